Context: an optimization exercise on an open-source flow, tuned for small area, a short achievable clock period and few clock cycles per item. The choices shown serve that exercise and are no tape-out recipe.
Where RTL was checked, it was by simulation tests only, not by an equivalence proof against the original.
Runs are listed by start time; runs that overlapped did not see each other's results, and the first one shown may already differ from the original design.
Some runs may be left out. An edit can pass the tests and still lose a function that they never use.
Only the layout flow was run in runs 1 and 3; the RTL was not checked for function there.
Power is estimated from default activity; no workload was simulated.

==> flow/config.mk <==
export PLATFORM = sky130hd
export DESIGN_NAME = bqfi_biquad
export DESIGN_NICKNAME = bqfi_biquad
export VERILOG_FILES = /design/flow/design.v
export SDC_FILE = /design/flow/constraint.sdc
export NUM_CORES = 4
export LEC_CHECK = 0
export CAP_MARGIN = 20
export CORE_MARGIN = 2
export CORE_UTILIZATION = 30
export PLACE_DENSITY = 0.55
export SLEW_MARGIN = 20
==> flow/constraint.sdc <==
create_clock -name core_clock -period 18.0 [get_ports {clk}]
set_input_delay 3.6000 -clock core_clock [delete_from_list [all_inputs] [get_ports {clk}]]
set_output_delay 3.6000 -clock core_clock [all_outputs]
set_load 0.01 [all_outputs]
==> flow/design.v <==
module fp_unpack (
    input  wire [31:0]       w,
    output wire              s,
    output wire signed [9:0] x,
    output wire [23:0]       m,
    output wire [4:0]        tz,
    output wire              zero,
    output wire              inf,
    output wire              nan
);
    wire [7:0]  e = w[30:23];
    wire [22:0] f = w[22:0];
    wire        ez = (e == 8'd0);
    wire        eo = (e == 8'hFF);
    wire        fz = (f == 23'd0);
    assign s    = w[31];
    assign zero = ez & fz;
    assign inf  = eo & fz;
    assign nan  = eo & ~fz;
    wire [23:0] raw = {~ez, f};
    reg [4:0] lz;
    integer i;
    always @(*) begin
        lz = 5'd0;
        for (i = 0; i < 24; i = i + 1)
            if (raw[i]) lz = 5'd23 - i[4:0];
    end
    assign m = raw << lz;
    assign x = ez ? (10'sd1 - $signed({5'd0, lz})) : $signed({2'b00, e});
    reg [4:0] t;
    always @(*) begin
        t = 5'd0;
        for (i = 23; i >= 0; i = i - 1)
            if (m[i]) t = i[4:0];
    end
    assign tz = t;
endmodule
module fp_mul (
    input  wire              sa,
    input  wire signed [9:0] xa,
    input  wire [23:0]       ma,
    input  wire [4:0]        tza,
    input  wire              za, ia, na,
    input  wire              sb,
    input  wire signed [9:0] xb,
    input  wire [23:0]       mb,
    input  wire [4:0]        tzb,
    input  wire              zb, ib, nb,
    output reg  [31:0]       y
);
    wire sy = sa ^ sb;
    wire [47:0] P = ma * mb;
    wire signed [10:0] E0  = $signed({xa[9], xa}) + $signed({xb[9], xb}) - 11'sd127;
    wire signed [10:0] E1  = E0 + 11'sd1;
    wire               nrm = (E0 > 11'sd0);
    wire signed [10:0] nE0 = -E0;
    wire [4:0]         sh  = (E0 < -11'sd31) ? 5'd31 : nE0[4:0];
    wire [47:0] R = nrm ? (P[47] ? P : {P[46:0], 1'b0}) : (P >> sh);
    wire [5:0] tzs = {1'b0, tza} + {1'b0, tzb};
    wire [6:0] pos = nrm ? (7'd22 + {6'd0, P[47]}) : (7'd23 + {2'd0, sh});
    wire       sticky = ({1'b0, tzs} < pos);
    wire       guard  = R[23];
    wire       rnd_up = guard & (sticky | R[24]);
    wire [7:0] ef = nrm ? (P[47] ? E1[7:0] : E0[7:0]) : {7'd0, R[47]};
    wire       ovf = nrm & (P[47] ? (E1 > 11'sd254) : (E0 > 11'sd254));
    wire [30:0] packed_word = {ef, R[46:24]} + {30'd0, rnd_up};
    always @(*) begin
        if (na || nb || (ia && zb) || (ib && za))
            y = 32'h7FC00000;
        else if (ia || ib || ovf)
            y = {sy, 8'hFF, 23'd0};
        else if (za || zb)
            y = {sy, 31'd0};
        else
            y = {sy, packed_word};
    end
endmodule
module fp_add (
    input  wire [31:0] a,
    input  wire [31:0] b,
    output reg  [31:0] y
);
    wire a_nan = (a[30:23] == 8'hFF) && (a[22:0] != 0);
    wire b_nan = (b[30:23] == 8'hFF) && (b[22:0] != 0);
    wire a_inf = (a[30:23] == 8'hFF) && (a[22:0] == 0);
    wire b_inf = (b[30:23] == 8'hFF) && (b[22:0] == 0);
    wire        swap = (b[30:0] > a[30:0]);
    wire [31:0] p = swap ? b : a;
    wire [31:0] q = swap ? a : b;
    wire        pz = (p[30:23] == 8'd0);
    wire        qz = (q[30:23] == 8'd0);
    wire [23:0] mp = {~pz, p[22:0]};
    wire [23:0] mq = {~qz, q[22:0]};
    wire [7:0]  xp = pz ? 8'd1 : p[30:23];
    wire [7:0]  xq = qz ? 8'd1 : q[30:23];
    wire [7:0]  d  = xp - xq;
    wire [26:0] wq_full = {mq, 3'b000};
    reg  [26:0] wq;
    reg         st;
    integer i;
    always @(*) begin
        if (d >= 8'd27) begin
            wq = 27'd0;
            st = |mq;
        end else begin
            wq = wq_full >> d;
            st = 1'b0;
            for (i = 0; i < 27; i = i + 1)
                if (i < d && wq_full[i]) st = 1'b1;
        end
    end
    wire [26:0] wqs = {wq[26:1], wq[0] | st};
    wire [26:0] wp  = {mp, 3'b000};
    wire        sub = p[31] ^ q[31];
    wire [27:0] sum = sub ? ({1'b0, wp} - {1'b0, wqs}) : ({1'b0, wp} + {1'b0, wqs});
    wire [7:0]  lim = xp - 8'd1;
    wire [26:0] marker = (lim > 8'd26) ? 27'd0 : (27'h4000000 >> lim);
    wire [26:0] cz = sum[26:0] | marker;
    reg  [4:0]  lz;
    always @(*) begin
        lz = 5'd0;
        for (i = 0; i < 27; i = i + 1)
            if (cz[i]) lz = 5'd26 - i[4:0];
    end
    wire [26:0] ls = sum[26:0] << lz;
    wire        cy = sum[27];
    wire [23:0] mant = cy ? sum[27:4] : ls[26:3];
    wire        g    = cy ? sum[3] : ls[2];
    wire        stk  = cy ? (|sum[2:0]) : (|ls[1:0]);
    wire [8:0]  ex   = cy ? ({1'b0, xp} + 9'd1) : (ls[26] ? ({1'b0, xp} - {4'd0, lz}) : 9'd0);
    wire        rnd  = g & (stk | mant[0]);
    wire [30:0] packed_word = {ex[7:0], mant[22:0]} + {30'd0, rnd};
    wire        ovf  = (ex >= 9'd255);
    always @(*) begin
        if (a_nan || b_nan || (a_inf && b_inf && (a[31] != b[31])))
            y = 32'h7FC00000;
        else if (a_inf)
            y = a;
        else if (b_inf)
            y = b;
        else if (sum == 28'd0)
            y = {a[31] & b[31], 31'd0};
        else if (ovf)
            y = {p[31], 8'hFF, 23'd0};
        else
            y = {p[31], packed_word};
    end
endmodule
module bqfi_biquad (
    input  wire        clk,
    input  wire        rst,
    input  wire        in_valid,
    output wire        in_ready,
    input  wire [2:0]  in_op,
    input  wire        in_ch,
    input  wire [31:0] in_data,
    output wire        out_valid,
    output reg         out_ch,
    output wire [31:0] out_y
);
    reg [31:0] cf [0:9];
    reg [9:0]  cv;
    reg [31:0] x1 [0:1];
    reg [31:0] x2 [0:1];
    reg [31:0] y1 [0:1];
    reg [31:0] y2 [0:1];
    reg [1:0]  x1v, x2v, y1v, y2v;
    reg [6:0]  ph;
    reg        ch0;      
    reg        ch1;      
    reg [31:0] x;
    wire busy = ph[0] | ph[1] | ph[2] | ph[3];
    assign in_ready = ~busy;
    wire acc_cmd  = in_valid & ~busy & ~rst;
    wire acc_filt = acc_cmd & (in_op == 3'd0);
    reg [31:0] fa, fb;
    integer k;
    always @(*) begin
        fa = 32'd0;
        for (k = 0; k < 5; k = k + 1)
            if (ph[k]) fa = fa | ((ch0 ? (cv[5+k] ? cf[5+k] : 32'd0)
                                       : (cv[k]   ? cf[k]   : 32'd0)));
    end
    always @(*) begin
        case (1'b1)
            ph[1]:   fb = x1v[ch0] ? x1[ch0] : 32'd0;
            ph[2]:   fb = x2v[ch0] ? x2[ch0] : 32'd0;
            ph[3]:   fb = y1v[ch0] ? y1[ch0] : 32'd0;
            ph[4]:   fb = y2v[ch0] ? y2[ch0] : 32'd0;
            default: fb = x;
        endcase
    end
    wire              ua_s, ub_s, ua_z, ub_z, ua_i, ub_i, ua_n, ub_n;
    wire signed [9:0] ua_x, ub_x;
    wire [23:0]       ua_m, ub_m;
    wire [4:0]        ua_t, ub_t;
    fp_unpack u_ua (.w(fa), .s(ua_s), .x(ua_x), .m(ua_m), .tz(ua_t), .zero(ua_z), .inf(ua_i), .nan(ua_n));
    fp_unpack u_ub (.w(fb), .s(ub_s), .x(ub_x), .m(ub_m), .tz(ub_t), .zero(ub_z), .inf(ub_i), .nan(ub_n));
    reg              oa_s, ob_s, oa_z, ob_z, oa_i, ob_i, oa_n, ob_n;
    reg signed [9:0] oa_x, ob_x;
    reg [23:0]       oa_m, ob_m;
    reg [4:0]        oa_t, ob_t;
    always @(posedge clk) begin
        oa_s <= ua_s; oa_x <= ua_x; oa_m <= ua_m; oa_t <= ua_t; oa_z <= ua_z; oa_i <= ua_i; oa_n <= ua_n;
        ob_s <= ub_s; ob_x <= ub_x; ob_m <= ub_m; ob_t <= ub_t; ob_z <= ub_z; ob_i <= ub_i; ob_n <= ub_n;
    end
    wire [31:0] mul_y;
    fp_mul u_mul (
        .sa(oa_s), .xa(oa_x), .ma(oa_m), .tza(oa_t), .za(oa_z), .ia(oa_i), .na(oa_n),
        .sb(ob_s), .xb(ob_x), .mb(ob_m), .tzb(ob_t), .zb(ob_z), .ib(ob_i), .nb(ob_n),
        .y(mul_y));
    reg [31:0] prod;
    reg        neg;      
    always @(posedge clk) begin
        prod <= mul_y;
        neg  <= ph[4] | ph[5];
    end
    reg  [31:0] acc;
    wire [31:0] add_y;
    fp_add u_add (.a(acc), .b({prod[31] ^ neg, prod[30:0]}), .y(add_y));
    always @(posedge clk) begin
        if (ph[2])
            acc <= prod;
        else if (ph[3] | ph[4] | ph[5] | ph[6])
            acc <= add_y;
    end
    assign out_y = acc;
    integer c;
    always @(posedge clk) begin
        if (rst) begin
            ph  <= 7'd0;
            cv  <= 10'd0;
            x1v <= 2'd0; x2v <= 2'd0; y1v <= 2'd0; y2v <= 2'd0;
        end else begin
            ph <= {ph[5:0], acc_filt};
            if (acc_cmd) begin
                for (c = 0; c < 10; c = c + 1)
                    if (in_op == (c % 5) + 1 && in_ch == (c / 5)) cv[c] <= 1'b1;
            end
            if (ph[2]) begin
                x1v[ch0] <= 1'b1;
                x2v[ch0] <= x1v[ch0];
            end
            if (ph[6]) begin
                y1v[ch1] <= 1'b1;
                y2v[ch1] <= y1v[ch1];
            end
        end
    end
    assign out_valid = ph_out;
    reg ph_out;
    always @(posedge clk) begin
        if (rst) ph_out <= 1'b0;
        else     ph_out <= ph[6];
    end
    always @(posedge clk) begin
        if (acc_filt) begin
            x   <= in_data;
            ch0 <= in_ch;
        end
        if (ph[4]) ch1 <= ch0;
        if (ph[6]) out_ch <= ch1;
        if (acc_cmd) begin
            for (c = 0; c < 10; c = c + 1)
                if (in_op == (c % 5) + 1 && in_ch == (c / 5)) cf[c] <= in_data;
        end
        if (ph[2]) begin
            x1[ch0] <= x;
            x2[ch0] <= x1[ch0];
        end
        if (ph[6]) begin
            y1[ch1] <= add_y;
            y2[ch1] <= y1[ch1];
        end
    end
endmodule
==> flow/run.sh <==
#!/bin/bash
# synth_recipe.tcl (not shown) runs the flow's synth.tcl, then flattens the netlist and writes it again
# the make line also repeats each setting of config.mk as NAME=value (left out here)
make -C /OpenROAD-flow-scripts/flow DESIGN_CONFIG=/design/flow/config.mk WORK_HOME=/design/flow/orfs CLKGATE_MAP_FILE= SYNTH_SCRIPT=/design/flow/synth_recipe.tcl finish
==> impl_metrics.yaml, run 1 <==
synthesis:
  synth_cell_types: 117
  netlist_instances: 7122
  yosysTopAreaCell: "edfxtp_1"
  synth_common_cells: "869 x nand2_1, 679 x inv_1, 643 x edfxtp_1"
  synth-edff-count: 643
  postSynthAreaPerCell_um2: 9.49
  synth-warning-count: 5
  synthFlopType: "edfxtp_1"
  synth_most_common_cell: "nand2_1"
  synth_top_area_share: 0.286
  synth.area.top_cells: "edfxtp_1 29%, fa_1 14%, ha_1 5.4%"
  async_flop_share: 0
  synth_seq_area_share: 0.329
  ys_ff_latch: 788
  syn_area_um2: 67600
hold_path:
  hp-class: "reg -> reg"
outcome:
  run_status: "finished clean"
setup_path:
  start_kind: "flip-flop"
  end_kind: "flip-flop"
  crit_arrival_ns: 17.45
  crit_type: "reg -> reg"
  crit_top_cell: "ha_1"
  slowest_stage: "a22o_1"
  crit_fanout: 44
  critPathMaxStageDelay_ns: 0.82
  required_ns: 18.48
die:
  rows: 174
  die_y_um: 479
  core-area_um2: 224000
  dieArea_um2: 229000
  num_io_pins: 74
  initial_core_util: 0.301
  die_w_um: 479
cts:
  cts_tree: "done"
  postCtsSetupBuffers: 0
  htreeDepth: 3
  path_clk_slew_ns: 0.06
  clockBufferDepth: 3
  root_buffer: "clkbuf_16"
  cts_num_sinks: 788
  cts_inserted_buffers: 80
  cts_resized: 0
  clock_latency_ns: 0.69
  cts_hold_buf: 0
placement:
  gp_congestion: 0.966
  placed_area_um2: 72000
  dp_hpwl_mm: 181
  pre_cts_ws_ns: 1.53
  port_buffers: 73
timing:
  setup_ws_ns: 1.03
  slew_viol_final: 0
  period_share: 0.943
  max_freq_mhz: 58.9
  fin_tns_setup_ns: 0
  min_period_ns: 16.97
  worst_hold_slack_ns: 0.457
  setup_viol: 0
  tightest_slew_ns: 1.21
  finClkSkew_ns: 0.0590
  grt_setup_unrepaired: "false"
  maxSlewHeadroom: 0.195
  hold_viol_final: 0
detailed_routing:
  ant_nets: 0
  drt-total-wl_mm: 248
  wl_per_cell_um: 24.6
  drtPass1Iterations: 7
  drc: 0
  vias: 56800
  vias_per_cell: 5.62
  drtIter0Drc: 5854
layout:
  area_delta_synth_final_pct: 10.3
  drive_above_1_share: 0.0821
  fin_nets: 7861
  postLayoutCellArea_um2: 74600
grt:
  grtUsageTotal: 0.211
  antenna_found_initial: 4
  grt_pass1_wl_mm: 372
  grt_pass1_vias: 56000
  grt_overflow: 0
  grt_max_degree: 67
job:
  cap_violations: 0
power_and_ir_drop:
  p_leak_nw: 29.0
  p_per_area_nw_per_um2: 77.6
  finalPower_w: 0.00579
  ir_drop_mv: 0.0691
## stage by stage
step,utilization,instances
floorplan,-,7122
global placement,0.321,9944
detailed placement,0.321,9949
CTS,0.332,10100
global route,0.332,10100
finish,0.332,10100
## area by class of cell
class	instances	area, um^2
diodes	2	5.00
clock buffers	102	2140
clock inverters	45	433
fillers	22900	150000
inverters	690	2590
multi-input cells	5235	41400
flip-flops and latches	788	22200
well taps	2992	3740
repair buffers	249	2040
## state kept, by name, summed over array words and instances (netlist names), 10 cells and up, named ones only
signal and count:
acc 32, cf 320, cv 10, oa_m 24
ob_m 24, prod 32, x 32, x1 64
x2 64, y1 64, y2 64
## path summary, 6_finish.rpt
check / from / to / slack (ns) / cells after the start
max reg2reg: acc[3]$_DFFE_PP_ / acc[14]$_DFFE_PP_ / 1.03 / 47
min: ph[5]$_SDFF_PP0_ / neg$_DFF_P_ / 0.46 / 1
min reg2reg: ph[5]$_SDFF_PP0_ / neg$_DFF_P_ / 0.46 / 1
max: acc[3]$_DFFE_PP_ / acc[14]$_DFFE_PP_ / 1.03 / 47
## power by group
group          switching (W)  total (W)  internal (W)
Sequential         0.0000224    0.00204       0.00202
Combinational        0.00148    0.00210      0.000624
Clock               0.000730    0.00164      0.000909
## critical path: cells and delay by family (launching register included)
kind                     cells  cell delay [ns]
AO/OA/AOI/OAI               17             6.54
flip-flops                   1             0.50
adder cells (fa/ha/maj)      6             2.10
buffers and inverters        6             1.92
XOR/XNOR                     1             0.14
AND/OR/NAND/NOR             16             5.18
multiplexers                 1             0.30
## cell usage in the layout (no fill, tap or decap), types with 34 or more instances in the layout
cell / netlist / layout
nand2_1: 869 / 868
inv_1: 679 / 679
edfxtp_1: 643 / 643
fa_1: 485 / 485
nor2_1: 484 / 476
a21oi_1: 312 / 312
ha_1: 293 / 292
o21ai_0: 264 / 262
and2_1: 254 / 252
mux2i_1: 183 / 183
nand3_1: 176 / 176
buf_4: 2 / 166
a22o_1: 160 / 160
nor3_1: 158 / 153
dfxtp_1: 145 / 138
mux2_2: 124 / 124
xnor2_1: 87 / 85
clkbuf_16: 0 / 81
clkdlybuf4s50_1: 0 / 73
o22ai_1: 72 / 72
a31oi_1: 70 / 70
a211oi_1: 68 / 68
nand4_1: 62 / 62
o31ai_1: 61 / 60
a21o_1: 57 / 57
a222oi_1: 53 / 53
o211ai_1: 50 / 50
and3_1: 49 / 49
or3_1: 49 / 49
nor4_1: 51 / 46
xor2_1: 41 / 40
a221oi_1: 40 / 40
nand2b_1: 38 / 38
o21a_1: 38 / 38
a22oi_1: 37 / 37
or2_2: 34 / 34
## kinds of logic after synthesis
kind of cell / count (synthesis) / share of synthesized area
adder cells (fa/ha/maj): 779 / 0.198
AO/OA/AOI/OAI: 1624 / 0.170
buffers and inverters: 1099 / 0.0616
AND/OR/NAND/NOR: 2361 / 0.166
multiplexers: 342 / 0.0592
XOR/XNOR: 129 / 0.0168
flip-flops: 788 / 0.329
## routing by layer
layer / share of wire / GRT usage
met5: 0.00011 / 0
met4: 0.034 / 0.0679
met3: 0.070 / 0.0289
met2: 0.46 / 0.343
met1: 0.43 / 0.289
==> run 2, diff against run 1 <==
--- a/flow/design.v
+++ b/flow/design.v
@@ -38,2 +38,3 @@
 module fp_mul (
+    input  wire              clk,
     input  wire              sa,
@@ -50,5 +51,15 @@
 );
-    wire sy = sa ^ sb;
-    wire [47:0] P = ma * mb;
-    wire signed [10:0] E0  = $signed({xa[9], xa}) + $signed({xb[9], xb}) - 11'sd127;
+    reg [47:0]        P;       
+    reg signed [10:0] E0;      
+    reg [5:0]         tzs;     
+    reg               sy, rnan, rinf, rzero;
+    always @(posedge clk) begin
+        P     <= ma * mb;
+        E0    <= $signed({xa[9], xa}) + $signed({xb[9], xb}) - 11'sd127;
+        tzs   <= {1'b0, tza} + {1'b0, tzb};
+        sy    <= sa ^ sb;
+        rnan  <= na | nb | (ia & zb) | (ib & za);
+        rinf  <= ia | ib;
+        rzero <= za | zb;
+    end
     wire signed [10:0] E1  = E0 + 11'sd1;
@@ -58,3 +69,2 @@
     wire [47:0] R = nrm ? (P[47] ? P : {P[46:0], 1'b0}) : (P >> sh);
-    wire [5:0] tzs = {1'b0, tza} + {1'b0, tzb};
     wire [6:0] pos = nrm ? (7'd22 + {6'd0, P[47]}) : (7'd23 + {2'd0, sh});
@@ -67,7 +77,7 @@
     always @(*) begin
-        if (na || nb || (ia && zb) || (ib && za))
+        if (rnan)
             y = 32'h7FC00000;
-        else if (ia || ib || ovf)
+        else if (rinf || ovf)
             y = {sy, 8'hFF, 23'd0};
-        else if (za || zb)
+        else if (rzero)
             y = {sy, 31'd0};
@@ -82,55 +92,82 @@
 );
-    wire a_nan = (a[30:23] == 8'hFF) && (a[22:0] != 0);
-    wire b_nan = (b[30:23] == 8'hFF) && (b[22:0] != 0);
-    wire a_inf = (a[30:23] == 8'hFF) && (a[22:0] == 0);
-    wire b_inf = (b[30:23] == 8'hFF) && (b[22:0] == 0);
-    wire        swap = (b[30:0] > a[30:0]);
-    wire [31:0] p = swap ? b : a;
-    wire [31:0] q = swap ? a : b;
-    wire        pz = (p[30:23] == 8'd0);
-    wire        qz = (q[30:23] == 8'd0);
-    wire [23:0] mp = {~pz, p[22:0]};
-    wire [23:0] mq = {~qz, q[22:0]};
-    wire [7:0]  xp = pz ? 8'd1 : p[30:23];
-    wire [7:0]  xq = qz ? 8'd1 : q[30:23];
-    wire [7:0]  d  = xp - xq;
-    wire [26:0] wq_full = {mq, 3'b000};
-    reg  [26:0] wq;
-    reg         st;
-    integer i;
-    always @(*) begin
-        if (d >= 8'd27) begin
-            wq = 27'd0;
-            st = |mq;
-        end else begin
-            wq = wq_full >> d;
-            st = 1'b0;
-            for (i = 0; i < 27; i = i + 1)
-                if (i < d && wq_full[i]) st = 1'b1;
-        end
-    end
-    wire [26:0] wqs = {wq[26:1], wq[0] | st};
-    wire [26:0] wp  = {mp, 3'b000};
-    wire        sub = p[31] ^ q[31];
-    wire [27:0] sum = sub ? ({1'b0, wp} - {1'b0, wqs}) : ({1'b0, wp} + {1'b0, wqs});
-    wire [7:0]  lim = xp - 8'd1;
-    wire [26:0] marker = (lim > 8'd26) ? 27'd0 : (27'h4000000 >> lim);
-    wire [26:0] cz = sum[26:0] | marker;
+    wire        sa = a[31], sb = b[31];
+    wire [7:0]  ea = a[30:23], eb = b[30:23];
+    wire        eaz = (ea == 8'd0), ebz = (eb == 8'd0);
+    wire [23:0] ma = {~eaz, a[22:0]};
+    wire [23:0] mb = {~ebz, b[22:0]};
+    wire [7:0]  xa = {ea[7:1], ea[0] | eaz};
+    wire [7:0]  xb = {eb[7:1], eb[0] | ebz};
+    wire a_nan = (ea == 8'hFF) && (a[22:0] != 0);
+    wire b_nan = (eb == 8'hFF) && (b[22:0] != 0);
+    wire a_inf = (ea == 8'hFF) && (a[22:0] == 0);
+    wire b_inf = (eb == 8'hFF) && (b[22:0] == 0);
+    wire       sub = sa ^ sb;
+    wire [8:0] dab = {1'b0, xa} - {1'b0, xb};
+    wire [8:0] dba = {1'b0, xb} - {1'b0, xa};
+    wire       age = (ea >= eb);               
+    wire [7:0] d   = age ? dab[7:0] : dba[7:0];
+    wire       d0  = (xa == xb);
+    wire       da1 = (dab == 9'd1);
+    wire       db1 = (dba == 9'd1);
+    wire [23:0] mB = age ? ma : mb;
+    wire [23:0] mS = age ? mb : ma;
+    wire [7:0]  xB = age ? xa : xb;
+    wire        sB = age ? sa : sb;
+    function [4:0] tzc24(input [23:0] v);
+        integer i;
+        begin
+            tzc24 = 5'd24;
+            for (i = 23; i >= 0; i = i - 1)
+                if (v[i]) tzc24 = i[4:0];
+        end
+    endfunction
+    wire [4:0] tza = tzc24(ma), tzb = tzc24(mb);
+    wire [4:0] tzS = age ? tzb : tza;
+    wire       mSz = age ? ebz & (b[22:0] == 0) : eaz & (a[22:0] == 0);
+    wire [26:0] wS0 = {mS, 3'b000} >> d;
+    wire        stk = ~mSz & ({3'b000, tzS} + 8'd3 < d);
+    wire [26:0] wS  = {wS0[26:1], wS0[0] | stk};
+    wire [27:0] F   = sub ? ({1'b0, mB, 3'b000} - {1'b0, wS})
+                          : ({1'b0, mB, 3'b000} + {1'b0, wS});
+    wire [23:0] m2 = F[27:4], m1 = F[26:3], m0 = F[25:2];
+    wire        r2 = F[3] & ((|F[2:0]) | F[4]);
+    wire        r1 = F[2] & ((|F[1:0]) | F[3]);
+    wire        r0 = F[1] & (F[0] | F[2]);
+    wire [8:0]  e2 = {1'b0, xB} + 9'd1;
+    wire [8:0]  e0 = {1'b0, xB} - 9'd1;
+    wire [30:0] p2 = {e2[7:0], m2[22:0]};
+    wire [30:0] p1 = {(m1[23] ? xB : 8'd0), m1[22:0]};
+    wire [30:0] p0 = {e0[7:0], m0[22:0]};
+    wire [30:0] q2 = p2 + {30'd0, r2};
+    wire [30:0] q1 = p1 + {30'd0, r1};
+    wire [30:0] q0 = p0 + {30'd0, r0};
+    wire        c2 = F[27];
+    wire        c1 = ~F[27] & (F[26] | ~sub);
+    wire [30:0] fr  = c2 ? q2 : c1 ? q1 : q0;
+    wire        fov = c2 & (e2 >= 9'd255);
+    wire [24:0] nab = {1'b0, ma} - {1'b0, mb};
+    wire [24:0] nba = {1'b0, mb} - {1'b0, ma};
+    wire [24:0] n1a = {ma, 1'b0} - {1'b0, mb};
+    wire [24:0] n1b = {mb, 1'b0} - {1'b0, ma};
+    wire        altb = nab[24];              
+    wire [24:0] N = d0  ? (altb ? {nba[23:0], 1'b0} : {nab[23:0], 1'b0})
+                  : da1 ? n1a : n1b;
+    wire        nsg = d0 ? (altb ? sb : sa) : sB;
+    wire [7:0]  lim = xB - 8'd1;
+    wire [24:0] mk  = (lim > 8'd24) ? 25'd0 : (25'h1000000 >> lim);
+    wire [24:0] nz  = N | mk;
     reg  [4:0]  lz;
+    integer j;
     always @(*) begin
         lz = 5'd0;
-        for (i = 0; i < 27; i = i + 1)
-            if (cz[i]) lz = 5'd26 - i[4:0];
-    end
-    wire [26:0] ls = sum[26:0] << lz;
-    wire        cy = sum[27];
-    wire [23:0] mant = cy ? sum[27:4] : ls[26:3];
-    wire        g    = cy ? sum[3] : ls[2];
-    wire        stk  = cy ? (|sum[2:0]) : (|ls[1:0]);
-    wire [8:0]  ex   = cy ? ({1'b0, xp} + 9'd1) : (ls[26] ? ({1'b0, xp} - {4'd0, lz}) : 9'd0);
-    wire        rnd  = g & (stk | mant[0]);
-    wire [30:0] packed_word = {ex[7:0], mant[22:0]} + {30'd0, rnd};
-    wire        ovf  = (ex >= 9'd255);
-    always @(*) begin
-        if (a_nan || b_nan || (a_inf && b_inf && (a[31] != b[31])))
+        for (j = 0; j < 25; j = j + 1)
+            if (nz[j]) lz = 5'd24 - j[4:0];
+    end
+    wire [24:0] nl  = N << lz;
+    wire [7:0]  nf  = nl[24] ? (xB - {3'd0, lz}) : 8'd0;
+    wire [30:0] nr  = {nf, nl[23:1]};
+    wire        nzero = (N == 25'd0);
+    wire use_near = sub & (d0 | ((da1 | db1) & ~N[24]));
+    always @(*) begin
+        if (a_nan || b_nan || (a_inf && b_inf && sub))
             y = 32'h7FC00000;
@@ -140,8 +177,8 @@
             y = b;
-        else if (sum == 28'd0)
-            y = {a[31] & b[31], 31'd0};
-        else if (ovf)
-            y = {p[31], 8'hFF, 23'd0};
+        else if (use_near)
+            y = nzero ? {sa & sb, 31'd0} : {nsg, nr};
+        else if (fov)
+            y = {sB, 8'hFF, 23'd0};
         else
-            y = {p[31], packed_word};
+            y = {sB, fr};
     end
@@ -167,3 +204,3 @@
     reg [1:0]  x1v, x2v, y1v, y2v;
-    reg [6:0]  ph;
+    reg [7:0]  ph;
     reg        ch0;      
@@ -208,2 +245,3 @@
     fp_mul u_mul (
+        .clk(clk),
         .sa(oa_s), .xa(oa_x), .ma(oa_m), .tza(oa_t), .za(oa_z), .ia(oa_i), .na(oa_n),
@@ -215,3 +253,3 @@
         prod <= mul_y;
-        neg  <= ph[4] | ph[5];
+        neg  <= ph[5] | ph[6];
     end
@@ -221,5 +259,5 @@
     always @(posedge clk) begin
-        if (ph[2])
+        if (ph[3])
             acc <= prod;
-        else if (ph[3] | ph[4] | ph[5] | ph[6])
+        else if (ph[4] | ph[5] | ph[6] | ph[7])
             acc <= add_y;
@@ -234,3 +272,3 @@
         end else begin
-            ph <= {ph[5:0], acc_filt};
+            ph <= {ph[6:0], acc_filt};
             if (acc_cmd) begin
@@ -243,3 +281,3 @@
             end
-            if (ph[6]) begin
+            if (ph[7]) begin
                 y1v[ch1] <= 1'b1;
@@ -253,3 +291,3 @@
         if (rst) ph_out <= 1'b0;
-        else     ph_out <= ph[6];
+        else     ph_out <= ph[7];
     end
@@ -261,3 +299,3 @@
         if (ph[4]) ch1 <= ch0;
-        if (ph[6]) out_ch <= ch1;
+        if (ph[7]) out_ch <= ch1;
         if (acc_cmd) begin
@@ -270,3 +308,3 @@
         end
-        if (ph[6]) begin
+        if (ph[7]) begin
             y1[ch1] <= add_y;
--- a/flow/config.mk
+++ b/flow/config.mk
@@ -9,4 +9,4 @@
 export CORE_MARGIN = 2
-export CORE_UTILIZATION = 30
-export PLACE_DENSITY = 0.55
+export CORE_UTILIZATION = 55
+export PLACE_DENSITY = 0.7
 export SLEW_MARGIN = 20
==> run 2 against run 1 <==
Net effect: via count rose by 15%; synthesized cell count is 12% higher; clock power up 13%; clock-buffer cell count is 12 higher; first-iteration DRC count up 56%; flip-flop and latch count rose by 48; utilization rose by 26 points; clock skew fell by 0.0011 ns.
==> impl_metrics.yaml, run 2 <==
outcome:
  run_status: "finished clean"
cts:
  cts_hold_buf: 0
  htreeDepth: 3
  path_clk_slew_ns: 0.07
  cts_inserted_buffers: 86
  postCtsSetupBuffers: 0
  cts_resized: 0
  clockBufferDepth: 3
  cts_num_sinks: 836
  root_buffer: "clkbuf_16"
  cts_tree: "done"
  clock_latency_ns: 0.70
setup_path:
  slowest_stage: "nor4_2"
  startpoint: "acc[24]$_DFFE_PP_"
  rr_worst_depth: 41
  end_kind: "flip-flop"
  critPathCapture: "acc[23]$_DFFE_PP_"
  required_ns: 18.37
  critPathMaxStageDelay_ns: 0.86
  start_kind: "flip-flop"
  crit_fanout: 22
  reg2reg_from: "acc[24]$_DFFE_PP_"
  crit_type: "reg -> reg"
  r2r-end: "acc[23]$_DFFE_PP_"
  crit_arrival_ns: 12.06
  rrSetupSlack_ns: 6.30
placement:
  post-place-cells: 9540
  placed_area_um2: 76200
  dp_hpwl_mm: 195
  gp_congestion: 1.10
  port_buffers: 73
timing:
  maxSlewHeadroom: 0.196
  slew_viol_final: 0
  grt_setup_unrepaired: "false"
  tightest_slew_ns: 1.21
  finClkSkew_ns: 0.0579
  min_period_ns: 11.70
  max_freq_mhz: 85.5
  setup_viol: 0
  hold_viol_final: 0
  period_share: 0.650
  fin_tns_setup_ns: 0
hold_path:
  hp-class: "reg -> reg"
detailed_routing:
  drtIter0Drc: 9145
  vias: 65100
  vias_per_cell: 6.71
  ant_nets: 0
  wl_per_cell_um: 27.5
  drc: 0
  drt-total-wl_mm: 267
  drtPass1Iterations: 7
power_and_ir_drop:
  pwr-share-comb: 0.272
  switching_share: 0.336
  p_int_w: 0.00365
  ir_drop_mv: 0.0938
  p_sw_w: 0.00185
  sequentialPowerShare: 0.390
  clkPwrFrac: 0.337
  p_per_area_nw_per_um2: 69.3
  p_leak_nw: 31.4
layout:
  fin_cells: 9709
  final_cell_mix: "915 x nand2_1, 723 x inv_1, 643 x edfxtp_1"
  regMostFlops: "cf"
  mostFrequentLayoutCell: "nand2_1"
  area_delta_synth_final_pct: 7.60
  largest_reg_flops: 320
  fin_nets: 8768
  postLayoutCellArea_um2: 79300
  drive_above_1_share: 0.0761
die:
  die_y_um: 370
  num_io_pins: 74
  die_w_um: 370
  dieArea_um2: 137000
  initial_core_util: 0.553
  core-area_um2: 133000
  rows: 134
synthesis:
  synth_seq_area_share: 0.315
  yosysTopAreaCell: "edfxtp_1"
  async_flop_share: 0
  synth-edff-count: 643
  synth.area.top_cells: "edfxtp_1 26%, fa_1 13%, ha_1 6.4%"
  postSynthAreaPerCell_um2: 9.24
  netlist_instances: 7968
  synth_cell_types: 123
  synthFlopType: "edfxtp_1"
  ys_ff_latch: 836
  synth_common_cells: "915 x nand2_1, 723 x inv_1, 643 x edfxtp_1"
  synth-warning-count: 5
  synth_top_area_share: 0.262
  synth_most_common_cell: "nand2_1"
  syn_area_um2: 73700
grt:
  grt_overflow: 0
  grt_pass1_wl_mm: 395
  grt_pass1_vias: 62000
  antenna_found_initial: 15
  grt_max_degree: 89
  grtUsageTotal: 0.382
job:
  cap_violations: 0
## run 2: cell types whose count changed after synthesis, moves of 36 or more
cell and change:
a21oi_1 +110, a22o_1 -97, a22oi_1 +71, dfxtp_1 +48
ha_1 +85, inv_1 +44, mux2i_1 +47, nand2_1 +46
nor2b_1 +39, o21ai_0 +78, o22ai_1 +42, xnor2_1 +70
xor2_1 +36
## run 2: cell type report
cell class	count	area (um^2)
fill	11600	53900
multi-input combinational	5942	46000
sequential	836	23200
inverter	740	2780
clock buffer	114	2410
tap	1768	2210
timing repair buffer	254	2080
clock inverter	46	577
antenna	9	22.5
## run 2: worst min-delay path by stage
stage	start	cells past startpoint	end	slack, ns
6_report	ob_s$_DFF_P_	1	u_mul.sy$_DFF_P_	0.43
5_1_grt	ob_s$_DFF_P_	1	u_mul.sy$_DFF_P_	0.45
4_1_cts	ob_s$_DFF_P_	1	u_mul.sy$_DFF_P_	0.44
3_5_place_dp	ob_n$_DFF_P_	2	u_mul.rnan$_DFF_P_	0.42
3_3_place_gp	ob_n$_DFF_P_	2	u_mul.rnan$_DFF_P_	0.42
2_1_floorplan	oa_n$_DFF_P_	2	u_mul.rnan$_DFF_P_	0.40
## run 2: power by group through the flow
stage / clock, W / combinational (W) / sequential [W]
after floorplan: 0 / 0.000963 / 0.00217
after global placement: 0 / 0.00142 / 0.00218
after detailed placement: 0 / 0.00141 / 0.00218
after CTS: 0.00187 / 0.00142 / 0.00214
after global routing: 0.00195 / 0.00156 / 0.00214
final: 0.00185 / 0.00150 / 0.00214
## run 2: per-layer routing
metal  up-vias  global-route usage  wire [um]
met3       681               0.120      36600
met2      4371               0.539     110000
met5         -                   0         62
met1     31900               0.550     110000
li1      28200                   -          -
met4        10               0.137      10800
## run 2: cells by family after synthesis
logic type	share of synthesized area
adders and majority gates	0.198
and+or+nand+nor	0.169
AOI/OAI and AO/OA	0.176
xor gates and xnor gates	0.0284
buffers and inverters	0.0630
DFF	0.315
other	0.0000509
muxes	0.0510
## run 2: through the flow
step           total power (W)  hold slack [ns]  utilization  setup slack (ns)
2_1_floorplan          0.00313            0.396            -              8.23
3_3_place_gp           0.00360            0.415        0.573              6.76
3_5_place_dp           0.00359            0.424        0.573              6.71
4_1_cts                0.00543            0.436        0.595              6.66
5_1_grt                0.00566            0.448        0.595              5.47
6_report               0.00549            0.432        0.595              6.30
## run 2: critical path: cells and delay by family (launching register included)
kind,cells,cell delay (ns)
buffers and inverters,2,0.72
DFF,1,0.55
adders and majority gates,3,1.13
AOI/OAI and AO/OA,20,4.45
and+or+nand+nor,14,3.64
xor gates and xnor gates,1,0.67
muxes,1,0.21
Testbench counts for the RTL of run 2, summed over its fixed seeds: cycles 24,160, items 5,272.
==> run 3, diff against run 2 <==
--- a/flow/design.v
+++ b/flow/design.v
@@ -51,2 +51,4 @@
 );
+    wire [47:0] prod;
+    mul24 u_m (.a(ma), .b(mb), .p(prod));
     reg [47:0]        P;       
@@ -56,3 +58,3 @@
     always @(posedge clk) begin
-        P     <= ma * mb;
+        P     <= prod;
         E0    <= $signed({xa[9], xa}) + $signed({xb[9], xb}) - 11'sd127;
@@ -87,2 +89,1052 @@
 endmodule
+module mul24 (
+    input  wire [23:0] a,
+    input  wire [23:0] b,
+    output wire [47:0] p
+);
+    wire [26:0] bx = {2'b00, b, 1'b0};
+    wire one0, two0, neg0;
+    assign one0 = bx[0] ^ bx[1];
+    assign two0 = (bx[2] & ~bx[1] & ~bx[0]) | (~bx[2] & bx[1] & bx[0]);
+    assign neg0 = bx[2];
+    wire [24:0] pp0;
+    assign pp0[0] = (one0 & a[0]) ^ neg0;
+    genvar g0;
+    generate for (g0 = 1; g0 < 24; g0 = g0 + 1) begin : s0
+        assign pp0[g0] = ((one0 & a[g0]) | (two0 & a[g0-1])) ^ neg0;
+    end endgenerate
+    assign pp0[24] = (two0 & a[23]) ^ neg0;
+    wire one1, two1, neg1;
+    assign one1 = bx[2] ^ bx[3];
+    assign two1 = (bx[4] & ~bx[3] & ~bx[2]) | (~bx[4] & bx[3] & bx[2]);
+    assign neg1 = bx[4];
+    wire [24:0] pp1;
+    assign pp1[0] = (one1 & a[0]) ^ neg1;
+    genvar g1;
+    generate for (g1 = 1; g1 < 24; g1 = g1 + 1) begin : s1
+        assign pp1[g1] = ((one1 & a[g1]) | (two1 & a[g1-1])) ^ neg1;
+    end endgenerate
+    assign pp1[24] = (two1 & a[23]) ^ neg1;
+    wire one2, two2, neg2;
+    assign one2 = bx[4] ^ bx[5];
+    assign two2 = (bx[6] & ~bx[5] & ~bx[4]) | (~bx[6] & bx[5] & bx[4]);
+    assign neg2 = bx[6];
+    wire [24:0] pp2;
+    assign pp2[0] = (one2 & a[0]) ^ neg2;
+    genvar g2;
+    generate for (g2 = 1; g2 < 24; g2 = g2 + 1) begin : s2
+        assign pp2[g2] = ((one2 & a[g2]) | (two2 & a[g2-1])) ^ neg2;
+    end endgenerate
+    assign pp2[24] = (two2 & a[23]) ^ neg2;
+    wire one3, two3, neg3;
+    assign one3 = bx[6] ^ bx[7];
+    assign two3 = (bx[8] & ~bx[7] & ~bx[6]) | (~bx[8] & bx[7] & bx[6]);
+    assign neg3 = bx[8];
+    wire [24:0] pp3;
+    assign pp3[0] = (one3 & a[0]) ^ neg3;
+    genvar g3;
+    generate for (g3 = 1; g3 < 24; g3 = g3 + 1) begin : s3
+        assign pp3[g3] = ((one3 & a[g3]) | (two3 & a[g3-1])) ^ neg3;
+    end endgenerate
+    assign pp3[24] = (two3 & a[23]) ^ neg3;
+    wire one4, two4, neg4;
+    assign one4 = bx[8] ^ bx[9];
+    assign two4 = (bx[10] & ~bx[9] & ~bx[8]) | (~bx[10] & bx[9] & bx[8]);
+    assign neg4 = bx[10];
+    wire [24:0] pp4;
+    assign pp4[0] = (one4 & a[0]) ^ neg4;
+    genvar g4;
+    generate for (g4 = 1; g4 < 24; g4 = g4 + 1) begin : s4
+        assign pp4[g4] = ((one4 & a[g4]) | (two4 & a[g4-1])) ^ neg4;
+    end endgenerate
+    assign pp4[24] = (two4 & a[23]) ^ neg4;
+    wire one5, two5, neg5;
+    assign one5 = bx[10] ^ bx[11];
+    assign two5 = (bx[12] & ~bx[11] & ~bx[10]) | (~bx[12] & bx[11] & bx[10]);
+    assign neg5 = bx[12];
+    wire [24:0] pp5;
+    assign pp5[0] = (one5 & a[0]) ^ neg5;
+    genvar g5;
+    generate for (g5 = 1; g5 < 24; g5 = g5 + 1) begin : s5
+        assign pp5[g5] = ((one5 & a[g5]) | (two5 & a[g5-1])) ^ neg5;
+    end endgenerate
+    assign pp5[24] = (two5 & a[23]) ^ neg5;
+    wire one6, two6, neg6;
+    assign one6 = bx[12] ^ bx[13];
+    assign two6 = (bx[14] & ~bx[13] & ~bx[12]) | (~bx[14] & bx[13] & bx[12]);
+    assign neg6 = bx[14];
+    wire [24:0] pp6;
+    assign pp6[0] = (one6 & a[0]) ^ neg6;
+    genvar g6;
+    generate for (g6 = 1; g6 < 24; g6 = g6 + 1) begin : s6
+        assign pp6[g6] = ((one6 & a[g6]) | (two6 & a[g6-1])) ^ neg6;
+    end endgenerate
+    assign pp6[24] = (two6 & a[23]) ^ neg6;
+    wire one7, two7, neg7;
+    assign one7 = bx[14] ^ bx[15];
+    assign two7 = (bx[16] & ~bx[15] & ~bx[14]) | (~bx[16] & bx[15] & bx[14]);
+    assign neg7 = bx[16];
+    wire [24:0] pp7;
+    assign pp7[0] = (one7 & a[0]) ^ neg7;
+    genvar g7;
+    generate for (g7 = 1; g7 < 24; g7 = g7 + 1) begin : s7
+        assign pp7[g7] = ((one7 & a[g7]) | (two7 & a[g7-1])) ^ neg7;
+    end endgenerate
+    assign pp7[24] = (two7 & a[23]) ^ neg7;
+    wire one8, two8, neg8;
+    assign one8 = bx[16] ^ bx[17];
+    assign two8 = (bx[18] & ~bx[17] & ~bx[16]) | (~bx[18] & bx[17] & bx[16]);
+    assign neg8 = bx[18];
+    wire [24:0] pp8;
+    assign pp8[0] = (one8 & a[0]) ^ neg8;
+    genvar g8;
+    generate for (g8 = 1; g8 < 24; g8 = g8 + 1) begin : s8
+        assign pp8[g8] = ((one8 & a[g8]) | (two8 & a[g8-1])) ^ neg8;
+    end endgenerate
+    assign pp8[24] = (two8 & a[23]) ^ neg8;
+    wire one9, two9, neg9;
+    assign one9 = bx[18] ^ bx[19];
+    assign two9 = (bx[20] & ~bx[19] & ~bx[18]) | (~bx[20] & bx[19] & bx[18]);
+    assign neg9 = bx[20];
+    wire [24:0] pp9;
+    assign pp9[0] = (one9 & a[0]) ^ neg9;
+    genvar g9;
+    generate for (g9 = 1; g9 < 24; g9 = g9 + 1) begin : s9
+        assign pp9[g9] = ((one9 & a[g9]) | (two9 & a[g9-1])) ^ neg9;
+    end endgenerate
+    assign pp9[24] = (two9 & a[23]) ^ neg9;
+    wire one10, two10, neg10;
+    assign one10 = bx[20] ^ bx[21];
+    assign two10 = (bx[22] & ~bx[21] & ~bx[20]) | (~bx[22] & bx[21] & bx[20]);
+    assign neg10 = bx[22];
+    wire [24:0] pp10;
+    assign pp10[0] = (one10 & a[0]) ^ neg10;
+    genvar g10;
+    generate for (g10 = 1; g10 < 24; g10 = g10 + 1) begin : s10
+        assign pp10[g10] = ((one10 & a[g10]) | (two10 & a[g10-1])) ^ neg10;
+    end endgenerate
+    assign pp10[24] = (two10 & a[23]) ^ neg10;
+    wire one11, two11, neg11;
+    assign one11 = bx[22] ^ bx[23];
+    assign two11 = (bx[24] & ~bx[23] & ~bx[22]) | (~bx[24] & bx[23] & bx[22]);
+    assign neg11 = bx[24];
+    wire [24:0] pp11;
+    assign pp11[0] = (one11 & a[0]) ^ neg11;
+    genvar g11;
+    generate for (g11 = 1; g11 < 24; g11 = g11 + 1) begin : s11
+        assign pp11[g11] = ((one11 & a[g11]) | (two11 & a[g11-1])) ^ neg11;
+    end endgenerate
+    assign pp11[24] = (two11 & a[23]) ^ neg11;
+    wire one12, two12, neg12;
+    assign one12 = bx[24] ^ bx[25];
+    assign two12 = (bx[26] & ~bx[25] & ~bx[24]) | (~bx[26] & bx[25] & bx[24]);
+    assign neg12 = bx[26];
+    wire [24:0] pp12;
+    assign pp12[0] = (one12 & a[0]) ^ neg12;
+    genvar g12;
+    generate for (g12 = 1; g12 < 24; g12 = g12 + 1) begin : s12
+        assign pp12[g12] = ((one12 & a[g12]) | (two12 & a[g12-1])) ^ neg12;
+    end endgenerate
+    assign pp12[24] = (two12 & a[23]) ^ neg12;
+    wire w1, w2;
+    assign w1 = pp0[24] ^ pp1[22];
+    assign w2 = pp0[24] & pp1[22];
+    wire w3, w4;
+    assign w3 = ~neg0 ^ pp1[23] ^ pp2[21];
+    assign w4 = (~neg0 & pp1[23]) | (~neg0 & pp2[21]) | (pp1[23] & pp2[21]);
+    wire w5, w6;
+    assign w5 = pp1[24] ^ pp2[22];
+    assign w6 = pp1[24] & pp2[22];
+    wire w7, w8;
+    assign w7 = pp0[16] ^ pp1[14];
+    assign w8 = pp0[16] & pp1[14];
+    wire w9, w10;
+    assign w9 = pp0[17] ^ pp1[15];
+    assign w10 = pp0[17] & pp1[15];
+    wire w11, w12;
+    assign w11 = pp0[18] ^ pp1[16] ^ pp2[14];
+    assign w12 = (pp0[18] & pp1[16]) | (pp0[18] & pp2[14]) | (pp1[16] & pp2[14]);
+    wire w13, w14;
+    assign w13 = pp3[12] ^ pp4[10];
+    assign w14 = pp3[12] & pp4[10];
+    wire w15, w16;
+    assign w15 = pp0[19] ^ pp1[17] ^ pp2[15];
+    assign w16 = (pp0[19] & pp1[17]) | (pp0[19] & pp2[15]) | (pp1[17] & pp2[15]);
+    wire w17, w18;
+    assign w17 = pp3[13] ^ pp4[11];
+    assign w18 = pp3[13] & pp4[11];
+    wire w19, w20;
+    assign w19 = pp0[20] ^ pp1[18] ^ pp2[16];
+    assign w20 = (pp0[20] & pp1[18]) | (pp0[20] & pp2[16]) | (pp1[18] & pp2[16]);
+    wire w21, w22;
+    assign w21 = pp3[14] ^ pp4[12] ^ pp5[10];
+    assign w22 = (pp3[14] & pp4[12]) | (pp3[14] & pp5[10]) | (pp4[12] & pp5[10]);
+    wire w23, w24;
+    assign w23 = pp6[8] ^ pp7[6];
+    assign w24 = pp6[8] & pp7[6];
+    wire w25, w26;
+    assign w25 = pp0[21] ^ pp1[19] ^ pp2[17];
+    assign w26 = (pp0[21] & pp1[19]) | (pp0[21] & pp2[17]) | (pp1[19] & pp2[17]);
+    wire w27, w28;
+    assign w27 = pp3[15] ^ pp4[13] ^ pp5[11];
+    assign w28 = (pp3[15] & pp4[13]) | (pp3[15] & pp5[11]) | (pp4[13] & pp5[11]);
+    wire w29, w30;
+    assign w29 = pp6[9] ^ pp7[7];
+    assign w30 = pp6[9] & pp7[7];
+    wire w31, w32;
+    assign w31 = pp0[22] ^ pp1[20] ^ pp2[18];
+    assign w32 = (pp0[22] & pp1[20]) | (pp0[22] & pp2[18]) | (pp1[20] & pp2[18]);
+    wire w33, w34;
+    assign w33 = pp3[16] ^ pp4[14] ^ pp5[12];
+    assign w34 = (pp3[16] & pp4[14]) | (pp3[16] & pp5[12]) | (pp4[14] & pp5[12]);
+    wire w35, w36;
+    assign w35 = pp6[10] ^ pp7[8] ^ pp8[6];
+    assign w36 = (pp6[10] & pp7[8]) | (pp6[10] & pp8[6]) | (pp7[8] & pp8[6]);
+    wire w37, w38;
+    assign w37 = pp9[4] ^ pp10[2];
+    assign w38 = pp9[4] & pp10[2];
+    wire w39, w40;
+    assign w39 = pp0[23] ^ pp1[21] ^ pp2[19];
+    assign w40 = (pp0[23] & pp1[21]) | (pp0[23] & pp2[19]) | (pp1[21] & pp2[19]);
+    wire w41, w42;
+    assign w41 = pp3[17] ^ pp4[15] ^ pp5[13];
+    assign w42 = (pp3[17] & pp4[15]) | (pp3[17] & pp5[13]) | (pp4[15] & pp5[13]);
+    wire w43, w44;
+    assign w43 = pp6[11] ^ pp7[9] ^ pp8[7];
+    assign w44 = (pp6[11] & pp7[9]) | (pp6[11] & pp8[7]) | (pp7[9] & pp8[7]);
+    wire w45, w46;
+    assign w45 = pp9[5] ^ pp10[3];
+    assign w46 = pp9[5] & pp10[3];
+    wire w47, w48;
+    assign w47 = w1 ^ pp2[20] ^ pp3[18];
+    assign w48 = (w1 & pp2[20]) | (w1 & pp3[18]) | (pp2[20] & pp3[18]);
+    wire w49, w50;
+    assign w49 = pp4[16] ^ pp5[14] ^ pp6[12];
+    assign w50 = (pp4[16] & pp5[14]) | (pp4[16] & pp6[12]) | (pp5[14] & pp6[12]);
+    wire w51, w52;
+    assign w51 = pp7[10] ^ pp8[8] ^ pp9[6];
+    assign w52 = (pp7[10] & pp8[8]) | (pp7[10] & pp9[6]) | (pp8[8] & pp9[6]);
+    wire w53, w54;
+    assign w53 = pp10[4] ^ pp11[2] ^ pp12[0];
+    assign w54 = (pp10[4] & pp11[2]) | (pp10[4] & pp12[0]) | (pp11[2] & pp12[0]);
+    wire w55, w56;
+    assign w55 = w3 ^ pp3[19] ^ pp4[17];
+    assign w56 = (w3 & pp3[19]) | (w3 & pp4[17]) | (pp3[19] & pp4[17]);
+    wire w57, w58;
+    assign w57 = pp5[15] ^ pp6[13] ^ pp7[11];
+    assign w58 = (pp5[15] & pp6[13]) | (pp5[15] & pp7[11]) | (pp6[13] & pp7[11]);
+    wire w59, w60;
+    assign w59 = pp8[9] ^ pp9[7] ^ pp10[5];
+    assign w60 = (pp8[9] & pp9[7]) | (pp8[9] & pp10[5]) | (pp9[7] & pp10[5]);
+    wire w61, w62;
+    assign w61 = pp11[3] ^ pp12[1] ^ 1'b1;
+    assign w62 = (pp11[3] & pp12[1]) | (pp11[3] & 1'b1) | (pp12[1] & 1'b1);
+    wire w63, w64;
+    assign w63 = w5 ^ pp3[20] ^ pp4[18];
+    assign w64 = (w5 & pp3[20]) | (w5 & pp4[18]) | (pp3[20] & pp4[18]);
+    wire w65, w66;
+    assign w65 = pp5[16] ^ pp6[14] ^ pp7[12];
+    assign w66 = (pp5[16] & pp6[14]) | (pp5[16] & pp7[12]) | (pp6[14] & pp7[12]);
+    wire w67, w68;
+    assign w67 = pp8[10] ^ pp9[8] ^ pp10[6];
+    assign w68 = (pp8[10] & pp9[8]) | (pp8[10] & pp10[6]) | (pp9[8] & pp10[6]);
+    wire w69, w70;
+    assign w69 = pp11[4] ^ pp12[2] ^ 1'b1;
+    assign w70 = (pp11[4] & pp12[2]) | (pp11[4] & 1'b1) | (pp12[2] & 1'b1);
+    wire w71, w72;
+    assign w71 = ~neg1 ^ pp2[23] ^ pp3[21];
+    assign w72 = (~neg1 & pp2[23]) | (~neg1 & pp3[21]) | (pp2[23] & pp3[21]);
+    wire w73, w74;
+    assign w73 = pp4[19] ^ pp5[17] ^ pp6[15];
+    assign w74 = (pp4[19] & pp5[17]) | (pp4[19] & pp6[15]) | (pp5[17] & pp6[15]);
+    wire w75, w76;
+    assign w75 = pp7[13] ^ pp8[11] ^ pp9[9];
+    assign w76 = (pp7[13] & pp8[11]) | (pp7[13] & pp9[9]) | (pp8[11] & pp9[9]);
+    wire w77, w78;
+    assign w77 = pp10[7] ^ pp11[5] ^ pp12[3];
+    assign w78 = (pp10[7] & pp11[5]) | (pp10[7] & pp12[3]) | (pp11[5] & pp12[3]);
+    wire w79, w80;
+    assign w79 = pp2[24] ^ pp3[22] ^ pp4[20];
+    assign w80 = (pp2[24] & pp3[22]) | (pp2[24] & pp4[20]) | (pp3[22] & pp4[20]);
+    wire w81, w82;
+    assign w81 = pp5[18] ^ pp6[16] ^ pp7[14];
+    assign w82 = (pp5[18] & pp6[16]) | (pp5[18] & pp7[14]) | (pp6[16] & pp7[14]);
+    wire w83, w84;
+    assign w83 = pp8[12] ^ pp9[10] ^ pp10[8];
+    assign w84 = (pp8[12] & pp9[10]) | (pp8[12] & pp10[8]) | (pp9[10] & pp10[8]);
+    wire w85, w86;
+    assign w85 = pp11[6] ^ pp12[4];
+    assign w86 = pp11[6] & pp12[4];
+    wire w87, w88;
+    assign w87 = ~neg2 ^ pp3[23] ^ pp4[21];
+    assign w88 = (~neg2 & pp3[23]) | (~neg2 & pp4[21]) | (pp3[23] & pp4[21]);
+    wire w89, w90;
+    assign w89 = pp5[19] ^ pp6[17] ^ pp7[15];
+    assign w90 = (pp5[19] & pp6[17]) | (pp5[19] & pp7[15]) | (pp6[17] & pp7[15]);
+    wire w91, w92;
+    assign w91 = pp8[13] ^ pp9[11] ^ pp10[9];
+    assign w92 = (pp8[13] & pp9[11]) | (pp8[13] & pp10[9]) | (pp9[11] & pp10[9]);
+    wire w93, w94;
+    assign w93 = pp3[24] ^ pp4[22] ^ pp5[20];
+    assign w94 = (pp3[24] & pp4[22]) | (pp3[24] & pp5[20]) | (pp4[22] & pp5[20]);
+    wire w95, w96;
+    assign w95 = pp6[18] ^ pp7[16] ^ pp8[14];
+    assign w96 = (pp6[18] & pp7[16]) | (pp6[18] & pp8[14]) | (pp7[16] & pp8[14]);
+    wire w97, w98;
+    assign w97 = pp9[12] ^ pp10[10];
+    assign w98 = pp9[12] & pp10[10];
+    wire w99, w100;
+    assign w99 = ~neg3 ^ pp4[23] ^ pp5[21];
+    assign w100 = (~neg3 & pp4[23]) | (~neg3 & pp5[21]) | (pp4[23] & pp5[21]);
+    wire w101, w102;
+    assign w101 = pp6[19] ^ pp7[17] ^ pp8[15];
+    assign w102 = (pp6[19] & pp7[17]) | (pp6[19] & pp8[15]) | (pp7[17] & pp8[15]);
+    wire w103, w104;
+    assign w103 = pp4[24] ^ pp5[22] ^ pp6[20];
+    assign w104 = (pp4[24] & pp5[22]) | (pp4[24] & pp6[20]) | (pp5[22] & pp6[20]);
+    wire w105, w106;
+    assign w105 = pp7[18] ^ pp8[16];
+    assign w106 = pp7[18] & pp8[16];
+    wire w107, w108;
+    assign w107 = ~neg4 ^ pp5[23] ^ pp6[21];
+    assign w108 = (~neg4 & pp5[23]) | (~neg4 & pp6[21]) | (pp5[23] & pp6[21]);
+    wire w109, w110;
+    assign w109 = pp5[24] ^ pp6[22];
+    assign w110 = pp5[24] & pp6[22];
+    wire w111, w112;
+    assign w111 = pp0[10] ^ pp1[8];
+    assign w112 = pp0[10] & pp1[8];
+    wire w113, w114;
+    assign w113 = pp0[11] ^ pp1[9];
+    assign w114 = pp0[11] & pp1[9];
+    wire w115, w116;
+    assign w115 = pp0[12] ^ pp1[10] ^ pp2[8];
+    assign w116 = (pp0[12] & pp1[10]) | (pp0[12] & pp2[8]) | (pp1[10] & pp2[8]);
+    wire w117, w118;
+    assign w117 = pp3[6] ^ pp4[4];
+    assign w118 = pp3[6] & pp4[4];
+    wire w119, w120;
+    assign w119 = pp0[13] ^ pp1[11] ^ pp2[9];
+    assign w120 = (pp0[13] & pp1[11]) | (pp0[13] & pp2[9]) | (pp1[11] & pp2[9]);
+    wire w121, w122;
+    assign w121 = pp3[7] ^ pp4[5];
+    assign w122 = pp3[7] & pp4[5];
+    wire w123, w124;
+    assign w123 = pp0[14] ^ pp1[12] ^ pp2[10];
+    assign w124 = (pp0[14] & pp1[12]) | (pp0[14] & pp2[10]) | (pp1[12] & pp2[10]);
+    wire w125, w126;
+    assign w125 = pp3[8] ^ pp4[6] ^ pp5[4];
+    assign w126 = (pp3[8] & pp4[6]) | (pp3[8] & pp5[4]) | (pp4[6] & pp5[4]);
+    wire w127, w128;
+    assign w127 = pp6[2] ^ pp7[0];
+    assign w128 = pp6[2] & pp7[0];
+    wire w129, w130;
+    assign w129 = pp0[15] ^ pp1[13] ^ pp2[11];
+    assign w130 = (pp0[15] & pp1[13]) | (pp0[15] & pp2[11]) | (pp1[13] & pp2[11]);
+    wire w131, w132;
+    assign w131 = pp3[9] ^ pp4[7] ^ pp5[5];
+    assign w132 = (pp3[9] & pp4[7]) | (pp3[9] & pp5[5]) | (pp4[7] & pp5[5]);
+    wire w133, w134;
+    assign w133 = pp6[3] ^ pp7[1];
+    assign w134 = pp6[3] & pp7[1];
+    wire w135, w136;
+    assign w135 = w7 ^ pp2[12] ^ pp3[10];
+    assign w136 = (w7 & pp2[12]) | (w7 & pp3[10]) | (pp2[12] & pp3[10]);
+    wire w137, w138;
+    assign w137 = pp4[8] ^ pp5[6] ^ pp6[4];
+    assign w138 = (pp4[8] & pp5[6]) | (pp4[8] & pp6[4]) | (pp5[6] & pp6[4]);
+    wire w139, w140;
+    assign w139 = pp7[2] ^ pp8[0] ^ neg8;
+    assign w140 = (pp7[2] & pp8[0]) | (pp7[2] & neg8) | (pp8[0] & neg8);
+    wire w141, w142;
+    assign w141 = w9 ^ pp2[13] ^ pp3[11];
+    assign w142 = (w9 & pp2[13]) | (w9 & pp3[11]) | (pp2[13] & pp3[11]);
+    wire w143, w144;
+    assign w143 = pp4[9] ^ pp5[7] ^ pp6[5];
+    assign w144 = (pp4[9] & pp5[7]) | (pp4[9] & pp6[5]) | (pp5[7] & pp6[5]);
+    wire w145, w146;
+    assign w145 = pp7[3] ^ pp8[1] ^ w8;
+    assign w146 = (pp7[3] & pp8[1]) | (pp7[3] & w8) | (pp8[1] & w8);
+    wire w147, w148;
+    assign w147 = w11 ^ w13 ^ pp5[8];
+    assign w148 = (w11 & w13) | (w11 & pp5[8]) | (w13 & pp5[8]);
+    wire w149, w150;
+    assign w149 = pp6[6] ^ pp7[4] ^ pp8[2];
+    assign w150 = (pp6[6] & pp7[4]) | (pp6[6] & pp8[2]) | (pp7[4] & pp8[2]);
+    wire w151, w152;
+    assign w151 = pp9[0] ^ neg9 ^ w10;
+    assign w152 = (pp9[0] & neg9) | (pp9[0] & w10) | (neg9 & w10);
+    wire w153, w154;
+    assign w153 = w15 ^ w17 ^ pp5[9];
+    assign w154 = (w15 & w17) | (w15 & pp5[9]) | (w17 & pp5[9]);
+    wire w155, w156;
+    assign w155 = pp6[7] ^ pp7[5] ^ pp8[3];
+    assign w156 = (pp6[7] & pp7[5]) | (pp6[7] & pp8[3]) | (pp7[5] & pp8[3]);
+    wire w157, w158;
+    assign w157 = pp9[1] ^ w12 ^ w14;
+    assign w158 = (pp9[1] & w12) | (pp9[1] & w14) | (w12 & w14);
+    wire w159, w160;
+    assign w159 = w19 ^ w21 ^ w23;
+    assign w160 = (w19 & w21) | (w19 & w23) | (w21 & w23);
+    wire w161, w162;
+    assign w161 = pp8[4] ^ pp9[2] ^ pp10[0];
+    assign w162 = (pp8[4] & pp9[2]) | (pp8[4] & pp10[0]) | (pp9[2] & pp10[0]);
+    wire w163, w164;
+    assign w163 = neg10 ^ w16 ^ w18;
+    assign w164 = (neg10 & w16) | (neg10 & w18) | (w16 & w18);
+    wire w165, w166;
+    assign w165 = w25 ^ w27 ^ w29;
+    assign w166 = (w25 & w27) | (w25 & w29) | (w27 & w29);
+    wire w167, w168;
+    assign w167 = pp8[5] ^ pp9[3] ^ pp10[1];
+    assign w168 = (pp8[5] & pp9[3]) | (pp8[5] & pp10[1]) | (pp9[3] & pp10[1]);
+    wire w169, w170;
+    assign w169 = w20 ^ w22 ^ w24;
+    assign w170 = (w20 & w22) | (w20 & w24) | (w22 & w24);
+    wire w171, w172;
+    assign w171 = w31 ^ w33 ^ w35;
+    assign w172 = (w31 & w33) | (w31 & w35) | (w33 & w35);
+    wire w173, w174;
+    assign w173 = w37 ^ pp11[0] ^ neg11;
+    assign w174 = (w37 & pp11[0]) | (w37 & neg11) | (pp11[0] & neg11);
+    wire w175, w176;
+    assign w175 = w26 ^ w28 ^ w30;
+    assign w176 = (w26 & w28) | (w26 & w30) | (w28 & w30);
+    wire w177, w178;
+    assign w177 = w39 ^ w41 ^ w43;
+    assign w178 = (w39 & w41) | (w39 & w43) | (w41 & w43);
+    wire w179, w180;
+    assign w179 = w45 ^ pp11[1] ^ w32;
+    assign w180 = (w45 & pp11[1]) | (w45 & w32) | (pp11[1] & w32);
+    wire w181, w182;
+    assign w181 = w34 ^ w36 ^ w38;
+    assign w182 = (w34 & w36) | (w34 & w38) | (w36 & w38);
+    wire w183, w184;
+    assign w183 = w47 ^ w49 ^ w51;
+    assign w184 = (w47 & w49) | (w47 & w51) | (w49 & w51);
+    wire w185, w186;
+    assign w185 = w53 ^ neg12 ^ w40;
+    assign w186 = (w53 & neg12) | (w53 & w40) | (neg12 & w40);
+    wire w187, w188;
+    assign w187 = w42 ^ w44 ^ w46;
+    assign w188 = (w42 & w44) | (w42 & w46) | (w44 & w46);
+    wire w189, w190;
+    assign w189 = w55 ^ w57 ^ w59;
+    assign w190 = (w55 & w57) | (w55 & w59) | (w57 & w59);
+    wire w191, w192;
+    assign w191 = w61 ^ w2 ^ w48;
+    assign w192 = (w61 & w2) | (w61 & w48) | (w2 & w48);
+    wire w193, w194;
+    assign w193 = w50 ^ w52 ^ w54;
+    assign w194 = (w50 & w52) | (w50 & w54) | (w52 & w54);
+    wire w195, w196;
+    assign w195 = w63 ^ w65 ^ w67;
+    assign w196 = (w63 & w65) | (w63 & w67) | (w65 & w67);
+    wire w197, w198;
+    assign w197 = w69 ^ w4 ^ w56;
+    assign w198 = (w69 & w4) | (w69 & w56) | (w4 & w56);
+    wire w199, w200;
+    assign w199 = w58 ^ w60 ^ w62;
+    assign w200 = (w58 & w60) | (w58 & w62) | (w60 & w62);
+    wire w201, w202;
+    assign w201 = w71 ^ w73 ^ w75;
+    assign w202 = (w71 & w73) | (w71 & w75) | (w73 & w75);
+    wire w203, w204;
+    assign w203 = w77 ^ w6 ^ w64;
+    assign w204 = (w77 & w6) | (w77 & w64) | (w6 & w64);
+    wire w205, w206;
+    assign w205 = w66 ^ w68 ^ w70;
+    assign w206 = (w66 & w68) | (w66 & w70) | (w68 & w70);
+    wire w207, w208;
+    assign w207 = w79 ^ w81 ^ w83;
+    assign w208 = (w79 & w81) | (w79 & w83) | (w81 & w83);
+    wire w209, w210;
+    assign w209 = w85 ^ 1'b1 ^ w72;
+    assign w210 = (w85 & 1'b1) | (w85 & w72) | (1'b1 & w72);
+    wire w211, w212;
+    assign w211 = w74 ^ w76 ^ w78;
+    assign w212 = (w74 & w76) | (w74 & w78) | (w76 & w78);
+    wire w213, w214;
+    assign w213 = w87 ^ w89 ^ w91;
+    assign w214 = (w87 & w89) | (w87 & w91) | (w89 & w91);
+    wire w215, w216;
+    assign w215 = pp11[7] ^ pp12[5] ^ w80;
+    assign w216 = (pp11[7] & pp12[5]) | (pp11[7] & w80) | (pp12[5] & w80);
+    wire w217, w218;
+    assign w217 = w82 ^ w84 ^ w86;
+    assign w218 = (w82 & w84) | (w82 & w86) | (w84 & w86);
+    wire w219, w220;
+    assign w219 = w93 ^ w95 ^ w97;
+    assign w220 = (w93 & w95) | (w93 & w97) | (w95 & w97);
+    wire w221, w222;
+    assign w221 = pp11[8] ^ pp12[6] ^ 1'b1;
+    assign w222 = (pp11[8] & pp12[6]) | (pp11[8] & 1'b1) | (pp12[6] & 1'b1);
+    wire w223, w224;
+    assign w223 = w88 ^ w90 ^ w92;
+    assign w224 = (w88 & w90) | (w88 & w92) | (w90 & w92);
+    wire w225, w226;
+    assign w225 = w99 ^ w101 ^ pp9[13];
+    assign w226 = (w99 & w101) | (w99 & pp9[13]) | (w101 & pp9[13]);
+    wire w227, w228;
+    assign w227 = pp10[11] ^ pp11[9] ^ pp12[7];
+    assign w228 = (pp10[11] & pp11[9]) | (pp10[11] & pp12[7]) | (pp11[9] & pp12[7]);
+    wire w229, w230;
+    assign w229 = w94 ^ w96 ^ w98;
+    assign w230 = (w94 & w96) | (w94 & w98) | (w96 & w98);
+    wire w231, w232;
+    assign w231 = w103 ^ w105 ^ pp9[14];
+    assign w232 = (w103 & w105) | (w103 & pp9[14]) | (w105 & pp9[14]);
+    wire w233, w234;
+    assign w233 = pp10[12] ^ pp11[10] ^ pp12[8];
+    assign w234 = (pp10[12] & pp11[10]) | (pp10[12] & pp12[8]) | (pp11[10] & pp12[8]);
+    wire w235, w236;
+    assign w235 = 1'b1 ^ w100 ^ w102;
+    assign w236 = (1'b1 & w100) | (1'b1 & w102) | (w100 & w102);
+    wire w237, w238;
+    assign w237 = w107 ^ pp7[19] ^ pp8[17];
+    assign w238 = (w107 & pp7[19]) | (w107 & pp8[17]) | (pp7[19] & pp8[17]);
+    wire w239, w240;
+    assign w239 = pp9[15] ^ pp10[13] ^ pp11[11];
+    assign w240 = (pp9[15] & pp10[13]) | (pp9[15] & pp11[11]) | (pp10[13] & pp11[11]);
+    wire w241, w242;
+    assign w241 = pp12[9] ^ w104 ^ w106;
+    assign w242 = (pp12[9] & w104) | (pp12[9] & w106) | (w104 & w106);
+    wire w243, w244;
+    assign w243 = w109 ^ pp7[20] ^ pp8[18];
+    assign w244 = (w109 & pp7[20]) | (w109 & pp8[18]) | (pp7[20] & pp8[18]);
+    wire w245, w246;
+    assign w245 = pp9[16] ^ pp10[14] ^ pp11[12];
+    assign w246 = (pp9[16] & pp10[14]) | (pp9[16] & pp11[12]) | (pp10[14] & pp11[12]);
+    wire w247, w248;
+    assign w247 = pp12[10] ^ 1'b1 ^ w108;
+    assign w248 = (pp12[10] & 1'b1) | (pp12[10] & w108) | (1'b1 & w108);
+    wire w249, w250;
+    assign w249 = ~neg5 ^ pp6[23] ^ pp7[21];
+    assign w250 = (~neg5 & pp6[23]) | (~neg5 & pp7[21]) | (pp6[23] & pp7[21]);
+    wire w251, w252;
+    assign w251 = pp8[19] ^ pp9[17] ^ pp10[15];
+    assign w252 = (pp8[19] & pp9[17]) | (pp8[19] & pp10[15]) | (pp9[17] & pp10[15]);
+    wire w253, w254;
+    assign w253 = pp11[13] ^ pp12[11] ^ w110;
+    assign w254 = (pp11[13] & pp12[11]) | (pp11[13] & w110) | (pp12[11] & w110);
+    wire w255, w256;
+    assign w255 = pp6[24] ^ pp7[22] ^ pp8[20];
+    assign w256 = (pp6[24] & pp7[22]) | (pp6[24] & pp8[20]) | (pp7[22] & pp8[20]);
+    wire w257, w258;
+    assign w257 = pp9[18] ^ pp10[16] ^ pp11[14];
+    assign w258 = (pp9[18] & pp10[16]) | (pp9[18] & pp11[14]) | (pp10[16] & pp11[14]);
+    wire w259, w260;
+    assign w259 = pp12[12] ^ 1'b1;
+    assign w260 = pp12[12] & 1'b1;
+    wire w261, w262;
+    assign w261 = ~neg6 ^ pp7[23] ^ pp8[21];
+    assign w262 = (~neg6 & pp7[23]) | (~neg6 & pp8[21]) | (pp7[23] & pp8[21]);
+    wire w263, w264;
+    assign w263 = pp9[19] ^ pp10[17] ^ pp11[15];
+    assign w264 = (pp9[19] & pp10[17]) | (pp9[19] & pp11[15]) | (pp10[17] & pp11[15]);
+    wire w265, w266;
+    assign w265 = pp7[24] ^ pp8[22] ^ pp9[20];
+    assign w266 = (pp7[24] & pp8[22]) | (pp7[24] & pp9[20]) | (pp8[22] & pp9[20]);
+    wire w267, w268;
+    assign w267 = pp10[18] ^ pp11[16];
+    assign w268 = pp10[18] & pp11[16];
+    wire w269, w270;
+    assign w269 = ~neg7 ^ pp8[23] ^ pp9[21];
+    assign w270 = (~neg7 & pp8[23]) | (~neg7 & pp9[21]) | (pp8[23] & pp9[21]);
+    wire w271, w272;
+    assign w271 = pp8[24] ^ pp9[22];
+    assign w272 = pp8[24] & pp9[22];
+    wire w273, w274;
+    assign w273 = pp0[6] ^ pp1[4];
+    assign w274 = pp0[6] & pp1[4];
+    wire w275, w276;
+    assign w275 = pp0[7] ^ pp1[5];
+    assign w276 = pp0[7] & pp1[5];
+    wire w277, w278;
+    assign w277 = pp0[8] ^ pp1[6] ^ pp2[4];
+    assign w278 = (pp0[8] & pp1[6]) | (pp0[8] & pp2[4]) | (pp1[6] & pp2[4]);
+    wire w279, w280;
+    assign w279 = pp3[2] ^ pp4[0];
+    assign w280 = pp3[2] & pp4[0];
+    wire w281, w282;
+    assign w281 = pp0[9] ^ pp1[7] ^ pp2[5];
+    assign w282 = (pp0[9] & pp1[7]) | (pp0[9] & pp2[5]) | (pp1[7] & pp2[5]);
+    wire w283, w284;
+    assign w283 = pp3[3] ^ pp4[1];
+    assign w284 = pp3[3] & pp4[1];
+    wire w285, w286;
+    assign w285 = w111 ^ pp2[6] ^ pp3[4];
+    assign w286 = (w111 & pp2[6]) | (w111 & pp3[4]) | (pp2[6] & pp3[4]);
+    wire w287, w288;
+    assign w287 = pp4[2] ^ pp5[0] ^ neg5;
+    assign w288 = (pp4[2] & pp5[0]) | (pp4[2] & neg5) | (pp5[0] & neg5);
+    wire w289, w290;
+    assign w289 = w113 ^ pp2[7] ^ pp3[5];
+    assign w290 = (w113 & pp2[7]) | (w113 & pp3[5]) | (pp2[7] & pp3[5]);
+    wire w291, w292;
+    assign w291 = pp4[3] ^ pp5[1] ^ w112;
+    assign w292 = (pp4[3] & pp5[1]) | (pp4[3] & w112) | (pp5[1] & w112);
+    wire w293, w294;
+    assign w293 = w115 ^ w117 ^ pp5[2];
+    assign w294 = (w115 & w117) | (w115 & pp5[2]) | (w117 & pp5[2]);
+    wire w295, w296;
+    assign w295 = pp6[0] ^ neg6 ^ w114;
+    assign w296 = (pp6[0] & neg6) | (pp6[0] & w114) | (neg6 & w114);
+    wire w297, w298;
+    assign w297 = w119 ^ w121 ^ pp5[3];
+    assign w298 = (w119 & w121) | (w119 & pp5[3]) | (w121 & pp5[3]);
+    wire w299, w300;
+    assign w299 = pp6[1] ^ w116 ^ w118;
+    assign w300 = (pp6[1] & w116) | (pp6[1] & w118) | (w116 & w118);
+    wire w301, w302;
+    assign w301 = w123 ^ w125 ^ w127;
+    assign w302 = (w123 & w125) | (w123 & w127) | (w125 & w127);
+    wire w303, w304;
+    assign w303 = neg7 ^ w120 ^ w122;
+    assign w304 = (neg7 & w120) | (neg7 & w122) | (w120 & w122);
+    wire w305, w306;
+    assign w305 = w129 ^ w131 ^ w133;
+    assign w306 = (w129 & w131) | (w129 & w133) | (w131 & w133);
+    wire w307, w308;
+    assign w307 = w124 ^ w126 ^ w128;
+    assign w308 = (w124 & w126) | (w124 & w128) | (w126 & w128);
+    wire w309, w310;
+    assign w309 = w135 ^ w137 ^ w139;
+    assign w310 = (w135 & w137) | (w135 & w139) | (w137 & w139);
+    wire w311, w312;
+    assign w311 = w130 ^ w132 ^ w134;
+    assign w312 = (w130 & w132) | (w130 & w134) | (w132 & w134);
+    wire w313, w314;
+    assign w313 = w141 ^ w143 ^ w145;
+    assign w314 = (w141 & w143) | (w141 & w145) | (w143 & w145);
+    wire w315, w316;
+    assign w315 = w136 ^ w138 ^ w140;
+    assign w316 = (w136 & w138) | (w136 & w140) | (w138 & w140);
+    wire w317, w318;
+    assign w317 = w147 ^ w149 ^ w151;
+    assign w318 = (w147 & w149) | (w147 & w151) | (w149 & w151);
+    wire w319, w320;
+    assign w319 = w142 ^ w144 ^ w146;
+    assign w320 = (w142 & w144) | (w142 & w146) | (w144 & w146);
+    wire w321, w322;
+    assign w321 = w153 ^ w155 ^ w157;
+    assign w322 = (w153 & w155) | (w153 & w157) | (w155 & w157);
+    wire w323, w324;
+    assign w323 = w148 ^ w150 ^ w152;
+    assign w324 = (w148 & w150) | (w148 & w152) | (w150 & w152);
+    wire w325, w326;
+    assign w325 = w159 ^ w161 ^ w163;
+    assign w326 = (w159 & w161) | (w159 & w163) | (w161 & w163);
+    wire w327, w328;
+    assign w327 = w154 ^ w156 ^ w158;
+    assign w328 = (w154 & w156) | (w154 & w158) | (w156 & w158);
+    wire w329, w330;
+    assign w329 = w165 ^ w167 ^ w169;
+    assign w330 = (w165 & w167) | (w165 & w169) | (w167 & w169);
+    wire w331, w332;
+    assign w331 = w160 ^ w162 ^ w164;
+    assign w332 = (w160 & w162) | (w160 & w164) | (w162 & w164);
+    wire w333, w334;
+    assign w333 = w171 ^ w173 ^ w175;
+    assign w334 = (w171 & w173) | (w171 & w175) | (w173 & w175);
+    wire w335, w336;
+    assign w335 = w166 ^ w168 ^ w170;
+    assign w336 = (w166 & w168) | (w166 & w170) | (w168 & w170);
+    wire w337, w338;
+    assign w337 = w177 ^ w179 ^ w181;
+    assign w338 = (w177 & w179) | (w177 & w181) | (w179 & w181);
+    wire w339, w340;
+    assign w339 = w172 ^ w174 ^ w176;
+    assign w340 = (w172 & w174) | (w172 & w176) | (w174 & w176);
+    wire w341, w342;
+    assign w341 = w183 ^ w185 ^ w187;
+    assign w342 = (w183 & w185) | (w183 & w187) | (w185 & w187);
+    wire w343, w344;
+    assign w343 = w178 ^ w180 ^ w182;
+    assign w344 = (w178 & w180) | (w178 & w182) | (w180 & w182);
+    wire w345, w346;
+    assign w345 = w189 ^ w191 ^ w193;
+    assign w346 = (w189 & w191) | (w189 & w193) | (w191 & w193);
+    wire w347, w348;
+    assign w347 = w184 ^ w186 ^ w188;
+    assign w348 = (w184 & w186) | (w184 & w188) | (w186 & w188);
+    wire w349, w350;
+    assign w349 = w195 ^ w197 ^ w199;
+    assign w350 = (w195 & w197) | (w195 & w199) | (w197 & w199);
+    wire w351, w352;
+    assign w351 = w190 ^ w192 ^ w194;
+    assign w352 = (w190 & w192) | (w190 & w194) | (w192 & w194);
+    wire w353, w354;
+    assign w353 = w201 ^ w203 ^ w205;
+    assign w354 = (w201 & w203) | (w201 & w205) | (w203 & w205);
+    wire w355, w356;
+    assign w355 = w196 ^ w198 ^ w200;
+    assign w356 = (w196 & w198) | (w196 & w200) | (w198 & w200);
+    wire w357, w358;
+    assign w357 = w207 ^ w209 ^ w211;
+    assign w358 = (w207 & w209) | (w207 & w211) | (w209 & w211);
+    wire w359, w360;
+    assign w359 = w202 ^ w204 ^ w206;
+    assign w360 = (w202 & w204) | (w202 & w206) | (w204 & w206);
+    wire w361, w362;
+    assign w361 = w213 ^ w215 ^ w217;
+    assign w362 = (w213 & w215) | (w213 & w217) | (w215 & w217);
+    wire w363, w364;
+    assign w363 = w208 ^ w210 ^ w212;
+    assign w364 = (w208 & w210) | (w208 & w212) | (w210 & w212);
+    wire w365, w366;
+    assign w365 = w219 ^ w221 ^ w223;
+    assign w366 = (w219 & w221) | (w219 & w223) | (w221 & w223);
+    wire w367, w368;
+    assign w367 = w214 ^ w216 ^ w218;
+    assign w368 = (w214 & w216) | (w214 & w218) | (w216 & w218);
+    wire w369, w370;
+    assign w369 = w225 ^ w227 ^ w229;
+    assign w370 = (w225 & w227) | (w225 & w229) | (w227 & w229);
+    wire w371, w372;
+    assign w371 = w220 ^ w222 ^ w224;
+    assign w372 = (w220 & w222) | (w220 & w224) | (w222 & w224);
+    wire w373, w374;
+    assign w373 = w231 ^ w233 ^ w235;
+    assign w374 = (w231 & w233) | (w231 & w235) | (w233 & w235);
+    wire w375, w376;
+    assign w375 = w226 ^ w228 ^ w230;
+    assign w376 = (w226 & w228) | (w226 & w230) | (w228 & w230);
+    wire w377, w378;
+    assign w377 = w237 ^ w239 ^ w241;
+    assign w378 = (w237 & w239) | (w237 & w241) | (w239 & w241);
+    wire w379, w380;
+    assign w379 = w232 ^ w234 ^ w236;
+    assign w380 = (w232 & w234) | (w232 & w236) | (w234 & w236);
+    wire w381, w382;
+    assign w381 = w243 ^ w245 ^ w247;
+    assign w382 = (w243 & w245) | (w243 & w247) | (w245 & w247);
+    wire w383, w384;
+    assign w383 = w238 ^ w240 ^ w242;
+    assign w384 = (w238 & w240) | (w238 & w242) | (w240 & w242);
+    wire w385, w386;
+    assign w385 = w249 ^ w251 ^ w253;
+    assign w386 = (w249 & w251) | (w249 & w253) | (w251 & w253);
+    wire w387, w388;
+    assign w387 = w244 ^ w246 ^ w248;
+    assign w388 = (w244 & w246) | (w244 & w248) | (w246 & w248);
+    wire w389, w390;
+    assign w389 = w255 ^ w257 ^ w259;
+    assign w390 = (w255 & w257) | (w255 & w259) | (w257 & w259);
+    wire w391, w392;
+    assign w391 = w250 ^ w252 ^ w254;
+    assign w392 = (w250 & w252) | (w250 & w254) | (w252 & w254);
+    wire w393, w394;
+    assign w393 = w261 ^ w263 ^ pp12[13];
+    assign w394 = (w261 & w263) | (w261 & pp12[13]) | (w263 & pp12[13]);
+    wire w395, w396;
+    assign w395 = w256 ^ w258 ^ w260;
+    assign w396 = (w256 & w258) | (w256 & w260) | (w258 & w260);
+    wire w397, w398;
+    assign w397 = w265 ^ w267 ^ pp12[14];
+    assign w398 = (w265 & w267) | (w265 & pp12[14]) | (w267 & pp12[14]);
+    wire w399, w400;
+    assign w399 = 1'b1 ^ w262 ^ w264;
+    assign w400 = (1'b1 & w262) | (1'b1 & w264) | (w262 & w264);
+    wire w401, w402;
+    assign w401 = w269 ^ pp10[19] ^ pp11[17];
+    assign w402 = (w269 & pp10[19]) | (w269 & pp11[17]) | (pp10[19] & pp11[17]);
+    wire w403, w404;
+    assign w403 = pp12[15] ^ w266 ^ w268;
+    assign w404 = (pp12[15] & w266) | (pp12[15] & w268) | (w266 & w268);
+    wire w405, w406;
+    assign w405 = w271 ^ pp10[20] ^ pp11[18];
+    assign w406 = (w271 & pp10[20]) | (w271 & pp11[18]) | (pp10[20] & pp11[18]);
+    wire w407, w408;
+    assign w407 = pp12[16] ^ 1'b1 ^ w270;
+    assign w408 = (pp12[16] & 1'b1) | (pp12[16] & w270) | (1'b1 & w270);
+    wire w409, w410;
+    assign w409 = ~neg8 ^ pp9[23] ^ pp10[21];
+    assign w410 = (~neg8 & pp9[23]) | (~neg8 & pp10[21]) | (pp9[23] & pp10[21]);
+    wire w411, w412;
+    assign w411 = pp11[19] ^ pp12[17] ^ w272;
+    assign w412 = (pp11[19] & pp12[17]) | (pp11[19] & w272) | (pp12[17] & w272);
+    wire w413, w414;
+    assign w413 = pp9[24] ^ pp10[22] ^ pp11[20];
+    assign w414 = (pp9[24] & pp10[22]) | (pp9[24] & pp11[20]) | (pp10[22] & pp11[20]);
+    wire w415, w416;
+    assign w415 = pp12[18] ^ 1'b1;
+    assign w416 = pp12[18] & 1'b1;
+    wire w417, w418;
+    assign w417 = ~neg9 ^ pp10[23] ^ pp11[21];
+    assign w418 = (~neg9 & pp10[23]) | (~neg9 & pp11[21]) | (pp10[23] & pp11[21]);
+    wire w419, w420;
+    assign w419 = pp10[24] ^ pp11[22];
+    assign w420 = pp10[24] & pp11[22];
+    wire w421, w422;
+    assign w421 = pp0[4] ^ pp1[2];
+    assign w422 = pp0[4] & pp1[2];
+    wire w423, w424;
+    assign w423 = pp0[5] ^ pp1[3];
+    assign w424 = pp0[5] & pp1[3];
+    wire w425, w426;
+    assign w425 = w273 ^ pp2[2] ^ pp3[0];
+    assign w426 = (w273 & pp2[2]) | (w273 & pp3[0]) | (pp2[2] & pp3[0]);
+    wire w427, w428;
+    assign w427 = w275 ^ pp2[3] ^ pp3[1];
+    assign w428 = (w275 & pp2[3]) | (w275 & pp3[1]) | (pp2[3] & pp3[1]);
+    wire w429, w430;
+    assign w429 = w277 ^ w279 ^ neg4;
+    assign w430 = (w277 & w279) | (w277 & neg4) | (w279 & neg4);
+    wire w431, w432;
+    assign w431 = w281 ^ w283 ^ w278;
+    assign w432 = (w281 & w283) | (w281 & w278) | (w283 & w278);
+    wire w433, w434;
+    assign w433 = w285 ^ w287 ^ w282;
+    assign w434 = (w285 & w287) | (w285 & w282) | (w287 & w282);
+    wire w435, w436;
+    assign w435 = w289 ^ w291 ^ w286;
+    assign w436 = (w289 & w291) | (w289 & w286) | (w291 & w286);
+    wire w437, w438;
+    assign w437 = w293 ^ w295 ^ w290;
+    assign w438 = (w293 & w295) | (w293 & w290) | (w295 & w290);
+    wire w439, w440;
+    assign w439 = w297 ^ w299 ^ w294;
+    assign w440 = (w297 & w299) | (w297 & w294) | (w299 & w294);
+    wire w441, w442;
+    assign w441 = w301 ^ w303 ^ w298;
+    assign w442 = (w301 & w303) | (w301 & w298) | (w303 & w298);
+    wire w443, w444;
+    assign w443 = w305 ^ w307 ^ w302;
+    assign w444 = (w305 & w307) | (w305 & w302) | (w307 & w302);
+    wire w445, w446;
+    assign w445 = w309 ^ w311 ^ w306;
+    assign w446 = (w309 & w311) | (w309 & w306) | (w311 & w306);
+    wire w447, w448;
+    assign w447 = w313 ^ w315 ^ w310;
+    assign w448 = (w313 & w315) | (w313 & w310) | (w315 & w310);
+    wire w449, w450;
+    assign w449 = w317 ^ w319 ^ w314;
+    assign w450 = (w317 & w319) | (w317 & w314) | (w319 & w314);
+    wire w451, w452;
+    assign w451 = w321 ^ w323 ^ w318;
+    assign w452 = (w321 & w323) | (w321 & w318) | (w323 & w318);
+    wire w453, w454;
+    assign w453 = w325 ^ w327 ^ w322;
+    assign w454 = (w325 & w327) | (w325 & w322) | (w327 & w322);
+    wire w455, w456;
+    assign w455 = w329 ^ w331 ^ w326;
+    assign w456 = (w329 & w331) | (w329 & w326) | (w331 & w326);
+    wire w457, w458;
+    assign w457 = w333 ^ w335 ^ w330;
+    assign w458 = (w333 & w335) | (w333 & w330) | (w335 & w330);
+    wire w459, w460;
+    assign w459 = w337 ^ w339 ^ w334;
+    assign w460 = (w337 & w339) | (w337 & w334) | (w339 & w334);
+    wire w461, w462;
+    assign w461 = w341 ^ w343 ^ w338;
+    assign w462 = (w341 & w343) | (w341 & w338) | (w343 & w338);
+    wire w463, w464;
+    assign w463 = w345 ^ w347 ^ w342;
+    assign w464 = (w345 & w347) | (w345 & w342) | (w347 & w342);
+    wire w465, w466;
+    assign w465 = w349 ^ w351 ^ w346;
+    assign w466 = (w349 & w351) | (w349 & w346) | (w351 & w346);
+    wire w467, w468;
+    assign w467 = w353 ^ w355 ^ w350;
+    assign w468 = (w353 & w355) | (w353 & w350) | (w355 & w350);
+    wire w469, w470;
+    assign w469 = w357 ^ w359 ^ w354;
+    assign w470 = (w357 & w359) | (w357 & w354) | (w359 & w354);
+    wire w471, w472;
+    assign w471 = w361 ^ w363 ^ w358;
+    assign w472 = (w361 & w363) | (w361 & w358) | (w363 & w358);
+    wire w473, w474;
+    assign w473 = w365 ^ w367 ^ w362;
+    assign w474 = (w365 & w367) | (w365 & w362) | (w367 & w362);
+    wire w475, w476;
+    assign w475 = w369 ^ w371 ^ w366;
+    assign w476 = (w369 & w371) | (w369 & w366) | (w371 & w366);
+    wire w477, w478;
+    assign w477 = w373 ^ w375 ^ w370;
+    assign w478 = (w373 & w375) | (w373 & w370) | (w375 & w370);
+    wire w479, w480;
+    assign w479 = w377 ^ w379 ^ w374;
+    assign w480 = (w377 & w379) | (w377 & w374) | (w379 & w374);
+    wire w481, w482;
+    assign w481 = w381 ^ w383 ^ w378;
+    assign w482 = (w381 & w383) | (w381 & w378) | (w383 & w378);
+    wire w483, w484;
+    assign w483 = w385 ^ w387 ^ w382;
+    assign w484 = (w385 & w387) | (w385 & w382) | (w387 & w382);
+    wire w485, w486;
+    assign w485 = w389 ^ w391 ^ w386;
+    assign w486 = (w389 & w391) | (w389 & w386) | (w391 & w386);
+    wire w487, w488;
+    assign w487 = w393 ^ w395 ^ w390;
+    assign w488 = (w393 & w395) | (w393 & w390) | (w395 & w390);
+    wire w489, w490;
+    assign w489 = w397 ^ w399 ^ w394;
+    assign w490 = (w397 & w399) | (w397 & w394) | (w399 & w394);
+    wire w491, w492;
+    assign w491 = w401 ^ w403 ^ w398;
+    assign w492 = (w401 & w403) | (w401 & w398) | (w403 & w398);
+    wire w493, w494;
+    assign w493 = w405 ^ w407 ^ w402;
+    assign w494 = (w405 & w407) | (w405 & w402) | (w407 & w402);
+    wire w495, w496;
+    assign w495 = w409 ^ w411 ^ w406;
+    assign w496 = (w409 & w411) | (w409 & w406) | (w411 & w406);
+    wire w497, w498;
+    assign w497 = w413 ^ w415 ^ w410;
+    assign w498 = (w413 & w415) | (w413 & w410) | (w415 & w410);
+    wire w499, w500;
+    assign w499 = w417 ^ pp12[19] ^ w414;
+    assign w500 = (w417 & pp12[19]) | (w417 & w414) | (pp12[19] & w414);
+    wire w501, w502;
+    assign w501 = w419 ^ pp12[20] ^ 1'b1;
+    assign w502 = (w419 & pp12[20]) | (w419 & 1'b1) | (pp12[20] & 1'b1);
+    wire w503, w504;
+    assign w503 = ~neg10 ^ pp11[23] ^ pp12[21];
+    assign w504 = (~neg10 & pp11[23]) | (~neg10 & pp12[21]) | (pp11[23] & pp12[21]);
+    wire w505, w506;
+    assign w505 = pp11[24] ^ pp12[22];
+    assign w506 = pp11[24] & pp12[22];
+    wire w507, w508;
+    assign w507 = pp0[2] ^ pp1[0];
+    assign w508 = pp0[2] & pp1[0];
+    wire w509, w510;
+    assign w509 = pp0[3] ^ pp1[1];
+    assign w510 = pp0[3] & pp1[1];
+    wire w511, w512;
+    assign w511 = w421 ^ pp2[0] ^ neg2;
+    assign w512 = (w421 & pp2[0]) | (w421 & neg2) | (pp2[0] & neg2);
+    wire w513, w514;
+    assign w513 = w423 ^ pp2[1] ^ w422;
+    assign w514 = (w423 & pp2[1]) | (w423 & w422) | (pp2[1] & w422);
+    wire w515, w516;
+    assign w515 = w425 ^ neg3 ^ w424;
+    assign w516 = (w425 & neg3) | (w425 & w424) | (neg3 & w424);
+    wire w517, w518;
+    assign w517 = w427 ^ w274 ^ w426;
+    assign w518 = (w427 & w274) | (w427 & w426) | (w274 & w426);
+    wire w519, w520;
+    assign w519 = w429 ^ w276 ^ w428;
+    assign w520 = (w429 & w276) | (w429 & w428) | (w276 & w428);
+    wire w521, w522;
+    assign w521 = w431 ^ w280 ^ w430;
+    assign w522 = (w431 & w280) | (w431 & w430) | (w280 & w430);
+    wire w523, w524;
+    assign w523 = w433 ^ w284 ^ w432;
+    assign w524 = (w433 & w284) | (w433 & w432) | (w284 & w432);
+    wire w525, w526;
+    assign w525 = w435 ^ w288 ^ w434;
+    assign w526 = (w435 & w288) | (w435 & w434) | (w288 & w434);
+    wire w527, w528;
+    assign w527 = w437 ^ w292 ^ w436;
+    assign w528 = (w437 & w292) | (w437 & w436) | (w292 & w436);
+    wire w529, w530;
+    assign w529 = w439 ^ w296 ^ w438;
+    assign w530 = (w439 & w296) | (w439 & w438) | (w296 & w438);
+    wire w531, w532;
+    assign w531 = w441 ^ w300 ^ w440;
+    assign w532 = (w441 & w300) | (w441 & w440) | (w300 & w440);
+    wire w533, w534;
+    assign w533 = w443 ^ w304 ^ w442;
+    assign w534 = (w443 & w304) | (w443 & w442) | (w304 & w442);
+    wire w535, w536;
+    assign w535 = w445 ^ w308 ^ w444;
+    assign w536 = (w445 & w308) | (w445 & w444) | (w308 & w444);
+    wire w537, w538;
+    assign w537 = w447 ^ w312 ^ w446;
+    assign w538 = (w447 & w312) | (w447 & w446) | (w312 & w446);
+    wire w539, w540;
+    assign w539 = w449 ^ w316 ^ w448;
+    assign w540 = (w449 & w316) | (w449 & w448) | (w316 & w448);
+    wire w541, w542;
+    assign w541 = w451 ^ w320 ^ w450;
+    assign w542 = (w451 & w320) | (w451 & w450) | (w320 & w450);
+    wire w543, w544;
+    assign w543 = w453 ^ w324 ^ w452;
+    assign w544 = (w453 & w324) | (w453 & w452) | (w324 & w452);
+    wire w545, w546;
+    assign w545 = w455 ^ w328 ^ w454;
+    assign w546 = (w455 & w328) | (w455 & w454) | (w328 & w454);
+    wire w547, w548;
+    assign w547 = w457 ^ w332 ^ w456;
+    assign w548 = (w457 & w332) | (w457 & w456) | (w332 & w456);
+    wire w549, w550;
+    assign w549 = w459 ^ w336 ^ w458;
+    assign w550 = (w459 & w336) | (w459 & w458) | (w336 & w458);
+    wire w551, w552;
+    assign w551 = w461 ^ w340 ^ w460;
+    assign w552 = (w461 & w340) | (w461 & w460) | (w340 & w460);
+    wire w553, w554;
+    assign w553 = w463 ^ w344 ^ w462;
+    assign w554 = (w463 & w344) | (w463 & w462) | (w344 & w462);
+    wire w555, w556;
+    assign w555 = w465 ^ w348 ^ w464;
+    assign w556 = (w465 & w348) | (w465 & w464) | (w348 & w464);
+    wire w557, w558;
+    assign w557 = w467 ^ w352 ^ w466;
+    assign w558 = (w467 & w352) | (w467 & w466) | (w352 & w466);
+    wire w559, w560;
+    assign w559 = w469 ^ w356 ^ w468;
+    assign w560 = (w469 & w356) | (w469 & w468) | (w356 & w468);
+    wire w561, w562;
+    assign w561 = w471 ^ w360 ^ w470;
+    assign w562 = (w471 & w360) | (w471 & w470) | (w360 & w470);
+    wire w563, w564;
+    assign w563 = w473 ^ w364 ^ w472;
+    assign w564 = (w473 & w364) | (w473 & w472) | (w364 & w472);
+    wire w565, w566;
+    assign w565 = w475 ^ w368 ^ w474;
+    assign w566 = (w475 & w368) | (w475 & w474) | (w368 & w474);
+    wire w567, w568;
+    assign w567 = w477 ^ w372 ^ w476;
+    assign w568 = (w477 & w372) | (w477 & w476) | (w372 & w476);
+    wire w569, w570;
+    assign w569 = w479 ^ w376 ^ w478;
+    assign w570 = (w479 & w376) | (w479 & w478) | (w376 & w478);
+    wire w571, w572;
+    assign w571 = w481 ^ w380 ^ w480;
+    assign w572 = (w481 & w380) | (w481 & w480) | (w380 & w480);
+    wire w573, w574;
+    assign w573 = w483 ^ w384 ^ w482;
+    assign w574 = (w483 & w384) | (w483 & w482) | (w384 & w482);
+    wire w575, w576;
+    assign w575 = w485 ^ w388 ^ w484;
+    assign w576 = (w485 & w388) | (w485 & w484) | (w388 & w484);
+    wire w577, w578;
+    assign w577 = w487 ^ w392 ^ w486;
+    assign w578 = (w487 & w392) | (w487 & w486) | (w392 & w486);
+    wire w579, w580;
+    assign w579 = w489 ^ w396 ^ w488;
+    assign w580 = (w489 & w396) | (w489 & w488) | (w396 & w488);
+    wire w581, w582;
+    assign w581 = w491 ^ w400 ^ w490;
+    assign w582 = (w491 & w400) | (w491 & w490) | (w400 & w490);
+    wire w583, w584;
+    assign w583 = w493 ^ w404 ^ w492;
+    assign w584 = (w493 & w404) | (w493 & w492) | (w404 & w492);
+    wire w585, w586;
+    assign w585 = w495 ^ w408 ^ w494;
+    assign w586 = (w495 & w408) | (w495 & w494) | (w408 & w494);
+    wire w587, w588;
+    assign w587 = w497 ^ w412 ^ w496;
+    assign w588 = (w497 & w412) | (w497 & w496) | (w412 & w496);
+    wire w589, w590;
+    assign w589 = w499 ^ w416 ^ w498;
+    assign w590 = (w499 & w416) | (w499 & w498) | (w416 & w498);
+    wire w591, w592;
+    assign w591 = w501 ^ w418 ^ w500;
+    assign w592 = (w501 & w418) | (w501 & w500) | (w418 & w500);
+    wire w593, w594;
+    assign w593 = w503 ^ w420 ^ w502;
+    assign w594 = (w503 & w420) | (w503 & w502) | (w420 & w502);
+    wire w595, w596;
+    assign w595 = w505 ^ 1'b1 ^ w504;
+    assign w596 = (w505 & 1'b1) | (w505 & w504) | (1'b1 & w504);
+    wire w597, w598;
+    assign w597 = ~neg11 ^ pp12[23] ^ w506;
+    assign w598 = (~neg11 & pp12[23]) | (~neg11 & w506) | (pp12[23] & w506);
+    wire [47:0] r0 = {w597, w595, w593, w591, w589, w587, w585, w583, w581, w579, w577, w575, w573, w571, w569, w567, w565, w563, w561, w559, w557, w555, w553, w551, w549, w547, w545, w543, w541, w539, w537, w535, w533, w531, w529, w527, w525, w523, w521, w519, w517, w515, w513, w511, w509, w507, pp0[1], pp0[0]};
+    wire [47:0] r1 = {w596, w594, w592, w590, w588, w586, w584, w582, w580, w578, w576, w574, w572, w570, w568, w566, w564, w562, w560, w558, w556, w554, w552, w550, w548, w546, w544, w542, w540, w538, w536, w534, w532, w530, w528, w526, w524, w522, w520, w518, w516, w514, w512, w510, w508, neg1, 1'b0, neg0};
+    assign p = r0 + r1;
+endmodule
 module fp_add (
@@ -112,3 +1164,2 @@
     wire [23:0] mB = age ? ma : mb;
-    wire [23:0] mS = age ? mb : ma;
     wire [7:0]  xB = age ? xa : xb;
@@ -124,9 +1175,14 @@
     wire [4:0] tza = tzc24(ma), tzb = tzc24(mb);
-    wire [4:0] tzS = age ? tzb : tza;
-    wire       mSz = age ? ebz & (b[22:0] == 0) : eaz & (a[22:0] == 0);
-    wire [26:0] wS0 = {mS, 3'b000} >> d;
-    wire        stk = ~mSz & ({3'b000, tzS} + 8'd3 < d);
-    wire [26:0] wS  = {wS0[26:1], wS0[0] | stk};
-    wire [27:0] F   = sub ? ({1'b0, mB, 3'b000} - {1'b0, wS})
-                          : ({1'b0, mB, 3'b000} + {1'b0, wS});
+    wire       maz = eaz & (a[22:0] == 0);
+    wire       mbz = ebz & (b[22:0] == 0);
+    wire [7:0]  dd  = age ? dab[7:0] : dba[7:0];
+    wire [23:0] mS  = age ? mb : ma;
+    wire [26:0] sha = {mS, 3'b000} >> dd;
+    wire [26:0] shb = sha;
+    wire        ska = ~mbz & ({3'b000, tzb} + 8'd3 < dab[7:0]);
+    wire        skb = ~maz & ({3'b000, tza} + 8'd3 < dba[7:0]);
+    wire [26:0] wS  = age ? {sha[26:1], sha[0] | ska} : {shb[26:1], shb[0] | skb};
+    wire [26:0] wB  = {mB, 3'b000};
+    wire [27:0] F   = sub ? ({1'b0, wB} - {1'b0, wS})
+                          : ({1'b0, wB} + {1'b0, wS});
     wire [23:0] m2 = F[27:4], m1 = F[26:3], m0 = F[25:2];
@@ -149,7 +1205,6 @@
     wire [24:0] nba = {1'b0, mb} - {1'b0, ma};
-    wire [24:0] n1a = {ma, 1'b0} - {1'b0, mb};
-    wire [24:0] n1b = {mb, 1'b0} - {1'b0, ma};
+    wire [24:0] n1  = {mB, 1'b0} - {1'b0, mS};
     wire        altb = nab[24];              
     wire [24:0] N = d0  ? (altb ? {nba[23:0], 1'b0} : {nab[23:0], 1'b0})
-                  : da1 ? n1a : n1b;
+                  : n1;
     wire        nsg = d0 ? (altb ? sb : sa) : sB;
@@ -250,10 +1305,7 @@
     reg [31:0] prod;
-    reg        neg;      
-    always @(posedge clk) begin
-        prod <= mul_y;
-        neg  <= ph[5] | ph[6];
-    end
+    always @(posedge clk)
+        prod <= {mul_y[31] ^ (ph[5] | ph[6]), mul_y[30:0]};
     reg  [31:0] acc;
     wire [31:0] add_y;
-    fp_add u_add (.a(acc), .b({prod[31] ^ neg, prod[30:0]}), .y(add_y));
+    fp_add u_add (.a(acc), .b(prod), .y(add_y));
     always @(posedge clk) begin
@@ -268,3 +1320,3 @@
         if (rst) begin
-            ph  <= 7'd0;
+            ph  <= 8'd0;
             cv  <= 10'd0;
==> flow/flow/run.sh (new file) <==
#!/bin/bash
# The standard layout, with timing repair (after CTS and after global
# routing) aiming for a setup slack of SETUP_SLACK_MARGIN ns at the design's
# own clock period. Everything else, constraints included, is the standard
# flow's. make's full output goes to flow_make.log; ORFS keeps each step's
# tool log under orfs/logs/.
set -euo pipefail
bash standard.sh finish SETUP_SLACK_MARGIN=10 > flow_make.log 2>&1
==> flow/standard.sh (new file) <==
#!/bin/bash
# synth_recipe.tcl (not shown) runs the flow's synth.tcl, then flattens the netlist and writes it again
# the make line also repeats each setting of config.mk as NAME=value (left out here)
make -C /OpenROAD-flow-scripts/flow DESIGN_CONFIG=/design/flow/config.mk WORK_HOME=/design/flow/orfs CLKGATE_MAP_FILE= SYNTH_SCRIPT=/design/flow/synth_recipe.tcl "${@:-finish}"
--- a/flow/config.mk
+++ b/flow/config.mk
@@ -7,2 +7,3 @@
 export LEC_CHECK = 0
+export ABC_AREA = 1
 export CAP_MARGIN = 20
removed: flow/run.sh
==> run 3 against run 2 <==
Net effect: non-clock buffer count rose by 137; final cell count rose by 8.0%; global-route usage up 1.2 points; still clean; utilization is 3.3 points higher; synthesized cell count rose by 9.3%; register-to-register slack better by 3.7 ns; clock-buffer cell count down 16.
==> impl_metrics.yaml, run 3 <==
setup_path:
  rr_worst_depth: 42
  cpLargestDelayFamily: "simple AND/OR/NAND/NOR gates"
  crit_cells: 42
  slowest_stage: "nor3_1"
  required_ns: 18.40
  crit_type: "reg -> reg"
  end_kind: "flip-flop"
  r2r-end: "acc[25]$_DFFE_PP_"
  start_kind: "flip-flop"
  worst-path-buf-inv: 11
  crit_arrival_ns: 8.38
  startpoint: "prod[30]$_SDFF_PP1_"
  crit_fanout: 12
  reg2reg_from: "prod[30]$_SDFF_PP1_"
  critPathMaxStageDelay_ns: 0.76
  critPathCapture: "acc[25]$_DFFE_PP_"
  rrSetupSlack_ns: 10.02
synthesis:
  syn_area_um2: 67600
  ys_ff_latch: 835
  synth_most_common_cell: "nand2_1"
  synth_top_area_share: 0.286
  yosysTopAreaCell: "edfxtp_1"
  synth_comb_area_leader: "simple AND/OR/NAND/NOR gates"
  postSynthAreaPerCell_um2: 7.76
  netlist_instances: 8708
  synth-edff-count: 643
  synth.area.top_cells: "edfxtp_1 29%, nand2_1 11%, fa_1 7.6%"
  synth-xor-area-share: 0.0565
  synth_seq_area_share: 0.342
  synth_cell_types: 80
  yosys.area_share.simple: 0.216
  synth_mux_area_frac: 0.0101
  synth-warning-count: 5
  synthAdderAreaFrac: 0.127
  synth_compound_area_frac: 0.157
  async_flop_share: 0
  synth_common_cells: "1,953 x nand2_1, 1,102 x inv_1, 665 x nor2_1"
  synthFlopType: "edfxtp_1"
cts:
  path_clk_slew_ns: 0.07
  cts_tree: "done"
  htreeDepth: 3
  clock_latency_ns: 0.67
  cts_num_sinks: 835
  root_buffer: "clkbuf_16"
  clockBufferDepth: 3
  cts_inserted_buffers: 78
timing:
  fin_tns_setup_ns: 0
  setup_viol: 0
  maxSlewHeadroom: 0.203
  finClkSkew_ns: 0.0570
  tightest_slew_ns: 1.19
  hold_viol_final: 0
  slew_viol_final: 0
  period_share: 0.443
  min_period_ns: 7.98
  grt_setup_unrepaired: "true"
  max_freq_mhz: 125
layout:
  fin_nets: 9368
  area_delta_synth_final_pct: 13.3
  mostFrequentLayoutCell: "nand2_1"
  largest_reg_flops: 320
  regMostFlops: "cf"
  drive_above_1_share: 0.125
  final_cell_mix: "1,822 x nand2_1, 1,048 x inv_1, 643 x edfxtp_1"
grt:
  grtUsageTotal: 0.394
  grt_pass1_vias: 60900
  antenna_found_initial: 4
  grt_overflow: 0
  grt_pass1_wl_mm: 376
  grt_max_degree: 69
die:
  num_io_pins: 74
  dieArea_um2: 126000
  initial_core_util: 0.555
  die_w_um: 355
  rows: 128
  core-area_um2: 122000
  die_y_um: 355
detailed_routing:
  drc: 0
  ant_nets: 0
  vias_per_cell: 6.16
  vias: 64600
  drt-total-wl_mm: 259
  wl_per_cell_um: 24.7
  drtPass1Iterations: 7
  drtIter0Drc: 7732
placement:
  gp_congestion: 1.03
  port_buffers: 73
  dp_hpwl_mm: 189
hold_path:
  hp-class: "reg -> reg"
outcome:
  run_status: "finished clean"
job:
  cap_violations: 0
run 3: cell types whose count changed in the layout (fill, tap and decap cells not counted), moves of 93 or more:
| cell | change |
|---|---|
| ha_1 | -114 |
| o22ai_1 | +171 |
| nor2_1 | +98 |
| mux2_2 | -114 |
| inv_1 | +325 |
| nand3_1 | +274 |
| and2_1 | -235 |
| mux2i_1 | -162 |
| xor2_1 | +304 |
| fa_1 | -238 |
| nand2_2 | +119 |
| nand2_1 | +907 |
| xnor2_1 | -121 |
| o21ai_1 | +93 |
run 3: area by class of cell:
type / instances / area, um^2
multi-input combinational: 6325 / 40600
antenna: 6 / 15.0
fill: 10600 / 45300
sequential: 835 / 23200
inverter: 1148 / 4430
timing repair buffer: 391 / 3450
timing repair inverter: 15 / 128
tap: 1625 / 2030
clock buffer: 98 / 2100
clock inverter: 47 / 621
run 3: kinds of logic after synthesis:
| kind of cell | Yosys count |
|---|---|
| AOI/OAI and AO/OA | 1802 |
| xor gates and xnor gates | 431 |
| adders and majority gates | 535 |
| buffers and inverters | 1556 |
| DFF | 835 |
| muxes | 68 |
| other | 1 |
| and+or+nand+nor | 3480 |
run 3: per-stage QoR:
step	setup WS (ns)	hold WS, ns	cell area, um^2	utilization	instances
2_1_floorplan	10.23	0.391	67600	-	8709
3_3_place_gp	7.62	0.414	69800	0.572	10100
3_5_place_dp	7.53	0.415	69900	0.573	10100
4_1_cts	9.96	0.427	73600	0.604	10400
5_1_grt	9.54	0.435	76600	0.628	10500
6_report	10.02	0.425	76600	0.628	10500
run 3: per-layer routing:
| layer | GRT usage | vias up | part of all wire |
|---|---|---|---|
| met4 | 0.266 | 2 | 0.084 |
| met1 | 0.488 | 30400 | 0.36 |
| met5 | 0 | - | 0.000046 |
| li1 | - | 29300 | - |
| met2 | 0.639 | 3933 | 0.46 |
| met3 | 0.0566 | 890 | 0.095 |
run 3: worst min-delay path by stage:
| stage | start | end | slack [ns] | cells past startpoint |
|---|---|---|---|---|
| finish | ob_s$_DFF_P_ | u_mul.sy$_DFF_P_ | 0.42 | 1 |
| global route | ob_s$_DFF_P_ | u_mul.sy$_DFF_P_ | 0.44 | 1 |
| CTS | ph[5]$_SDFF_PP0_ | ph[6]$_SDFF_PP0_ | 0.43 | 2 |
| detailed placement | ph[5]$_SDFF_PP0_ | ph[6]$_SDFF_PP0_ | 0.42 | 2 |
| global placement | oa_i$_DFF_P_ | u_mul.rinf$_DFF_P_ | 0.41 | 2 |
| floorplan | oa_i$_DFF_P_ | u_mul.rinf$_DFF_P_ | 0.39 | 2 |
run 3: repair_timing:
action | 4_1_cts | 5_1_grt
resized for setup | 172 | 533
cloned | 13 | 12
pin swaps | 33 | 172
hold buffers | 0 | 0
endpoints found under the setup margin | 96 | 114
setup buffers | 46 | 119
Power of run 3 is not shown: the default activity estimate is doubtful for this run.
==> run 4, diff against run 3 <==
--- a/flow/design.v
+++ b/flow/design.v
@@ -37,2 +37,40 @@
 endmodule
+module fp_unpack2 (
+    input  wire [31:0]       wa,
+    input  wire [31:0]       wb,
+    output wire              s1,
+    output wire signed [9:0] x1,
+    output wire [23:0]       m1,
+    output wire [4:0]        tz1,
+    output wire              zero1, inf1, nan1,
+    output wire              s2,
+    output wire signed [9:0] x2,
+    output wire [23:0]       m2,
+    output wire [4:0]        tz2,
+    output wire              zero2, inf2, nan2
+);
+    wire a_sub = (wa[30:23] == 8'd0) & (wa[22:0] != 23'd0);
+    wire [31:0] wn = a_sub ? wa : wb;
+    wire [31:0] wp = a_sub ? wb : wa;
+    fp_unpack u_n (.w(wn), .s(s1), .x(x1), .m(m1), .tz(tz1), .zero(zero1), .inf(inf1), .nan(nan1));
+    wire [7:0]  e  = wp[30:23];
+    wire [22:0] f  = wp[22:0];
+    wire        ez = (e == 8'd0);
+    wire        eo = (e == 8'hFF);
+    wire        fz = (f == 23'd0);
+    assign s2    = wp[31];
+    assign zero2 = ez & fz;
+    assign inf2  = eo & fz;
+    assign nan2  = eo & ~fz;
+    assign m2    = {~ez, f};
+    assign x2    = {2'b00, e[7:1], e[0] | ez};
+    reg [4:0] t;
+    integer i;
+    always @(*) begin
+        t = 5'd0;
+        for (i = 23; i >= 0; i = i - 1)
+            if (m2[i]) t = i[4:0];
+    end
+    assign tz2 = t;
+endmodule
 module fp_mul (
@@ -1184,21 +1222,32 @@
     wire [26:0] wS  = age ? {sha[26:1], sha[0] | ska} : {shb[26:1], shb[0] | skb};
-    wire [26:0] wB  = {mB, 3'b000};
-    wire [27:0] F   = sub ? ({1'b0, wB} - {1'b0, wS})
-                          : ({1'b0, wB} + {1'b0, wS});
-    wire [23:0] m2 = F[27:4], m1 = F[26:3], m0 = F[25:2];
-    wire        r2 = F[3] & ((|F[2:0]) | F[4]);
-    wire        r1 = F[2] & ((|F[1:0]) | F[3]);
-    wire        r0 = F[1] & (F[0] | F[2]);
-    wire [8:0]  e2 = {1'b0, xB} + 9'd1;
-    wire [8:0]  e0 = {1'b0, xB} - 9'd1;
-    wire [30:0] p2 = {e2[7:0], m2[22:0]};
-    wire [30:0] p1 = {(m1[23] ? xB : 8'd0), m1[22:0]};
-    wire [30:0] p0 = {e0[7:0], m0[22:0]};
-    wire [30:0] q2 = p2 + {30'd0, r2};
-    wire [30:0] q1 = p1 + {30'd0, r1};
-    wire [30:0] q0 = p0 + {30'd0, r0};
-    wire        c2 = F[27];
-    wire        c1 = ~F[27] & (F[26] | ~sub);
-    wire [30:0] fr  = c2 ? q2 : c1 ? q1 : q0;
-    wire        fov = c2 & (e2 >= 9'd255);
+    wire [24:0] mBi = {1'b0, mB} + 25'd1;
+    wire [28:0] wSn = sub ? ~{2'b00, wS} : {2'b00, wS};
+    wire [28:0] G1  = {2'b00, mB, 3'b100} + wSn + {28'd0, sub};
+    wire [28:0] GX  = (sub ? {2'b00, mB, 3'b010} : {1'b0, mBi, 3'b000}) + wSn + {28'd0, sub};
+    wire [2:0]  fl  = sub ? (3'd0 - wS[2:0]) : wS[2:0];
+    wire        f3  = mB[0] ^ wS[3] ^ (sub & (wS[2:0] != 3'd0));
+    wire        tie2 = f3 & (fl == 3'b000);
+    wire        tie1 = (fl == 3'b100);
+    wire        tie0 = (fl[1:0] == 2'b10);
+    wire        c2 = ~sub & G1[27];
+    wire        c0 = sub & ~GX[26];
+    wire [8:0]  xB1 = {1'b0, xB} + 9'd1;
+    wire [8:0]  xB2 = {1'b0, xB} + 9'd2;
+    wire [8:0]  xBm = {1'b0, xB} - 9'd1;
+    reg  [22:0] ffr;
+    reg  [8:0]  fe;
+    always @(*) begin
+        if (c2) begin
+            ffr = GX[28] ? 23'd0 : {GX[26:5], GX[4] & ~tie2};
+            fe  = GX[28] ? xB2 : xB1;
+        end else if (c0) begin
+            ffr = {GX[24:3], GX[2] & ~tie0};
+            fe  = xBm;
+        end else begin
+            ffr = G1[27] ? 23'd0 : {G1[25:4], G1[3] & ~tie1};
+            fe  = G1[27] ? xB1 : (G1[26] ? {1'b0, xB} : 9'd0);
+        end
+    end
+    wire [30:0] fr  = {fe[7:0], ffr};
+    wire        fov = (fe >= 9'd255);
     wire [24:0] nab = {1'b0, ma} - {1'b0, mb};
@@ -1288,4 +1337,6 @@
     wire [4:0]        ua_t, ub_t;
-    fp_unpack u_ua (.w(fa), .s(ua_s), .x(ua_x), .m(ua_m), .tz(ua_t), .zero(ua_z), .inf(ua_i), .nan(ua_n));
-    fp_unpack u_ub (.w(fb), .s(ub_s), .x(ub_x), .m(ub_m), .tz(ub_t), .zero(ub_z), .inf(ub_i), .nan(ub_n));
+    fp_unpack2 u_up (
+        .wa(fa), .wb(fb),
+        .s1(ua_s), .x1(ua_x), .m1(ua_m), .tz1(ua_t), .zero1(ua_z), .inf1(ua_i), .nan1(ua_n),
+        .s2(ub_s), .x2(ub_x), .m2(ub_m), .tz2(ub_t), .zero2(ub_z), .inf2(ub_i), .nan2(ub_n));
     reg              oa_s, ob_s, oa_z, ob_z, oa_i, ob_i, oa_n, ob_n;
@@ -1310,8 +1361,4 @@
     fp_add u_add (.a(acc), .b(prod), .y(add_y));
-    always @(posedge clk) begin
-        if (ph[3])
-            acc <= prod;
-        else if (ph[4] | ph[5] | ph[6] | ph[7])
-            acc <= add_y;
-    end
+    always @(posedge clk)
+        acc <= ph[3] ? prod : add_y;
     assign out_y = acc;
@@ -1351,3 +1398,3 @@
         if (ph[4]) ch1 <= ch0;
-        if (ph[7]) out_ch <= ch1;
+        out_ch <= ch1;
         if (acc_cmd) begin
==> run 4 against run 3 <==
Net effect: still clean on timing, DRC and antenna; wire length is 5.1% lower; sequential share of layout area up 1.0 points; cell area decreased by 4.7%; non-clock buffer count down 83; critical path type unchanged.
==> impl_metrics.yaml, run 4 <==
outcome:
  run_status: "finished clean"
detailed_routing:
  ant_nets: 0
  drc: 0
  wl_per_cell_um: 24.5
  drt-total-wl_mm: 246
  vias_per_cell: 6.14
  drtIter0Drc: 8004
  drtPass1Iterations: 9
  vias: 61500
synthesis:
  synth-warning-count: 6
  netlist_instances: 8412
  syn_area_um2: 65300
  synth_top_area_share: 0.280
  yosysTopAreaCell: "edfxtp_1"
  synth_seq_area_share: 0.349
  async_flop_share: 0
  synthFlopType: "edfxtp_1"
  synth-edff-count: 610
  ys_ff_latch: 834
  synth_common_cells: "2,061 x nand2_1, 1,001 x inv_1, 620 x nor2_1"
  postSynthAreaPerCell_um2: 7.76
  synth.area.top_cells: "edfxtp_1 28%, nand2_1 12%, fa_1 7.8%"
  synth_cell_types: 75
  synth_most_common_cell: "nand2_1"
cts:
  htreeDepth: 3
  cts_inserted_buffers: 88
  cts_num_sinks: 834
  clock_latency_ns: 0.74
  cts_hold_buf: 0
  clockBufferDepth: 3
  root_buffer: "clkbuf_16"
  path_clk_slew_ns: 0.06
  cts_tree: "done"
setup_path:
  end_kind: "flip-flop"
  crit_type: "reg -> reg"
  start_kind: "flip-flop"
  crit_arrival_ns: 8.14
  crit_fanout: 49
  crit_top_cell: "a21oi_1"
  critPathMaxStageDelay_ns: 0.67
  required_ns: 18.36
  slowest_stage: "o21ai_1"
grt:
  grt_max_degree: 77
  grt_pass1_wl_mm: 360
  grt_pass1_vias: 57400
  grtUsageTotal: 0.392
  grt_overflow: 0
  antenna_found_initial: 10
timing:
  fin_tns_setup_ns: 0
  max_freq_mhz: 129
  grt_setup_unrepaired: "true"
  setup_viol: 0
  slew_viol_final: 0
  hold_viol_final: 0
  finClkSkew_ns: 0.0838
  maxSlewHeadroom: 0.142
  min_period_ns: 7.78
  tightest_slew_ns: 1.27
  period_share: 0.432
die:
  rows: 126
  num_io_pins: 74
  dieArea_um2: 122000
  die_y_um: 349
  die_w_um: 349
  core-area_um2: 118000
  initial_core_util: 0.554
placement:
  gp_congestion: 1.02
  dp_hpwl_mm: 179
  port_buffers: 73
layout:
  area_delta_synth_final_pct: 11.7
  fin_nets: 8987
  regMostFlops: "cf"
  largest_reg_flops: 320
  drive_above_1_share: 0.0933
  mostFrequentLayoutCell: "nand2_1"
  nFillCells: 10500
  final_cell_mix: "2,025 x nand2_1, 964 x inv_1, 610 x edfxtp_1"
hold_path:
  hp-class: "reg -> reg"
job:
  cap_violations: 0
[run 4: layer usage]
| metal | vias up | global-route usage | part of all wire |
|---|---|---|---|
| met5 | - | 0 | 0.000045 |
| met4 | 2 | 0.174 | 0.055 |
| met3 | 728 | 0.0824 | 0.11 |
| met2 | 3765 | 0.606 | 0.44 |
| met1 | 29100 | 0.531 | 0.39 |
| li1 | 27900 | - | - |
[run 4: worst paths after layout]
path	from	endpoint	slack (ns)	cells past startpoint
worst max-delay path	acc[28]$_DFF_P_	y1[1][29]$_DFFE_PP_	10.22	39
worst min-delay path	ph[6]$_SDFF_PP0_	ph[7]$_SDFF_PP0_	0.42	2
worst max register to register	acc[28]$_DFF_P_	y1[1][29]$_DFFE_PP_	10.22	39
worst min register to register	ph[6]$_SDFF_PP0_	ph[7]$_SDFF_PP0_	0.42	2
[run 4: cell type report]
cell class | instances | area [um^2] | share of cell area
clock inverter | 45 | 572 | 0.00783
timing repair inverter | 6 | 40.0 | 0.000549
tap | 1536 | 1920 | 0.0263
antenna | 4 | 10.0 | 0.000137
sequential | 834 | 22900 | 0.313
multi-input combinational | 6119 | 38300 | 0.525
timing repair buffer | 308 | 2830 | 0.0388
clock buffer | 116 | 2370 | 0.0324
inverter | 1058 | 4090 | 0.0560
[run 4: critical path: cells and delay by family (launching register included)]
family / cells / cell delay (ns)
AOI/OAI and AO/OA: 19 / 3.31
adders and majority gates: 4 / 1.36
and+or+nand+nor: 8 / 1.32
buffers and inverters: 7 / 0.96
DFF: 1 / 0.37
xor gates and xnor gates: 1 / 0.07
[run 4: cell families after synthesis]
group | count (synthesis) | synth area share
AOI/OAI and AO/OA | 1673 | 0.146
other | 1 | 0.0000574
buffers and inverters | 1469 | 0.0889
DFF | 834 | 0.349
muxes | 60 | 0.00919
and+or+nand+nor | 3359 | 0.210
adders and majority gates | 533 | 0.131
xor gates and xnor gates | 483 | 0.0648
[run 4: through the flow]
step | cells | area [um^2] | setup WS [ns] | utilization | hold slack [ns]
finish | 10000 | 73000 | 10.22 | 0.619 | 0.425
global route | 10000 | 73000 | 9.85 | 0.619 | 0.451
CTS | 9937 | 71000 | 10.00 | 0.602 | 0.427
detailed placement | 9733 | 67200 | 7.85 | 0.570 | 0.417
global placement | 9732 | 67200 | 7.91 | 0.570 | 0.410
floorplan | 8413 | 65300 | 10.01 | - | 0.391
[run 4: what timing repair did]
item	in CTS	in global routing
setup buffers	35	68
gates resized for setup	120	360
pin swaps	25	84
cloned	8	16
setup endpoints to repair	105	117
Testbench counts for the RTL of run 4, summed over its fixed seeds: cycles 24,160, items 5,272.
Power of run 4 is not shown: default switching activity piles up to over one toggle a cycle in this logic, so the estimate is an artifact.
==> run 5, diff against run 4 <==
--- a/flow/flow/run.sh
+++ b/flow/flow/run.sh
@@ -7,2 +7,2 @@
 set -euo pipefail
-bash standard.sh finish SETUP_SLACK_MARGIN=10 > flow_make.log 2>&1
+bash standard.sh finish SETUP_SLACK_MARGIN=11 > flow_make.log 2>&1
==> run 5 against run 4 <==
Net effect: still clean on timing, DRC and antenna; global-route usage up 0.61 points; worst hold slack improved by 0.00052 ns; non-clock buffer count grew 186; register-to-register slack got worse by 0.29 ns; fmax down 3.6%; clock-buffer cell count up 2; critical path type unchanged.
==> impl_metrics.yaml, run 5 <==
setup_path:
  rr_worst_depth: 56
  critPathMaxStageDelay_ns: 0.38
  crit_type: "reg -> reg"
  rrSetupSlack_ns: 9.93
  end_kind: "flip-flop"
  required_ns: 18.60
  r2r-end: "acc[24]$_DFF_P_"
  slowest_stage: "dfxtp_4"
  crit_top_cell: "buf_4"
  crit_fanout: 21
  start_kind: "flip-flop"
  crit_arrival_ns: 8.67
  reg2reg_from: "prod[23]$_SDFF_PP1_"
placement:
  dp_hpwl_mm: 177
  port_buffers: 73
  gp_congestion: 1.02
  pre_cts_ws_ns: 7.83
timing:
  slew_viol_final: 0
  period_share: 0.448
  tightest_slew_ns: 1.12
  grt_setup_unrepaired: "true"
  finClkSkew_ns: 0.0818
  setup_viol: 0
  setup_ws_ns: 9.93
  fin_tns_setup_ns: 0
  min_period_ns: 8.07
  hold_viol_final: 0
  maxSlewHeadroom: 0.245
  max_freq_mhz: 124
grt:
  grtUsageTotal: 0.398
  grt_pass1_vias: 58100
  grt_pass1_wl_mm: 364
  grt_overflow: 0
  grt_max_degree: 82
  antenna_found_initial: 10
cts:
  cts_inserted_buffers: 87
  cts_hold_buf: 0
  cts_num_sinks: 834
  root_buffer: "clkbuf_16"
  path_clk_slew_ns: 0.06
  cts_tree: "done"
  htreeDepth: 3
  clock_latency_ns: 0.73
  clockBufferDepth: 3
die:
  die_y_um: 349
  core-area_um2: 118000
  die_w_um: 349
  num_io_pins: 74
  rows: 126
  initial_core_util: 0.554
  dieArea_um2: 122000
hold_path:
  holdPathEnd: "ph[6]$_SDFF_PP0_"
  holdCritStartpoint: "ph[5]$_SDFF_PP0_"
  whs_path_depth: 2
  hp-class: "reg -> reg"
synthesis:
  async_flop_share: 0
  synth-edff-count: 610
  synth_most_common_cell: "nand2_1"
  ys_ff_latch: 834
  postSynthAreaPerCell_um2: 7.76
  synth_cell_types: 75
  synth_common_cells: "2,061 x nand2_1, 1,001 x inv_1, 620 x nor2_1"
  synth_seq_area_share: 0.349
  netlist_instances: 8412
  syn_area_um2: 65300
  synth-warning-count: 6
  synth_top_area_share: 0.280
  yosysTopAreaCell: "edfxtp_1"
  synth.area.top_cells: "edfxtp_1 28%, nand2_1 12%, fa_1 7.8%"
  synthFlopType: "edfxtp_1"
layout:
  multi_input_area_um2: 39300
  mostFrequentLayoutCell: "nand2_1"
  nFillCells: 10100
  final_cell_mix: "1,985 x nand2_1, 944 x inv_1, 610 x edfxtp_1"
  drive_above_1_share: 0.134
  seqCellArea_um2: 22900
  fin_nets: 9181
  area_delta_synth_final_pct: 16.0
  regMostFlops: "cf"
  largest_reg_flops: 320
detailed_routing:
  wl_met2_mm: 107
  drtIter0Drc: 8247
  drtPass1Iterations: 8
  ant_nets: 0
  drt-total-wl_mm: 251
  wl_met3_mm: 29.3
  met1_length_mm: 101
  vias_per_cell: 6.13
  vias: 62600
  highest_layer: "met5"
  wl_per_cell_um: 24.6
  drc: 0
outcome:
  run_status: "finished clean"
job:
  cap_violations: 0
run 5: cell counts after synthesis:
No cell type changed its count.
run 5: repair_timing:
item / in CTS / in global routing
setup buffers: 163 / 110
gates cloned: 24 / 12
pin swaps: 100 / 118
hold endpoints to repair: 0 / 0
gates resized for setup: 408 / 331
endpoints found under the setup margin: 149 / 121
run 5: critical path, delay by kind of cell (launching register included):
| family | cells | cell delay (ns) |
|---|---|---|
| buffers and inverters | 45 | 5.82 |
| AO/OA/AOI/OAI | 2 | 0.24 |
| AND/OR/NAND/NOR | 9 | 1.54 |
| flip-flops | 1 | 0.38 |
run 5: metal layers:
layer	global-route usage	vias to the layer above
li1	-	28300
met3	0.0901	798
met5	0	-
met1	0.549	29600
met2	0.597	3927
met4	0.181	10
run 5: final cells by class:
cell class,instances,area share
Timing Repair inverter,11,0.000958
Inverter,1058,0.0545
Timing Repair Buffer,494,0.0605
Clock inverter,43,0.00700
Sequential cell,834,0.302
Clock buffer,118,0.0316
Tap cell,1536,0.0254
Multi-Input combinational cell,6123,0.518
Antenna cell,1,0.0000330
run 5: how the worst max path moves through the flow:
stage | start | to | depth (start not counted)
4_1_cts | prod[23]$_SDFF_PP1_ | acc[15]$_DFF_P_ | 59
6_report | prod[23]$_SDFF_PP1_ | acc[24]$_DFF_P_ | 56
3_3_place_gp | prod[24]$_SDFF_PP1_ | acc[7]$_DFF_P_ | 50
3_5_place_dp | prod[24]$_SDFF_PP1_ | acc[15]$_DFF_P_ | 50
5_1_grt | acc[27]$_DFF_P_ | acc[15]$_DFF_P_ | 58
2_1_floorplan | acc[29]$_DFF_P_ | y1[0][29]$_DFFE_PP_ | 54
run 5: cell families after synthesis:
logic type               count (synthesis)  synth area share
AND/OR/NAND/NOR                       3359             0.210
flip-flops                             834             0.349
other                                    1         0.0000574
multiplexers                            60           0.00919
XOR/XNOR                               483            0.0648
buffers and inverters                 1469            0.0889
adder cells (fa/ha/maj)                533             0.131
AO/OA/AOI/OAI                         1673             0.146
run 5: stage by stage:
stage	cell area, um^2	hold slack (ns)	utilization	cells
floorplan	65600	0.391	-	8413
global placement	67500	0.407	0.572	9745
detailed placement	67500	0.412	0.572	9747
CTS	73500	0.426	0.623	10100
global route	75800	0.448	0.643	10200
finish	75800	0.425	0.643	10200
Power of run 5 is left out for the same reason.

[re-timing with driven ports]
Ports are ideal in the flow. The routed layouts listed here were re-timed in OpenROAD. Step 1: set_driving_cell puts a clkbuf_16 on clk and a buf_2 on each other input, an assumption about the parent block. Step 2 times the ports against the registers' clock, not the clock port: input delays grow and output delays shrink by t, the midpoint of the rising clock arrivals with the driver on. Three values: ideal, step 1, step 2; two values: the first two.
run	t, ns	slack for setup (ns)	worst hold slack (ns)	worst setup path at the end	worst register clock-pin slew, ns
run 1	0.726	1.027 / 1.027 / 1.027	0.457 / 0.457 / 0.457	register to register	0.07 / 0.07
run 2	0.736	6.305 / 6.305 / 6.305	0.432 / 0.432 / 0.432	register to register	0.07 / 0.07
run 3	0.710	10.019 / 10.019 / 10.019	0.425 / 0.425 / 0.425	register to register	0.07 / 0.07
run 4	0.775	10.223 / 10.223 / 10.223	0.425 / 0.425 / 0.425	register to register	0.07 / 0.07
run 5	0.764	9.929 / 9.929 / 9.929	0.425 / 0.425 / 0.425	register to register	0.07 / 0.07
After both steps setup and hold are still met in every run listed.
